Source: an optimization exercise on an open RTL-to-GDS flow (aim: small area, a short achievable clock period and few clock cycles). Production flows keep margins and buffers that such runs may drop.
Only simulation tests tie the RTL to the original design; equivalence was not proved.
Runs are listed by start time; runs that overlapped did not see each other's results, and the first one shown may already differ from the original design.
The series may have gaps, and a smaller design here may also do less where the tests do not look.
Power and IR drop assume default switching activity.

[flow/design.v]
module aims_core (
    input  wire         clk,
    input  wire         rst,           
    input  wire         host_we,
    input  wire [3:0]   host_addr,
    input  wire [63:0]  host_wdata,
    output reg  [63:0]  host_rdata,
    input  wire [2:0]   rs_idx,
    output wire [31:0]  rs_data,
    output wire [9:0]   imem_addr,
    input  wire [127:0] imem_rdata
);
    localparam NREG    = 6;
    localparam MAXPROG = 1024;
    localparam [2:0] IP_DEFAULT = 3'd1;
    localparam [2:0] ST_IDLE   = 3'd0;
    localparam [2:0] ST_RUN    = 3'd1;
    localparam [2:0] ST_HALT   = 3'd2;
    localparam [2:0] ST_CAPPED = 3'd3;
    localparam [2:0] ST_FAULT  = 3'd4;
    localparam [3:0] LE_BAD_IP   = 4'd4;
    localparam [3:0] LE_TOO_LONG = 4'd7;
    localparam [3:0] FC_ILLEGAL_OP = 4'd1;
    localparam [3:0] FC_BAD_INDEX  = 4'd2;
    reg [31:0] x [0:NREG-1];
    reg [2:0]  state;
    reg        exec_phase;         
    reg [2:0]  ipsel;
    reg [10:0] plen;
    reg        cap_en;
    reg [63:0] cap_n;
    reg [63:0] iter;
    reg [31:0] fault_pc;
    reg        load_err;
    reg [3:0]  load_code;
    reg [3:0]  fault_code;
    function [31:0] rd_reg;
        input [31:0] idx;
        begin
            rd_reg = 32'd0;
            if (idx < NREG)
                rd_reg = x[idx[2:0]];
        end
    endfunction
    wire [31:0] pc          = x[ipsel];
    wire        pc_in_range = pc < {21'd0, plen};
    assign imem_addr = pc[9:0];
    wire [31:0] lane_op = imem_rdata[31:0];
    wire [31:0] lane_a  = imem_rdata[63:32];
    wire [31:0] lane_b  = imem_rdata[95:64];
    wire [31:0] lane_c  = imem_rdata[127:96];
    wire [3:0]  op      = lane_op[3:0];
    wire        op_bad  = |lane_op[31:4];
    reg a_is_reg;
    reg b_is_reg;
    always @(*) begin
        case (op)
            4'd9, 4'd10, 4'd13: a_is_reg = 1'b0;
            default:            a_is_reg = 1'b1;
        endcase
        case (op)
            4'd0, 4'd2, 4'd4, 4'd6, 4'd10, 4'd12, 4'd13, 4'd15: b_is_reg = 1'b1;
            default:                                            b_is_reg = 1'b0;
        endcase
    end
    wire a_ok = lane_a < NREG;
    wire b_ok = lane_b < NREG;
    wire c_ok = lane_c < NREG;
    wire idx_bad = (a_is_reg & ~a_ok) | (b_is_reg & ~b_ok) | ~c_ok;
    wire [31:0] va = a_is_reg ? rd_reg(lane_a) : lane_a;
    wire [31:0] vb = b_is_reg ? rd_reg(lane_b) : lane_b;
    reg [31:0] result;
    always @(*) begin
        case (op)
            4'd0, 4'd1:          result = va + vb;
            4'd2, 4'd3:          result = va * vb;
            4'd4, 4'd5:          result = va & vb;
            4'd6, 4'd7:          result = va | vb;
            4'd8, 4'd9:          result = va;
            4'd10, 4'd11, 4'd12: result = {31'd0, $signed(va) > $signed(vb)};
            default:             result = {31'd0, va == vb};
        endcase
    end
    wire [2:0]  c_idx   = lane_c[2:0];
    wire [31:0] ip_base = (c_idx == ipsel) ? result : pc;
    wire [31:0] ip_next = ip_base + 32'd1;
    wire [63:0] iter_next = iter + 64'd1;
    wire        cap_hit   = cap_en && (cap_n != 64'd0) && (iter_next == cap_n);
    wire idle = (state == ST_IDLE);
    integer i;
    always @(posedge clk) begin
        if (rst) begin
            for (i = 0; i < NREG; i = i + 1)
                x[i] <= 32'd0;
            state      <= ST_IDLE;
            exec_phase <= 1'b0;
            ipsel      <= IP_DEFAULT;
            plen       <= 11'd0;
            cap_en     <= 1'b0;
            cap_n      <= 64'd0;
            iter       <= 64'd0;
            fault_pc   <= 32'd0;
            load_err   <= 1'b0;
            load_code  <= 4'd0;
            fault_code <= 4'd0;
        end else begin
            if (host_we && idle) begin
                case (host_addr)
                    4'h1: begin
                        if (host_wdata < NREG)
                            ipsel <= host_wdata[2:0];
                        else if (!load_err) begin
                            load_err  <= 1'b1;
                            load_code <= LE_BAD_IP;
                        end
                    end
                    4'h2: begin
                        if (host_wdata <= MAXPROG)
                            plen <= host_wdata[10:0];
                        else if (!load_err) begin
                            load_err  <= 1'b1;
                            load_code <= LE_TOO_LONG;
                        end
                    end
                    4'h3: cap_en <= host_wdata[0];
                    4'h4: cap_n  <= host_wdata;
                    4'h7: begin
                        if (host_wdata[0] && !load_err) begin
                            state      <= ST_RUN;
                            exec_phase <= 1'b0;
                        end
                    end
                    default: ;
                endcase
            end
            if (state == ST_RUN) begin
                if (!exec_phase) begin
                    if (pc_in_range)
                        exec_phase <= 1'b1;
                    else
                        state <= ST_HALT;
                end else begin
                    exec_phase <= 1'b0;
                    if (op_bad) begin
                        state      <= ST_FAULT;
                        fault_code <= FC_ILLEGAL_OP;
                        fault_pc   <= pc;
                    end else if (idx_bad) begin
                        state      <= ST_FAULT;
                        fault_code <= FC_BAD_INDEX;
                        fault_pc   <= pc;
                    end else begin
                        x[c_idx] <= result;
                        x[ipsel] <= ip_next;
                        iter     <= iter_next;
                        if (cap_hit)
                            state <= ST_CAPPED;
                    end
                end
            end
        end
    end
    always @(*) begin
        case (host_addr)
            4'h0:    host_rdata = {52'd0, fault_code, load_code, load_err, state};
            4'h1:    host_rdata = {61'd0, ipsel};
            4'h2:    host_rdata = {53'd0, plen};
            4'h3:    host_rdata = {63'd0, cap_en};
            4'h4:    host_rdata = cap_n;
            4'h5:    host_rdata = iter;
            4'h6:    host_rdata = {32'd0, fault_pc};
            default: host_rdata = 64'd0;
        endcase
    end
    assign rs_data = rd_reg({29'd0, rs_idx});
endmodule
[flow/constraint.sdc]
create_clock -name core_clock -period 13.0 [get_ports {clk}]
set_input_delay 2.6000 -clock core_clock [delete_from_list [all_inputs] [get_ports {clk}]]
set_output_delay 2.6000 -clock core_clock [all_outputs]
set_load 0.01 [all_outputs]
[flow/run.sh]
#!/bin/bash
# synth_recipe.tcl (not shown) runs the flow's synth.tcl, then flattens the netlist and writes it again
# the make line also repeats each setting of config.mk as NAME=value (left out here)
make -C /OpenROAD-flow-scripts/flow DESIGN_CONFIG=/design/flow/config.mk WORK_HOME=/design/flow/orfs CLKGATE_MAP_FILE= SYNTH_SCRIPT=/design/flow/synth_recipe.tcl finish
[flow/config.mk]
export PLATFORM = sky130hd
export DESIGN_NAME = aims_core
export DESIGN_NICKNAME = aims_core
export VERILOG_FILES = /design/flow/design.v
export SDC_FILE = /design/flow/constraint.sdc
export NUM_CORES = 4
export LEC_CHECK = 0
export CAP_MARGIN = 20
export CORE_MARGIN = 2
export CORE_UTILIZATION = 40
export PLACE_DENSITY = 0.6
export SLEW_MARGIN = 20
==> results of run 1 <==
[cell usage after synthesis, drive strengths merged (48+ instances only)]
cell type | number | area, um^2
nor4 | 80 | 528.0
o22ai | 201 | 1257
edfxtp | 256 | 7687
clkbuf | 248 | 932.1
xnor2 | 166 | 1510
xor2 | 99 | 867.1
mux2i | 254 | 2542
mux4 | 226 | 5090
inv | 645 | 2421
nand2 | 633 | 2391
o21ai | 141 | 795.8
nand3 | 90 | 455.4
dfxtp | 187 | 3744
nor2 | 523 | 1971
buf | 117 | 636.9
fa | 409 | 8188
a21oi | 229 | 1150
ha | 231 | 2890
nand4 | 48 | 319.1
[timing repair]
action,CTS,global route
setup endpoints to repair,43,110
pin swaps,0,6
setup buffers,0,7
resized for setup,3,33
hold endpoints to repair,0,0
[kinds of logic (layout without fill, tap and decap cells)]
group / count (synthesis) / count (layout) / share of synthesized area
adder cells (fa/ha/maj): 640 / 640 / 0.2217
multiplexers: 508 / 508 / 0.1591
AND/OR/NAND/NOR: 1588 / 1588 / 0.1414
XOR/XNOR: 269 / 269 / 0.04938
flip-flops: 443 / 443 / 0.2288
other: 0 / 2 / 0
AO/OA/AOI/OAI: 894 / 894 / 0.1192
buffers and inverters: 1019 / 1733 / 0.08053
[state kept, by name, summed over array words and instances, names as in the netlist, named ones only]
register and flops:
fault_pc 32, iter 64, x 256, plen 11, cap_en 1, load_err 1
load_code 2, state 3, cap_n 64, ipsel 3, fault_code 2
[area by class of cell]
| type | instances | share of cell area |
|---|---|---|
| clock inverter | 32 | 0.007309 |
| inverter | 654 | 0.04035 |
| clock buffer | 52 | 0.01891 |
| antenna | 2 | 0.00008213 |
| timing repair buffer | 995 | 0.1409 |
| sequential | 443 | 0.1877 |
| tap | 1637 | 0.03361 |
| multi-input combinational | 3899 | 0.5712 |
[worst max-delay path, delay by kind of cell]
kind / cells / cell delay (ns)
simple gates: 7 / 1.52
fa+ha+maj: 9 / 4.02
compound gates: 9 / 2.15
buf+inv: 15 / 2.57
xor+xnor: 1 / 0.14
[per-layer routing]
| metal | up-vias | wire length, um |
|---|---|---|
| li1 | 19960 | - |
| met1 | 23100 | 86810 |
| met2 | 2739 | 101200 |
| met3 | 589 | 23590 |
| met4 | 6 | 14650 |
| met5 | - | 38 |
[worst paths after layout]
| check | startpoint | end | slack [ns] |
|---|---|---|---|
| worst max-delay path | imem_rdata[58] | x[1][29] | 0.30 |
| worst min-delay path | load_code[2] | load_code[2] | 0.45 |
| worst max register to register | x[3][11] | x[1][29] | 2.69 |
| worst min register to register | load_code[2] | load_code[2] | 0.45 |
[per-stage QoR]
stage,utilization,std cells,instance area (um^2),TNS (ns),hold WS [ns]
after floorplan,-,5361,49970,0,0.4251
after global placement,0.4776,7621,59130,-46.31,0.4337
after detailed placement,0.4776,7621,59130,-55.21,0.4403
after CTS,0.4906,7705,60740,0,0.4500
after global routing,0.4922,7712,60930,0,0.4820
final,0.4922,7714,60940,0,0.4493
[where the power goes]
| part | internal (W) | switching (W) | total [W] |
|---|---|---|---|
| combinational | 0.000739 | 0.00105 | 0.00179 |
| clock | 0.000842 | 0.000609 | 0.00145 |
| sequential | 0.00151 | 0.0000347 | 0.00155 |
| total | 0.00309 | 0.00169 | 0.00479 |
[placed cells by master (no fill, tap or decap), types with 28 or more instances in the layout]
cell / synthesis / layout
clkdlybuf4s50_1: 0 / 292
a21oi_1: 228 / 222
o21ai_0: 106 / 99
nor3_1: 39 / 35
xor2_1: 99 / 99
clkbuf_16: 0 / 45
a21o_1: 31 / 31
a211oi_1: 36 / 35
ha_1: 231 / 231
a22o_1: 43 / 43
mux2_2: 28 / 28
nand2_1: 629 / 625
or3_1: 31 / 31
nor4_1: 77 / 73
buf_4: 25 / 662
inv_1: 639 / 638
xnor2_1: 160 / 160
dfxtp_1: 187 / 184
nand4_1: 45 / 45
nand3_1: 89 / 87
fa_1: 409 / 409
and3_1: 40 / 39
nor2_1: 522 / 517
o22ai_1: 201 / 201
mux4_2: 226 / 226
mux2i_1: 254 / 254
buf_12: 0 / 30
edfxtp_1: 256 / 256
==> results by group, run 1 <==
Outcome
  • Status: finished clean

Yosys
  • Post-synthesis sequential area ratio: 0.2288
  • Library cells used by synthesis: 103
  • Post-synthesis cell area: 0.04997 mm^2
  • Synthesis warning total: 1
  • Asr flop ratio synth: 0
  • Mapped Cells: 5361
  • Number of flops mapped to enable cells by yosys: ~260
  • FF+latch count, synth: 443
  • Avg Cell Area, Syn: 9.320 um^2
  • Predominant post-synthesis flop cell: edfxtp_1

Layout
  • Storage element area: 0.01144 mm^2
  • Multi-input logic area: 0.03481 mm^2
  • Area Growth Syn to Fin: 21.96%
  • Proportion of layout cells with a drive suffix above 1: 0.1905
  • Layout Nets: about 7k
  • Fillcell total: 11.67k

Clock network
  • Sink Count: 443
  • CTS tree: built
  • Clock Pin Slew Worst Setup and Hold Paths: 0.06 ns
  • Clock buffer depth: 3
  • CTS Root Cell: clkbuf_16
  • Clock Latency Late Sink: roughly 0.62 ns
  • CTS Buf Count: 45
  • H-tree depth: 2
  • Count of hold-fix buffers inserted at cts: 0

Die
  • Chip height: about 360 um
  • Die area: 0.1278 mm^2
  • Die width: 357.4 um
  • I/O pins: approximately 300
  • Initial Util: 0.4036
  • Core Area: 0.1238 mm^2
  • Std-Cell Rows: approximately 130

Route
  • Via/cell ratio: 6.013
  • DR WL/cell: 29.34 um
  • DRC Markers: 0
  • Initial DRC Count: 5769
  • First-pass iteration count of the detailed router: 6
  • Final ANT Viol Nets: 0
  • WL final: 226300 um
  • Vias post-DR: 46.39k

Worst setup path
  • Crit path DAT: around 13 ns
  • CP Launch Type: primary input
  • Required @ worst endpoint: 13.32 ns
  • Crit path largest cell delay: 0.55 ns
  • CP max-delay cell: fa_1
  • WS Path Type: in2reg
  • Worst setup EP type: register
  • Worst reg2reg path depth: 38
  • Worst-path fanout max: 8
  • Most used cell, CP: buf_4

Timing
  • FMAX: approximately 79 MHz
  • Max transition margin: 0.1983
  • Tmin final: 12.70 ns
  • Clock Skew: 0.02345 ns
  • Final hold vios: 0
  • Setup-failing EPs final: 0
  • Final Slew Violations: 0
  • Worst-Margin Slew: 1.169 ns
  • RSZ-0062 raised after global routing: false
  • Final worst-path cycle share: 0.9771
  • Final WS setup: 0.2974 ns

Flow run
  • Max Cap Viol: 0

Placed design
  • GPL Wtd Cong: 1.072
  • Count of buffers from port buffering: 307
  • Pre-CTS setup slack: -0.9406 ns
  • Detail Placement HPWL: 176700 um

Global route
  • Largest net degree at the start of global routing: around 110
  • Most used routing layer: met2
  • Vias in the first global route: 45.65k
  • GR Layer Usage met3: 0.07219
  • Global-route wire length before repair: 323300 um
  • Total gr overflow: 0
  • Met1 GRT Util: 0.4582
  • Met2 GRT Util: 0.5469
  • Initial antenna violation count: 6
  • Tot GR Track Use: 0.3506

Hold path
  • Min-Delay Path Class: reg2reg
  • Hold-critical path depth: 2

Power
  • PD cells: between 70 and 80 mW/mm^2
  • Worst vdd ir: roughly 0.095 mV
  • Pleak: ~25 nW
  • Design Power: between 0.004 and 0.005 W
Testbench counts, summed over its fixed seeds: cycles 127,581.
==> run 2, diff against run 1 <==
==> flow/design.v (replaced) <==
module aims_core (
    input  wire         clk,
    input  wire         rst,           
    input  wire         host_we,
    input  wire [3:0]   host_addr,
    input  wire [63:0]  host_wdata,
    output wire [63:0]  host_rdata,
    input  wire [2:0]   rs_idx,
    output wire [31:0]  rs_data,
    output wire [9:0]   imem_addr,
    input  wire [127:0] imem_rdata
);
    localparam NREG    = 6;
    localparam MAXPROG = 1024;
    localparam [2:0] IP_DEFAULT = 3'd1;
    localparam [2:0] ST_IDLE   = 3'd0;
    localparam [2:0] ST_RUN    = 3'd1;
    localparam [2:0] ST_HALT   = 3'd2;
    localparam [2:0] ST_CAPPED = 3'd3;
    localparam [2:0] ST_FAULT  = 3'd4;
    localparam [3:0] LE_BAD_IP   = 4'd4;
    localparam [3:0] LE_TOO_LONG = 4'd7;
    reg [31:0] x0, x1, x2, x3, x4, x5;
    reg [2:0]  state;
    reg        fix;                
    reg        bub;                
    reg [2:0]  ipsel;
    reg [10:0] plen;
    reg        cap_en;
    reg [63:0] cap_n;
    reg [63:0] iter;
    reg        load_err;
    reg [3:0]  load_code;
    reg [1:0]  fault_code;
    reg        mbusy;              
    reg [31:0] ma;                 
    reg [31:0] mb;                 
    reg        mprev;              
    reg [2:0]  mc;                 
    function [5:0] dec;
        input [2:0] i;
        begin
            dec[0] = (i == 3'd0);
            dec[1] = (i == 3'd1);
            dec[2] = (i == 3'd2);
            dec[3] = (i == 3'd3);
            dec[4] = i[2] & ~i[0];
            dec[5] = i[2] &  i[0];
        end
    endfunction
    function [31:0] rd1h;
        input [5:0] s;
        begin
            rd1h = (x0 & {32{s[0]}}) | (x1 & {32{s[1]}}) | (x2 & {32{s[2]}}) |
                   (x3 & {32{s[3]}}) | (x4 & {32{s[4]}}) | (x5 & {32{s[5]}});
        end
    endfunction
    function [31:0] add32;
        input [31:0] a;
        input [31:0] b;
        input        ci;
        reg   [31:0] p, g, t;
        integer i, d;
        begin
            p = a ^ b;
            g = a & b;
            g[0] = g[0] | (p[0] & ci);
            t = p;
            for (d = 1; d < 32; d = d * 2)
                for (i = 31; i >= d; i = i - 1) begin
                    g[i] = g[i] | (t[i] & g[i-d]);
                    t[i] = t[i] & t[i-d];
                end
            add32 = p ^ {g[30:0], ci};
        end
    endfunction
    function [9:0] add10;
        input [9:0] a;
        input [9:0] b;
        input       ci;
        reg   [9:0] p, g, t;
        integer i, d;
        begin
            p = a ^ b;
            g = a & b;
            g[0] = g[0] | (p[0] & ci);
            t = p;
            for (d = 1; d < 10; d = d * 2)
                for (i = 9; i >= d; i = i - 1) begin
                    g[i] = g[i] | (t[i] & g[i-d]);
                    t[i] = t[i] & t[i-d];
                end
            add10 = p ^ {g[8:0], ci};
        end
    endfunction
    wire run  = (state == ST_RUN);
    wire idle = (state == ST_IDLE);
    wire [31:0] pc;
    wire [9:0]  s0, s1, s2, s3, s4, s5;
    aims_core_pcsum u_pcsum (
        .ipsel(ipsel), .x0(x0), .x1(x1), .x2(x2), .x3(x3), .x4(x4), .x5(x5),
        .pc(pc), .s0(s0), .s1(s1), .s2(s2), .s3(s3), .s4(s4), .s5(s5)
    );
    wire [31:0] racc;
    aims_core_rdport u_rdport (
        .run(run), .mc(mc), .rs_idx(rs_idx),
        .x0(x0), .x1(x1), .x2(x2), .x3(x3), .x4(x4), .x5(x5),
        .racc(racc), .rs_data(rs_data)
    );
    wire        inr = (pc[31:11] == 21'd0) && (pc[10:0] < plen);
    wire [31:0] pc1 = pc + 32'd1;
    wire [31:0] lane_op = imem_rdata[31:0];
    wire [31:0] lane_a  = imem_rdata[63:32];
    wire [31:0] lane_b  = imem_rdata[95:64];
    wire [31:0] lane_c  = imem_rdata[127:96];
    wire [3:0]  op      = lane_op[3:0];
    wire        op_bad  = |lane_op[31:4];
    reg a_is_reg;
    reg b_is_reg;
    always @(*) begin
        case (op)
            4'd9, 4'd10, 4'd13: a_is_reg = 1'b0;
            default:            a_is_reg = 1'b1;
        endcase
        case (op)
            4'd0, 4'd2, 4'd4, 4'd6, 4'd10, 4'd12, 4'd13, 4'd15: b_is_reg = 1'b1;
            default:                                            b_is_reg = 1'b0;
        endcase
    end
    wire a_ok = (lane_a[31:3] == 29'd0) && !(lane_a[2] && lane_a[1]);
    wire b_ok = (lane_b[31:3] == 29'd0) && !(lane_b[2] && lane_b[1]);
    wire c_ok = (lane_c[31:3] == 29'd0) && !(lane_c[2] && lane_c[1]);
    wire idx_bad = (a_is_reg & ~a_ok) | (b_is_reg & ~b_ok) | ~c_ok;
    wire [2:0]  c_idx  = lane_c[2:0];
    wire        c_ip   = (c_idx == ipsel);
    wire        a_ip   = (lane_a[2:0] == ipsel);
    wire        is_add = (op == 4'd0) || (op == 4'd1);
    wire        is_set = (op == 4'd8) || (op == 4'd9);
    wire        addop  = is_add || is_set;      
    wire        is_mul = (op[3:1] == 3'b001);
    wire [5:0]  sel_a = dec(lane_a[2:0]);
    wire [5:0]  sel_b = dec(lane_b[2:0]);
    wire [31:0] va = rd1h(sel_a & {6{a_is_reg}}) | (lane_a & {32{~a_is_reg}});
    wire [31:0] vb = rd1h(sel_b & {6{b_is_reg}}) | (lane_b & {32{~b_is_reg}});
    wire [31:0] vb_add = is_set ? 32'd0 : vb;
    wire [31:0] sum   = add32(va, vb_add, c_ip);
    wire        mzero = (va == 32'd0) || (vb == 32'd0);
    reg [31:0] alu;
    always @(*) begin
        case (op)
            4'd0, 4'd1, 4'd8, 4'd9: alu = sum;
            4'd2, 4'd3:             alu = 32'd0;    
            4'd4, 4'd5:             alu = va & vb;
            4'd6, 4'd7:             alu = va | vb;
            4'd10, 4'd11, 4'd12:    alu = {31'd0, $signed(va) > $signed(vb)};
            default:                alu = {31'd0, va == vb};
        endcase
    end
    wire        bneg  = mb[1] & ~(mb[0] & mprev);
    wire        btwo  = (mb[1] & ~mb[0] & ~mprev) | (~mb[1] & mb[0] & mprev);
    wire        bnz   = (mb[0] ^ mprev) | btwo;
    wire [31:0] bpp   = (btwo ? {ma[30:0], 1'b0} : ma) & {32{bnz}};
    wire [31:0] acc_n = racc + (bpp ^ {32{bneg}}) + {31'd0, bneg};
    wire        mdone = (mb[31:1] == 31'd0) || (mb[31:1] == {31{1'b1}});
    wire        j_seti = (op == 4'd9);
    wire        j_addi = (op == 4'd1) & a_ip;
    wire        j_addr = (op == 4'd0) & a_ip;
    wire        fastj  = c_ip & (j_seti | j_addi | j_addr);
    wire ex     = run & ~fix & ~bub & ~mbusy;        
    wire go     = ex & inr & ~op_bad & ~idx_bad;
    wire mstart = go & is_mul & ~mzero;
    wire commit = go & ~mstart;                       
    wire mfin   = mbusy & mdone;                      
    wire mclr   = go & mstart;                        
    wire slow   = commit & c_ip & ~addop;             
    wire mslow  = (mc == ipsel);
    wire count  = (commit & ~slow) | (mfin & ~mslow) | (run & fix);
    wire [63:0] iter_next = iter + 64'd1;
    wire        cap_hit   = cap_en && (cap_n != 64'd0) && (iter_next == cap_n);
    wire adv  = run & ~bub;
    wire [9:0] seqa = adv ? pc1[9:0] : pc[9:0];
    aims_core_fetch u_fetch (
        .op(op), .lane_a(lane_a[9:0]), .lane_b(lane_b[9:0]), .c_idx(c_idx),
        .ipsel(ipsel), .ex(ex), .pc(pc[9:0]), .seqa(seqa),
        .s0(s0), .s1(s1), .s2(s2), .s3(s3), .s4(s4), .s5(s5),
        .imem_addr(imem_addr)
    );
    wire        w_en   = commit | mclr | mbusy;
    wire [2:0]  w_idx  = mbusy ? mc : c_idx;
    wire        w_ip   = mbusy ? mslow : c_ip;
    wire [31:0] w_data = mbusy ? acc_n : alu;
    wire        wr_ip  = ((commit | mfin) & ~w_ip) | (run & fix);
    wire        refetch = c_ip & addop & ~fastj;
    always @(posedge clk) begin
        if (mbusy) begin
            ma    <= {ma[29:0], 2'b00};
            mb    <= {{2{mb[31]}}, mb[31:2]};
            mprev <= mb[1];
        end else begin
            ma    <= va;
            mb    <= vb;
            mprev <= 1'b0;
            mc    <= c_idx;
        end
    end
    always @(posedge clk) begin
        if (rst) begin
            x0 <= 32'd0; x1 <= 32'd0; x2 <= 32'd0;
            x3 <= 32'd0; x4 <= 32'd0; x5 <= 32'd0;
        end else begin
            if ((w_en && w_idx == 3'd0) || (wr_ip && ipsel == 3'd0))
                x0 <= (w_en && w_idx == 3'd0) ? w_data : pc1;
            if ((w_en && w_idx == 3'd1) || (wr_ip && ipsel == 3'd1))
                x1 <= (w_en && w_idx == 3'd1) ? w_data : pc1;
            if ((w_en && w_idx == 3'd2) || (wr_ip && ipsel == 3'd2))
                x2 <= (w_en && w_idx == 3'd2) ? w_data : pc1;
            if ((w_en && w_idx == 3'd3) || (wr_ip && ipsel == 3'd3))
                x3 <= (w_en && w_idx == 3'd3) ? w_data : pc1;
            if ((w_en && w_idx == 3'd4) || (wr_ip && ipsel == 3'd4))
                x4 <= (w_en && w_idx == 3'd4) ? w_data : pc1;
            if ((w_en && w_idx == 3'd5) || (wr_ip && ipsel == 3'd5))
                x5 <= (w_en && w_idx == 3'd5) ? w_data : pc1;
        end
    end
    always @(posedge clk) begin
        if (rst) begin
            state      <= ST_IDLE;
            fix        <= 1'b0;
            bub        <= 1'b0;
            mbusy      <= 1'b0;
            ipsel      <= IP_DEFAULT;
            plen       <= 11'd0;
            cap_en     <= 1'b0;
            cap_n      <= 64'd0;
            iter       <= 64'd0;
            load_err   <= 1'b0;
            load_code  <= 4'd0;
            fault_code <= 2'd0;
        end else begin
            if (host_we && idle) begin
                case (host_addr)
                    4'h1: begin
                        if (host_wdata < NREG)
                            ipsel <= host_wdata[2:0];
                        else if (!load_err) begin
                            load_err  <= 1'b1;
                            load_code <= LE_BAD_IP;
                        end
                    end
                    4'h2: begin
                        if (host_wdata <= MAXPROG)
                            plen <= host_wdata[10:0];
                        else if (!load_err) begin
                            load_err  <= 1'b1;
                            load_code <= LE_TOO_LONG;
                        end
                    end
                    4'h3: cap_en <= host_wdata[0];
                    4'h4: cap_n  <= host_wdata;
                    4'h7: begin
                        if (host_wdata[0] && !load_err) begin
                            state <= ST_RUN;
                            fix   <= 1'b0;
                            bub   <= 1'b0;
                            mbusy <= 1'b0;
                        end
                    end
                    default: ;
                endcase
            end
            if (run) begin
                if (fix | bub) begin
                    fix <= 1'b0;
                    bub <= 1'b0;
                end else if (mbusy) begin
                    if (mdone) begin
                        mbusy <= 1'b0;
                        fix   <= mslow;
                    end
                end else if (!inr) begin
                    state <= ST_HALT;
                end else if (op_bad) begin
                    state      <= ST_FAULT;
                    fault_code <= 2'd1;
                end else if (idx_bad) begin
                    state      <= ST_FAULT;
                    fault_code <= 2'd2;
                end else if (mstart) begin
                    mbusy <= 1'b1;
                end else begin
                    fix <= slow;
                    bub <= refetch;
                end
                if (count) begin
                    iter <= iter_next;
                    if (cap_hit)
                        state <= ST_CAPPED;
                end
            end
        end
    end
    wire [31:0] fault_pc = (state == ST_FAULT) ? pc : 32'd0;
    aims_core_hostrd u_hostrd (
        .host_addr(host_addr),
        .status({2'd0, fault_code, load_code, load_err, state}),
        .ipsel(ipsel), .plen(plen), .cap_en(cap_en), .cap_n(cap_n),
        .iter(iter), .fault_pc(fault_pc), .host_rdata(host_rdata)
    );
endmodule
module aims_core_fetch (
    input  wire [3:0] op,
    input  wire [9:0] lane_a,
    input  wire [9:0] lane_b,
    input  wire [2:0] c_idx,
    input  wire [2:0] ipsel,
    input  wire       ex,
    input  wire [9:0] pc,
    input  wire [9:0] seqa,
    input  wire [9:0] s0, s1, s2, s3, s4, s5,
    output wire [9:0] imem_addr
);
    function [9:0] add10;
        input [9:0] a;
        input [9:0] b;
        input       ci;
        reg   [9:0] p, g, t;
        integer i, d;
        begin
            p = a ^ b;
            g = a & b;
            g[0] = g[0] | (p[0] & ci);
            t = p;
            for (d = 1; d < 10; d = d * 2)
                for (i = 9; i >= d; i = i - 1) begin
                    g[i] = g[i] | (t[i] & g[i-d]);
                    t[i] = t[i] & t[i-d];
                end
            add10 = p ^ {g[8:0], ci};
        end
    endfunction
    wire [2:0] bi = lane_b[2:0];
    wire [5:0] sel_b;
    assign sel_b[0] = (bi == 3'd0);
    assign sel_b[1] = (bi == 3'd1);
    assign sel_b[2] = (bi == 3'd2);
    assign sel_b[3] = (bi == 3'd3);
    assign sel_b[4] = bi[2] & ~bi[0];
    assign sel_b[5] = bi[2] &  bi[0];
    wire [9:0] s_b = (s0 & {10{sel_b[0]}}) | (s1 & {10{sel_b[1]}}) |
                     (s2 & {10{sel_b[2]}}) | (s3 & {10{sel_b[3]}}) |
                     (s4 & {10{sel_b[4]}}) | (s5 & {10{sel_b[5]}});
    wire [9:0] t_seti = add10(lane_a, 10'd0, 1'b1);
    wire [9:0] t_addi = add10(pc, lane_b, 1'b1);
    wire c_ip = (c_idx == ipsel);
    wire a_ip = (lane_a[2:0] == ipsel);
    wire j    = ex & c_ip;
    wire sel_seti = j & (op == 4'd9);
    wire sel_addi = j & (op == 4'd1) & a_ip;
    wire sel_addr = j & (op == 4'd0) & a_ip;
    wire sel_seq  = ~(sel_seti | sel_addi | sel_addr);
    assign imem_addr = (t_seti & {10{sel_seti}}) | (t_addi & {10{sel_addi}}) |
                       (s_b & {10{sel_addr}}) | (seqa & {10{sel_seq}});
endmodule
module aims_core_rdport (
    input  wire        run,
    input  wire [2:0]  mc,
    input  wire [2:0]  rs_idx,
    input  wire [31:0] x0, x1, x2, x3, x4, x5,
    output wire [31:0] racc,
    output wire [31:0] rs_data
);
    wire [2:0] i = run ? mc : rs_idx;
    wire [5:0] s;
    assign s[0] = (i == 3'd0);
    assign s[1] = (i == 3'd1);
    assign s[2] = (i == 3'd2);
    assign s[3] = (i == 3'd3);
    assign s[4] = i[2] & ~i[0];
    assign s[5] = i[2] &  i[0];
    assign racc = (x0 & {32{s[0]}}) | (x1 & {32{s[1]}}) | (x2 & {32{s[2]}}) |
                  (x3 & {32{s[3]}}) | (x4 & {32{s[4]}}) | (x5 & {32{s[5]}});
    assign rs_data = racc & {32{~(rs_idx[2] & rs_idx[1])}};
endmodule
module aims_core_hostrd (
    input  wire [3:0]  host_addr,
    input  wire [11:0] status,
    input  wire [2:0]  ipsel,
    input  wire [10:0] plen,
    input  wire        cap_en,
    input  wire [63:0] cap_n,
    input  wire [63:0] iter,
    input  wire [31:0] fault_pc,
    output reg  [63:0] host_rdata
);
    always @(*) begin
        case (host_addr)
            4'h0:    host_rdata = {52'd0, status};
            4'h1:    host_rdata = {61'd0, ipsel};
            4'h2:    host_rdata = {53'd0, plen};
            4'h3:    host_rdata = {63'd0, cap_en};
            4'h4:    host_rdata = cap_n;
            4'h5:    host_rdata = iter;
            4'h6:    host_rdata = {32'd0, fault_pc};
            default: host_rdata = 64'd0;
        endcase
    end
endmodule
module aims_core_pcsum (
    input  wire [2:0]  ipsel,
    input  wire [31:0] x0, x1, x2, x3, x4, x5,
    output wire [31:0] pc,
    output wire [9:0]  s0, s1, s2, s3, s4, s5
);
    function [9:0] add10;
        input [9:0] a;
        input [9:0] b;
        input       ci;
        reg   [9:0] p, g, t;
        integer i, d;
        begin
            p = a ^ b;
            g = a & b;
            g[0] = g[0] | (p[0] & ci);
            t = p;
            for (d = 1; d < 10; d = d * 2)
                for (i = 9; i >= d; i = i - 1) begin
                    g[i] = g[i] | (t[i] & g[i-d]);
                    t[i] = t[i] & t[i-d];
                end
            add10 = p ^ {g[8:0], ci};
        end
    endfunction
    wire [5:0] s;
    assign s[0] = (ipsel == 3'd0);
    assign s[1] = (ipsel == 3'd1);
    assign s[2] = (ipsel == 3'd2);
    assign s[3] = (ipsel == 3'd3);
    assign s[4] = ipsel[2] & ~ipsel[0];
    assign s[5] = ipsel[2] &  ipsel[0];
    assign pc = (x0 & {32{s[0]}}) | (x1 & {32{s[1]}}) | (x2 & {32{s[2]}}) |
                (x3 & {32{s[3]}}) | (x4 & {32{s[4]}}) | (x5 & {32{s[5]}});
    assign s0 = add10(pc[9:0], x0[9:0], 1'b1);
    assign s1 = add10(pc[9:0], x1[9:0], 1'b1);
    assign s2 = add10(pc[9:0], x2[9:0], 1'b1);
    assign s3 = add10(pc[9:0], x3[9:0], 1'b1);
    assign s4 = add10(pc[9:0], x4[9:0], 1'b1);
    assign s5 = add10(pc[9:0], x5[9:0], 1'b1);
endmodule
--- a/flow/config.mk
+++ b/flow/config.mk
@@ -9,4 +9,6 @@
 export CORE_MARGIN = 2
 export CORE_UTILIZATION = 40
 export PLACE_DENSITY = 0.6
+export SETUP_SLACK_MARGIN = 5
 export SLEW_MARGIN = 20
+export SYNTH_HIERARCHICAL = 1
==> run 2 against run 1 <==
Still clean on timing, DRC and antenna. Die area shrank 21%. Worst setup slack better by 4.6 ns. Design area decreased by 24%. Global-route usage up 2.9 points. First-iteration DRC count is 8.2% higher. Clock skew grew 0.037 ns. Non-clock buffer count decreased by 533. Combinational power decreased by 58%. Maximum frequency rose by 57%. Register-to-register slack gained 3.7 ns. Synthesized cell count shrank 6.9%. Core utilization shrank 1.6 points. Highest routed layer unchanged.
==> results by group, run 2 <==
Outcome
  • Status: finished clean

Timing
  • Final worst-path cycle share: 0.6231
  • RSZ-0062 raised after global routing: true
  • Setup-failing EPs final: 0
  • Clock Skew: roughly 0.06 ns
  • Max transition margin: 0.08714
  • Final Slew Violations: 0
  • Worst-Margin Slew: 1.369 ns
  • Total Neg Setup Slack: 0 ns
  • FMAX: between 100 and 150 MHz
  • Hold slack: 0.4439 ns
  • Final hold vios: 0
  • Tmin final: slightly above 8 ns
  • Final WS setup: 4.900 ns

Clock network
  • Sink Count: 414
  • CTS tree: built
  • H-tree depth: 2
  • Clock buffer depth: 3
  • Count of hold-fix buffers inserted at cts: 0
  • CTS Buf Count: 51
  • Clock Latency Late Sink: 0.70 ns
  • Clock Pin Slew Worst Setup and Hold Paths: 0.06 ns
  • CTS Root Cell: clkbuf_16

Route
  • First-pass iteration count of the detailed router: 9
  • Met2 Wirelength: between 80000 and 90000 um
  • Max Used Layer: met5
  • Vias post-DR: 43.81k
  • Via/cell ratio: 6.742
  • Final ANT Viol Nets: 0
  • DR WL/cell: roughly 30 um
  • Metal3 WL: approximately 25000 um
  • Initial DRC Count: between 6k and 7k
  • DRC Markers: 0
  • Wl on met1: 75580 um
  • WL final: 198800 um

Yosys
  • FF+latch count, synth: ~410
  • Post-synthesis sequential area ratio: 0.2117
  • Dominant cell by count in the synthesized netlist: nand2_1
  • Yosys top cell area share: 0.2109
  • Library cells used by synthesis: 98
  • Top post-synthesis cells by area: dfxtp_1 21%, ha_1 7.4%, a21oi_1 5.3%, mux2i_1 5.2%, xnor2_1 4.6%
  • Avg Cell Area, Syn: 7.858 um^2
  • Top cells by count, synth: 466 x nand2_1, 414 x a21oi_1, 413 x dfxtp_1, 411 x nor2_1, 233 x ha_1
  • Mapped Cells: 4989
  • Post-synthesis cell area: 0.03920 mm^2
  • Predominant post-synthesis flop cell: dfxtp_1
  • Synthesis warning total: 10
  • Synth area leader: dfxtp_1
  • Number of flops mapped to enable cells by yosys: 1
  • Asr flop ratio synth: 0

Die
  • Std-Cell Rows: between 100 and 150
  • Chip height: roughly 320 um
  • Die width: 317.1 um
  • Initial Util: 0.4048
  • Core Area: 0.09685 mm^2
  • I/O pins: 308
  • Die area: 0.1005 mm^2

Placed design
  • Count of buffers from port buffering: 307
  • Pre-CTS setup slack: 3.442 ns
  • GPL Wtd Cong: 1.042
  • Cells after DPL: 6378
  • Detail Placement HPWL: 147000 um

Layout
  • Commonest non-fill, non-tap cell in the layout: nand2_1
  • Area Growth Syn to Fin: 17.64%
  • Largest regs: cap_n x64, iter x64
  • Most frequent cells in the layout: 462 x nand2_1, 409 x dfxtp_1, 406 x a21oi_1, 404 x nor2_1, 289 x clkdlybuf4s50_1
  • Proportion of layout cells with a drive suffix above 1: 0.1150
  • Layout Nets: 5625
  • Cell Count, Final, Fillers Out: 6498

Worst setup path
  • Worst-path fanout max: 23
  • CP max-delay cell: nand2_2
  • Crit path largest cell delay: 0.79 ns
  • CP Launch Type: primary input
  • Crit path DAT: 8.69 ns
  • WS Path Type: in2reg
  • Required @ worst endpoint: 13.59 ns
  • Crit path cell chain: clkdlybuf4s50_1 -> buf_12 -> and4bb_2 -> nor2_4 -> buf_4 -> mux2i_1 -> nand4_1 -> nor4_1 -> nand4_1 -> and3_1 -> a21bo_2 -> nand3_1 -> buf_4 -> nand2_2 -> o221a_2
  • Worst setup EP type: register

Global route
  • Largest net degree at the start of global routing: 83
  • Total gr overflow: 0
  • Vias in the first global route: roughly 40k
  • Initial antenna violation count: 13
  • Global-route wire length before repair: roughly 280000 um
  • Tot GR Track Use: 0.3800

Hold path
  • Min-Delay Path Class: reg2reg

Power
  • Design Power: 0.003609 W
  • PD cells: between 70 and 80 mW/mm^2
  • Pleak: approximately 18 nW
  • Worst vdd ir: about 0.10 mV

Flow run
  • Max Cap Viol: 0
==> run 2: changes by cell type in the layout (fill, tap and decap cells not counted), moves of 98 or more <==
| cell | delta |
|---|---|
| a21oi_1 | +184 |
| buf_4 | -527 |
| dfxtp_1 | +225 |
| edfxtp_1 | -255 |
| fa_1 | -399 |
| inv_1 | -461 |
| mux4_2 | -165 |
| nand2_1 | -163 |
| nor2_1 | -113 |
| o21ai_0 | +98 |
| o22ai_1 | -149 |
==> run 2: kinds of logic (layout without fill, tap and decap cells) <==
| family | after synthesis | after routing | synth area share |
|---|---|---|---|
| AOI/OAI and AO/OA | 1379 | 1379 | 0.2406 |
| xor gates and xnor gates | 303 | 303 | 0.06769 |
| adders and majority gates | 243 | 243 | 0.07947 |
| buffers and inverters | 509 | 737 | 0.05413 |
| DFF | 414 | 414 | 0.2117 |
| muxes | 388 | 388 | 0.1232 |
| other | 1 | 6 | 0.00009566 |
| and+or+nand+nor | 1752 | 1752 | 0.2231 |
==> run 2: modules after synthesis (local to each module, per instance) <==
module            times used  flip-flops and latches
aims_core                  1                     414
aims_core_pcsum            1                       0
aims_core_fetch            1                       0
aims_core_rdport           1                       0
aims_core_hostrd           1                       0
==> run 2: through the flow <==
step / area, um^2 / utilization
6_report: 46120 / 0.4762
5_1_grt: 46110 / 0.4761
4_1_cts: 45720 / 0.4721
3_5_place_dp: 43560 / 0.4498
3_3_place_gp: 43560 / 0.4497
2_1_floorplan: 39210 / -
==> run 2: what timing repair did <==
action / 4_1_cts / 5_1_grt
setup buffers: 8 / 12
gates cloned: 1 / 2
gates resized for setup: 61 / 53
setup endpoints to repair: 209 / 193
pin swaps: 6 / 8
==> run 2: critical path, delay by kind of cell <==
kind | cells | cell delay [ns]
buffers and inverters | 4 | 1.37
muxes | 1 | 0.56
AOI/OAI and AO/OA | 2 | 0.62
and+or+nand+nor | 8 | 3.51
==> run 2: final cells by class <==
type	instances	area (um^2)
repair buffers	462	4431
flip-flops and latches	414	8313
inverters	183	693.2
well taps	1276	1597
multi-input cells	4068	29310
clock buffers	78	1468
diodes	3	7.507
clock inverters	14	304.0
fillers	9624	50730
==> run 2: worst paths after layout <==
| path | from | endpoint | slack, ns | cells past startpoint |
|---|---|---|---|---|
| max | imem_rdata[2] | x0[7] | 4.90 | 15 |
| min reg2reg | load_code[2] | load_code[2] | 0.44 | 2 |
| min | load_code[2] | load_code[2] | 0.44 | 2 |
| max reg2reg | state[1] | x5[30] | 6.41 | 21 |
==> run 2: where the power goes <==
part           internal, W  total, W  leakage, nW  switching (W)
Clock             0.000902   0.00156        0.851       0.000655
Sequential         0.00128   0.00130         3.36      0.0000171
Combinational     0.000263  0.000751         14.1       0.000487
==> run 2: metal layers <==
layer,global-route usage,vias up
met5,0.003314,-
met4,0.2268,18
met3,0.1146,799
met2,0.5734,2938
met1,0.4764,20950
li1,-,19110
Testbench counts for the RTL of run 2, summed over its fixed seeds: cycles 65,371.
==> run 3, diff against run 2 <==
--- a/flow/design.v
+++ b/flow/design.v
@@ -20,7 +20,8 @@
     localparam [2:0] ST_FAULT  = 3'd4;
     localparam [3:0] LE_BAD_IP   = 4'd4;
     localparam [3:0] LE_TOO_LONG = 4'd7;
-    reg [31:0] x0, x1, x2, x3, x4, x5;
+    reg [31:0] p0, p1, p2, p3, p4;   
+    reg [31:0] pcr;                
     reg [2:0]  state;
     reg        fix;                
     reg        bub;                
@@ -48,13 +49,6 @@
             dec[5] = i[2] &  i[0];
         end
     endfunction
-    function [31:0] rd1h;
-        input [5:0] s;
-        begin
-            rd1h = (x0 & {32{s[0]}}) | (x1 & {32{s[1]}}) | (x2 & {32{s[2]}}) |
-                   (x3 & {32{s[3]}}) | (x4 & {32{s[4]}}) | (x5 & {32{s[5]}});
-        end
-    endfunction
     function [31:0] add32;
         input [31:0] a;
         input [31:0] b;
@@ -74,41 +68,41 @@
             add32 = p ^ {g[30:0], ci};
         end
     endfunction
-    function [9:0] add10;
-        input [9:0] a;
-        input [9:0] b;
-        input       ci;
-        reg   [9:0] p, g, t;
-        integer i, d;
+    wire run  = (state == ST_RUN);
+    wire idle = (state == ST_IDLE);
+    wire [5:0]  ipm = dec(ipsel);              
+    wire [4:0]  lt  = {ipsel > 3'd4, ipsel > 3'd3, ipsel > 3'd2,
+                       ipsel > 3'd1, ipsel > 3'd0};     
+    function [4:0] smap;
+        input [5:0] d;
+        input [4:0] l;
+        integer k;
         begin
-            p = a ^ b;
-            g = a & b;
-            g[0] = g[0] | (p[0] & ci);
-            t = p;
-            for (d = 1; d < 10; d = d * 2)
-                for (i = 9; i >= d; i = i - 1) begin
-                    g[i] = g[i] | (t[i] & g[i-d]);
-                    t[i] = t[i] & t[i-d];
-                end
-            add10 = p ^ {g[8:0], ci};
+            for (k = 0; k < 5; k = k + 1)
+                smap[k] = l[k] ? d[k] : d[k+1];
         end
     endfunction
-    wire run  = (state == ST_RUN);
-    wire idle = (state == ST_IDLE);
-    wire [31:0] pc;
-    wire [9:0]  s0, s1, s2, s3, s4, s5;
-    aims_core_pcsum u_pcsum (
-        .ipsel(ipsel), .x0(x0), .x1(x1), .x2(x2), .x3(x3), .x4(x4), .x5(x5),
-        .pc(pc), .s0(s0), .s1(s1), .s2(s2), .s3(s3), .s4(s4), .s5(s5)
-    );
-    wire [31:0] racc;
+    function [31:0] rdx;
+        input [5:0] d;
+        input [5:0] m;                         
+        input [4:0] l;                         
+        input [31:0] r0, r1, r2, r3, r4, p;
+        reg   [4:0] sx;
+        begin
+            sx  = smap(d, l);
+            rdx = (r0 & {32{sx[0]}}) | (r1 & {32{sx[1]}}) | (r2 & {32{sx[2]}}) |
+                  (r3 & {32{sx[3]}}) | (r4 & {32{sx[4]}}) |
+                  (p & {32{|(d & m)}});
+        end
+    endfunction
+    wire [31:0] pc  = pcr;
+    wire [31:0] pc1 = pc + 32'd1;
+    wire        inr = (pc[31:11] == 21'd0) && (pc[10:0] < plen);
     aims_core_rdport u_rdport (
-        .run(run), .mc(mc), .rs_idx(rs_idx),
-        .x0(x0), .x1(x1), .x2(x2), .x3(x3), .x4(x4), .x5(x5),
-        .racc(racc), .rs_data(rs_data)
+        .rs_idx(rs_idx), .ipm(ipm), .lt(lt),
+        .p0(p0), .p1(p1), .p2(p2), .p3(p3), .p4(p4), .pcr(pcr),
+        .rs_data(rs_data)
     );
-    wire        inr = (pc[31:11] == 21'd0) && (pc[10:0] < plen);
-    wire [31:0] pc1 = pc + 32'd1;
     wire [31:0] lane_op = imem_rdata[31:0];
     wire [31:0] lane_a  = imem_rdata[63:32];
     wire [31:0] lane_b  = imem_rdata[95:64];
@@ -138,12 +132,16 @@
     wire        is_set = (op == 4'd8) || (op == 4'd9);
     wire        addop  = is_add || is_set;      
     wire        is_mul = (op[3:1] == 3'b001);
-    wire [5:0]  sel_a = dec(lane_a[2:0]);
-    wire [5:0]  sel_b = dec(lane_b[2:0]);
-    wire [31:0] va = rd1h(sel_a & {6{a_is_reg}}) | (lane_a & {32{~a_is_reg}});
-    wire [31:0] vb = rd1h(sel_b & {6{b_is_reg}}) | (lane_b & {32{~b_is_reg}});
-    wire [31:0] vb_add = is_set ? 32'd0 : vb;
-    wire [31:0] sum   = add32(va, vb_add, c_ip);
+    wire        a_reg = a_is_reg | mbusy;
+    wire [5:0]  sel_a = dec(mbusy ? mc : lane_a[2:0]) & {6{a_reg}};
+    wire [5:0]  sel_b = dec(lane_b[2:0]) & {6{b_is_reg}};
+    wire [31:0] va = rdx(sel_a, ipm, lt, p0, p1, p2, p3, p4, pcr) |
+                     (lane_a & {32{~a_reg}});
+    wire [31:0] vb = rdx(sel_b, ipm, lt, p0, p1, p2, p3, p4, pcr) |
+                     (lane_b & {32{~b_is_reg}});
+    wire [31:0] vb_add;
+    wire        cin;
+    wire [31:0] sum   = add32(va, vb_add, cin);
     wire        mzero = (va == 32'd0) || (vb == 32'd0);
     reg [31:0] alu;
     always @(*) begin
@@ -160,11 +158,18 @@
     wire        btwo  = (mb[1] & ~mb[0] & ~mprev) | (~mb[1] & mb[0] & mprev);
     wire        bnz   = (mb[0] ^ mprev) | btwo;
     wire [31:0] bpp   = (btwo ? {ma[30:0], 1'b0} : ma) & {32{bnz}};
-    wire [31:0] acc_n = racc + (bpp ^ {32{bneg}}) + {31'd0, bneg};
+    assign vb_add = mbusy ? (bpp ^ {32{bneg}}) : (is_set ? 32'd0 : vb);
+    assign cin    = mbusy ? bneg : c_ip;
     wire        mdone = (mb[31:1] == 31'd0) || (mb[31:1] == {31{1'b1}});
+    wire [5:0]  z01 = {pcr[31:1] == 31'd0,
+                       p4[31:1] == 31'd0, p3[31:1] == 31'd0,
+                       p2[31:1] == 31'd0, p1[31:1] == 31'd0, p0[31:1] == 31'd0};
+    wire [5:0]  xl  = {pcr[0], p4[0], p3[0], p2[0], p1[0], p0[0]};
+    wire [5:0]  db  = dec(lane_b[2:0]);
+    wire [5:0]  sb7 = {|(db & ipm), smap(db, lt)};
     wire        j_seti = (op == 4'd9);
     wire        j_addi = (op == 4'd1) & a_ip;
-    wire        j_addr = (op == 4'd0) & a_ip;
+    wire        j_addr = (op == 4'd0) & a_ip & |(z01 & sb7);
     wire        fastj  = c_ip & (j_seti | j_addi | j_addr);
     wire ex     = run & ~fix & ~bub & ~mbusy;        
     wire go     = ex & inr & ~op_bad & ~idx_bad;
@@ -178,17 +183,19 @@
     wire [63:0] iter_next = iter + 64'd1;
     wire        cap_hit   = cap_en && (cap_n != 64'd0) && (iter_next == cap_n);
     wire adv  = run & ~bub;
-    wire [9:0] seqa = adv ? pc1[9:0] : pc[9:0];
+    wire [9:0] pc1_10 = pc[9:0] + 10'd1;
+    wire [9:0] pc2_10 = pc[9:0] + 10'd2;
     aims_core_fetch u_fetch (
         .op(op), .lane_a(lane_a[9:0]), .lane_b(lane_b[9:0]), .c_idx(c_idx),
-        .ipsel(ipsel), .ex(ex), .pc(pc[9:0]), .seqa(seqa),
-        .s0(s0), .s1(s1), .s2(s2), .s3(s3), .s4(s4), .s5(s5),
+        .ipsel(ipsel), .ipm(ipm), .lt(lt), .ex(ex), .adv(adv), .pc(pc[9:0]),
+        .pc1(pc1_10), .pc2(pc2_10), .z01(z01), .xl(xl),
         .imem_addr(imem_addr)
     );
     wire        w_en   = commit | mclr | mbusy;
     wire [2:0]  w_idx  = mbusy ? mc : c_idx;
     wire        w_ip   = mbusy ? mslow : c_ip;
-    wire [31:0] w_data = mbusy ? acc_n : alu;
+    wire [31:0] w_data = mbusy ? sum : alu;
+    wire [4:0]  w_slot = smap(dec(w_idx), lt);
     wire        wr_ip  = ((commit | mfin) & ~w_ip) | (run & fix);
     wire        refetch = c_ip & addop & ~fastj;
     always @(posedge clk) begin
@@ -205,21 +212,19 @@
     end
     always @(posedge clk) begin
         if (rst) begin
-            x0 <= 32'd0; x1 <= 32'd0; x2 <= 32'd0;
-            x3 <= 32'd0; x4 <= 32'd0; x5 <= 32'd0;
+            p0  <= 32'd0; p1 <= 32'd0; p2 <= 32'd0;
+            p3  <= 32'd0; p4 <= 32'd0;
+            pcr <= 32'd0;
         end else begin
-            if ((w_en && w_idx == 3'd0) || (wr_ip && ipsel == 3'd0))
-                x0 <= (w_en && w_idx == 3'd0) ? w_data : pc1;
-            if ((w_en && w_idx == 3'd1) || (wr_ip && ipsel == 3'd1))
-                x1 <= (w_en && w_idx == 3'd1) ? w_data : pc1;
-            if ((w_en && w_idx == 3'd2) || (wr_ip && ipsel == 3'd2))
-                x2 <= (w_en && w_idx == 3'd2) ? w_data : pc1;
-            if ((w_en && w_idx == 3'd3) || (wr_ip && ipsel == 3'd3))
-                x3 <= (w_en && w_idx == 3'd3) ? w_data : pc1;
-            if ((w_en && w_idx == 3'd4) || (wr_ip && ipsel == 3'd4))
-                x4 <= (w_en && w_idx == 3'd4) ? w_data : pc1;
-            if ((w_en && w_idx == 3'd5) || (wr_ip && ipsel == 3'd5))
-                x5 <= (w_en && w_idx == 3'd5) ? w_data : pc1;
+            if (w_en && w_slot[0]) p0 <= w_data;
+            if (w_en && w_slot[1]) p1 <= w_data;
+            if (w_en && w_slot[2]) p2 <= w_data;
+            if (w_en && w_slot[3]) p3 <= w_data;
+            if (w_en && w_slot[4]) p4 <= w_data;
+            if (w_en && w_ip)
+                pcr <= w_data;
+            else if (wr_ip)
+                pcr <= pc1;
         end
     end
     always @(posedge clk) begin
@@ -313,10 +318,15 @@
     input  wire [9:0] lane_b,
     input  wire [2:0] c_idx,
     input  wire [2:0] ipsel,
+    input  wire [5:0] ipm,
+    input  wire [4:0] lt,
     input  wire       ex,
+    input  wire       adv,
     input  wire [9:0] pc,
-    input  wire [9:0] seqa,
-    input  wire [9:0] s0, s1, s2, s3, s4, s5,
+    input  wire [9:0] pc1,
+    input  wire [9:0] pc2,
+    input  wire [5:0] z01,
+    input  wire [5:0] xl,
     output wire [9:0] imem_addr
 );
     function [9:0] add10;
@@ -339,37 +349,45 @@
         end
     endfunction
     wire [2:0] bi = lane_b[2:0];
-    wire [5:0] sel_b;
-    assign sel_b[0] = (bi == 3'd0);
-    assign sel_b[1] = (bi == 3'd1);
-    assign sel_b[2] = (bi == 3'd2);
-    assign sel_b[3] = (bi == 3'd3);
-    assign sel_b[4] = bi[2] & ~bi[0];
-    assign sel_b[5] = bi[2] &  bi[0];
-    wire [9:0] s_b = (s0 & {10{sel_b[0]}}) | (s1 & {10{sel_b[1]}}) |
-                     (s2 & {10{sel_b[2]}}) | (s3 & {10{sel_b[3]}}) |
-                     (s4 & {10{sel_b[4]}}) | (s5 & {10{sel_b[5]}});
+    wire [5:0] db;
+    assign db[0] = (bi == 3'd0);
+    assign db[1] = (bi == 3'd1);
+    assign db[2] = (bi == 3'd2);
+    assign db[3] = (bi == 3'd3);
+    assign db[4] = bi[2] & ~bi[0];
+    assign db[5] = bi[2] &  bi[0];
+    wire [4:0] sx;
+    assign sx[0] = lt[0] ? db[0] : db[1];
+    assign sx[1] = lt[1] ? db[1] : db[2];
+    assign sx[2] = lt[2] ? db[2] : db[3];
+    assign sx[3] = lt[3] ? db[3] : db[4];
+    assign sx[4] = lt[4] ? db[4] : db[5];
+    wire [5:0] sb = {|(db & ipm), sx};
+    wire       zb  = |(z01 & sb);
+    wire       xb  = |(xl & sb);
+    wire [9:0] s_b = xb ? pc2 : pc1;
     wire [9:0] t_seti = add10(lane_a, 10'd0, 1'b1);
     wire [9:0] t_addi = add10(pc, lane_b, 1'b1);
+    wire [9:0] seqa   = adv ? pc1 : pc;
     wire c_ip = (c_idx == ipsel);
     wire a_ip = (lane_a[2:0] == ipsel);
     wire j    = ex & c_ip;
     wire sel_seti = j & (op == 4'd9);
     wire sel_addi = j & (op == 4'd1) & a_ip;
-    wire sel_addr = j & (op == 4'd0) & a_ip;
+    wire sel_addr = j & (op == 4'd0) & a_ip & zb;
     wire sel_seq  = ~(sel_seti | sel_addi | sel_addr);
     assign imem_addr = (t_seti & {10{sel_seti}}) | (t_addi & {10{sel_addi}}) |
                        (s_b & {10{sel_addr}}) | (seqa & {10{sel_seq}});
 endmodule
 module aims_core_rdport (
-    input  wire        run,
-    input  wire [2:0]  mc,
     input  wire [2:0]  rs_idx,
-    input  wire [31:0] x0, x1, x2, x3, x4, x5,
-    output wire [31:0] racc,
+    input  wire [5:0]  ipm,
+    input  wire [4:0]  lt,
+    input  wire [31:0] p0, p1, p2, p3, p4, pcr,
     output wire [31:0] rs_data
 );
-    wire [2:0] i = run ? mc : rs_idx;
+    wire [31:0] racc;
+    wire [2:0] i = rs_idx;
     wire [5:0] s;
     assign s[0] = (i == 3'd0);
     assign s[1] = (i == 3'd1);
@@ -377,8 +395,16 @@
     assign s[3] = (i == 3'd3);
     assign s[4] = i[2] & ~i[0];
     assign s[5] = i[2] &  i[0];
-    assign racc = (x0 & {32{s[0]}}) | (x1 & {32{s[1]}}) | (x2 & {32{s[2]}}) |
-                  (x3 & {32{s[3]}}) | (x4 & {32{s[4]}}) | (x5 & {32{s[5]}});
+    wire [4:0] sx;
+    assign sx[0] = lt[0] ? s[0] : s[1];
+    assign sx[1] = lt[1] ? s[1] : s[2];
+    assign sx[2] = lt[2] ? s[2] : s[3];
+    assign sx[3] = lt[3] ? s[3] : s[4];
+    assign sx[4] = lt[4] ? s[4] : s[5];
+    wire       sp = |(s & ipm);
+    assign racc = (p0 & {32{sx[0]}}) | (p1 & {32{sx[1]}}) | (p2 & {32{sx[2]}}) |
+                  (p3 & {32{sx[3]}}) | (p4 & {32{sx[4]}}) |
+                  (pcr & {32{sp}});
     assign rs_data = racc & {32{~(rs_idx[2] & rs_idx[1])}};
 endmodule
 module aims_core_hostrd (
@@ -405,44 +431,3 @@
         endcase
     end
 endmodule
-module aims_core_pcsum (
-    input  wire [2:0]  ipsel,
-    input  wire [31:0] x0, x1, x2, x3, x4, x5,
-    output wire [31:0] pc,
-    output wire [9:0]  s0, s1, s2, s3, s4, s5
-);
-    function [9:0] add10;
-        input [9:0] a;
-        input [9:0] b;
-        input       ci;
-        reg   [9:0] p, g, t;
-        integer i, d;
-        begin
-            p = a ^ b;
-            g = a & b;
-            g[0] = g[0] | (p[0] & ci);
-            t = p;
-            for (d = 1; d < 10; d = d * 2)
-                for (i = 9; i >= d; i = i - 1) begin
-                    g[i] = g[i] | (t[i] & g[i-d]);
-                    t[i] = t[i] & t[i-d];
-                end
-            add10 = p ^ {g[8:0], ci};
-        end
-    endfunction
-    wire [5:0] s;
-    assign s[0] = (ipsel == 3'd0);
-    assign s[1] = (ipsel == 3'd1);
-    assign s[2] = (ipsel == 3'd2);
-    assign s[3] = (ipsel == 3'd3);
-    assign s[4] = ipsel[2] & ~ipsel[0];
-    assign s[5] = ipsel[2] &  ipsel[0];
-    assign pc = (x0 & {32{s[0]}}) | (x1 & {32{s[1]}}) | (x2 & {32{s[2]}}) |
-                (x3 & {32{s[3]}}) | (x4 & {32{s[4]}}) | (x5 & {32{s[5]}});
-    assign s0 = add10(pc[9:0], x0[9:0], 1'b1);
-    assign s1 = add10(pc[9:0], x1[9:0], 1'b1);
-    assign s2 = add10(pc[9:0], x2[9:0], 1'b1);
-    assign s3 = add10(pc[9:0], x3[9:0], 1'b1);
-    assign s4 = add10(pc[9:0], x4[9:0], 1'b1);
-    assign s5 = add10(pc[9:0], x5[9:0], 1'b1);
-endmodule
==> flow/flow/run.sh (new file) <==
#!/bin/bash
set -euo pipefail
bash standard.sh "BUFFER_PORTS_ARGS=-buffer_cell sky130_fd_sc_hd__buf_2" \
    SETUP_SLACK_MARGIN=6 finish > flow_standard.log 2>&1
==> flow/standard.sh (new file) <==
#!/bin/bash
# synth_recipe.tcl (not shown) runs the flow's synth.tcl, then flattens the netlist and writes it again
# the make line also repeats each setting of config.mk as NAME=value (left out here)
make -C /OpenROAD-flow-scripts/flow DESIGN_CONFIG=/design/flow/config.mk WORK_HOME=/design/flow/orfs CLKGATE_MAP_FILE= SYNTH_SCRIPT=/design/flow/synth_recipe.tcl "${@:-finish}"
--- a/flow/config.mk
+++ b/flow/config.mk
@@ -7,8 +7,9 @@
 export LEC_CHECK = 0
 export CAP_MARGIN = 20
 export CORE_MARGIN = 2
-export CORE_UTILIZATION = 40
-export PLACE_DENSITY = 0.6
+export CORE_UTILIZATION = 50
+export PLACE_DENSITY = 0.65
 export SETUP_SLACK_MARGIN = 5
 export SLEW_MARGIN = 20
 export SYNTH_HIERARCHICAL = 1
+export TNS_END_PERCENT = 0
removed: flow/run.sh
==> run 3 against run 2 <==
Total power decreased by 5.1%. Via count decreased by 16%. Area after synthesis decreased by 18%. Sequential share of layout area increased by 4.1 points. Clock skew decreased by 0.033 ns. Hold slack improved by 0.015 ns. Synthesized cell count decreased by 15%. Design area decreased by 19%. Combinational power decreased by 23%. Highest routed layer unchanged.
==> results by group, run 3 <==
Outcome
  • Status: finished clean

Yosys
  • FF+latch count, synth: 414
  • Top post-synthesis cells by area: dfxtp_1 26%, ha_1 5.9%, nand2_1 5.2%, nor2_1 4.9%, a21oi_1 4.1%
  • Mapped Cells: 4238
  • Avg Cell Area, Syn: approximately 7.6 um^2
  • Yosys top cell area share: 0.2566
  • Library cells used by synthesis: slightly above 100
  • Dominant cell by count in the synthesized netlist: nand2_1
  • Number of flops mapped to enable cells by yosys: 1
  • Synth area leader: dfxtp_1
  • Predominant post-synthesis flop cell: dfxtp_1
  • Synthesis warning total: 9
  • Top cells by count, synth: 443 x nand2_1, 418 x nor2_1, 413 x dfxtp_1, 264 x clkbuf_1, 263 x a21oi_1
  • Post-synthesis cell area: 0.03222 mm^2
  • Post-synthesis sequential area ratio: 0.2576
  • Asr flop ratio synth: 0

Layout
  • Cell area after layout: roughly 0.037 mm^2
  • Commonest non-fill, non-tap cell in the layout: nand2_1
  • Largest regs: cap_n x64, iter x64
  • Fillcell total: 6096
  • Most frequent cells in the layout: 438 x nand2_1, 413 x nor2_1, 412 x dfxtp_1, 298 x buf_2, 255 x a21oi_1
  • Proportion of layout cells with a drive suffix above 1: 0.1685
  • Area Growth Syn to Fin: 16.24%
  • Layout Nets: 4794

Worst setup path
  • CP Launch Type: primary input
  • CP max-delay cell: mux4_2
  • Most used cell, CP: buf_2
  • Crit path largest cell delay: 0.55 ns
  • Family with the most delay on the worst path: buffers and inverters
  • Worst-path fanout max: 32
  • Required @ worst endpoint: 10.40 ns
  • Worst Path Buf+Inv: 3
  • Crit path cell chain: buf_2 -> mux4_2 -> o2bb2ai_2 -> buf_4 -> nand2_1 -> nand4_1 -> buf_2
  • Crit path DAT: between 4 and 5 ns
  • Worst setup EP type: output port
  • WS Path Type: in2out

Die
  • Initial Util: 0.5025
  • Std-Cell Rows: between 90 and 100
  • Chip height: 257.8 um
  • Die area: around 0.066 mm^2
  • Core Area: 0.06412 mm^2
  • I/O pins: about 300
  • Die width: 257.8 um

Timing
  • Final worst-path cycle share: 0.5638
  • Total Neg Setup Slack: 0 ns
  • RSZ-0062 raised after global routing: true
  • Hold slack: 0.4585 ns
  • Final WS setup: between 5 and 6 ns
  • Max transition margin: 0.04680
  • Final hold vios: 0
  • Setup-failing EPs final: 0
  • Final Slew Violations: 0
  • Tmin final: between 7 and 8 ns
  • Worst-Margin Slew: 1.425 ns
  • Clock Skew: 0.02801 ns
  • FMAX: 136.4 MHz

Route
  • WL final: 153200 um
  • Final ANT Viol Nets: 0
  • Via/cell ratio: 6.874
  • First-pass iteration count of the detailed router: 14
  • DR WL/cell: 28.74 um
  • DRC Markers: 0
  • Initial DRC Count: around 5.8k
  • Vias post-DR: between 30k and 40k

Placed design
  • Count of buffers from port buffering: 307
  • Placed Area: 0.03462 mm^2
  • GPL Wtd Cong: 1.068
  • Detail Placement HPWL: 108000 um
  • Pre-CTS setup slack: about 4.1 ns

Power
  • Worst vdd ir: 0.09152 mV
  • Sw Pwr: between 0.001 and 0.0015 W
  • Sw Ratio: 0.2983
  • Comb power frac: 0.169
  • Internal power: ~0.0024 W
  • Design Power: ~0.0034 W
  • Pleak: between 10 and 15 nW
  • PD cells: 91.42 mW/mm^2
  • Clk pwr share: 0.449
  • Flop pwr share: 0.382

Global route
  • Total gr overflow: 0
  • Global-route wire length before repair: 221100 um
  • Vias in the first global route: 33.43k
  • Largest net degree at the start of global routing: between 100 and 150
  • Tot GR Track Use: 0.4361
  • Initial antenna violation count: 6

Clock network
  • Count of hold-fix buffers inserted at cts: 0
  • CTS tree: built
  • Clock Pin Slew Worst Setup and Hold Paths: 0.06 ns
  • Clock buffer depth: 3
  • CTS Buf Count: 51
  • Clock Latency Late Sink: between 0.6 and 0.7 ns
  • H-tree depth: 2
  • Sink Count: 414
  • CTS Root Cell: clkbuf_16

Flow run
  • Max Cap Viol: 0

Hold path
  • Min-Delay Path Class: reg2reg
[run 3: cell types whose count changed after synthesis, sizes merged, moves of 62 or more]
cell    before  now
ha         233  151
a21oi      414  265
a22oi       37  166
a211oi      51  174
clkbuf     202  264
mux2i      206   42
buf        124   57
xnor2      204  126
o21ai      209  131
[run 3: logic make-up after synthesis]
group           count (synthesis)  share of synthesized area
other cells                     1                  0.0001164
mux                           155                    0.05324
flops                         414                     0.2576
fa+ha+maj                     154                    0.06050
xor+xnor                      217                    0.05899
simple gates                 1639                     0.2515
buf+inv                       474                    0.05953
compound gates               1184                     0.2585
[run 3: power by group through the flow]
stage                     Clock, W  Sequential (W)  Combinational [W]
final                      0.00154         0.00131           0.000579
after CTS                  0.00154         0.00131           0.000538
after global routing       0.00159         0.00131           0.000601
after global placement           0         0.00133           0.000514
after floorplan                  0         0.00133           0.000302
after detailed placement         0         0.00133           0.000514
[run 3: worst paths after layout]
check	from	end	slack, ns	depth (start not counted)
worst max-delay path	rs_idx[0]	rs_data[0]	5.67	7
worst min-delay path	load_code[2]	load_code[2]	0.46	2
worst max register to register	ipsel[1]	pcr[26]	6.80	22
worst min register to register	load_code[2]	load_code[2]	0.46	2
[run 3: worst register-to-register path, cell delays in order (launching register included)]
cell      delay, ns
dfxtp_1        0.88
a21oi_1        0.45
inv_1          0.32
mux2i_2        0.29
buf_8          0.29
a22oi_1        0.14
nand3_1        0.10
a21boi_2       0.29
inv_1          0.18
o22ai_1        0.27
ha_4           0.26
nor2b_2        0.16
o31a_1         0.32
o21a_2         0.26
o311ai_4       0.27
a21boi_2       0.16
o21ai_2        0.22
a211oi_2       0.09
buf_4          0.16
or3_1          0.39
a32oi_4        0.28
o21ai_0        0.11
a31o_1         0.23
[run 3: through the flow]
stage,utilization,cells
6_report,0.5841,5331
3_3_place_gp,0.5398,5186
2_1_floorplan,-,4240
5_1_grt,0.5840,5329
4_1_cts,0.5773,5305
3_5_place_dp,0.5400,5187
[run 3: per-layer routing]
metal | wire [um] | vias up | global-route usage
met5 | 74 | - | 0.004986
met4 | 13280 | 6 | 0.3014
met3 | 17800 | 701 | 0.1213
met2 | 64400 | 2477 | 0.6555
met1 | 57660 | 17300 | 0.5404
li1 | - | 16160 | -
[run 3: modules after synthesis (local to each module, per instance)]
module,flip-flops and latches,copies in the design,area (um^2)
aims_core_hostrd,0,1,1236
aims_core,414,1,28440
aims_core_fetch,0,1,1365
aims_core_rdport,0,1,1180
[run 3: area by class of cell]
| type | count | area (um^2) | area share |
|---|---|---|---|
| tap | 855 | 1070 | 0.02856 |
| timing repair buffer | 464 | 2972 | 0.07935 |
| clock buffer | 72 | 1516 | 0.04049 |
| inverter | 153 | 576.8 | 0.01540 |
| clock inverter | 17 | 270.3 | 0.007216 |
| multi-input combinational | 3354 | 22740 | 0.6072 |
| sequential | 414 | 8299 | 0.2216 |
| antenna | 2 | 5.005 | 0.0001336 |
[run 3: repair_timing]
item	in CTS	in global routing
cloned	3	3
pin swaps	23	27
setup buffers	26	21
gates resized for setup	72	59
endpoints found under the setup margin	274	269
Testbench counts for the RTL of run 3, summed over its fixed seeds: cycles 65,974.
==> run 4, diff against run 3 <==
--- a/flow/design.v
+++ b/flow/design.v
@@ -31,7 +31,7 @@
     reg [63:0] cap_n;
     reg [63:0] iter;
     reg        load_err;
-    reg [3:0]  load_code;
+    reg        load_7;             
     reg [1:0]  fault_code;
     reg        mbusy;              
     reg [31:0] ma;                 
@@ -58,14 +58,13 @@
         begin
             p = a ^ b;
             g = a & b;
-            g[0] = g[0] | (p[0] & ci);
             t = p;
             for (d = 1; d < 32; d = d * 2)
                 for (i = 31; i >= d; i = i - 1) begin
                     g[i] = g[i] | (t[i] & g[i-d]);
                     t[i] = t[i] & t[i-d];
                 end
-            add32 = p ^ {g[30:0], ci};
+            add32 = p ^ {g[30:0] | (t[30:0] & {31{ci}}), ci};
         end
     endfunction
     wire run  = (state == ST_RUN);
@@ -239,7 +238,7 @@
             cap_n      <= 64'd0;
             iter       <= 64'd0;
             load_err   <= 1'b0;
-            load_code  <= 4'd0;
+            load_7     <= 1'b0;
             fault_code <= 2'd0;
         end else begin
             if (host_we && idle) begin
@@ -249,7 +248,7 @@
                             ipsel <= host_wdata[2:0];
                         else if (!load_err) begin
                             load_err  <= 1'b1;
-                            load_code <= LE_BAD_IP;
+                            load_7    <= 1'b0;      
                         end
                     end
                     4'h2: begin
@@ -257,7 +256,7 @@
                             plen <= host_wdata[10:0];
                         else if (!load_err) begin
                             load_err  <= 1'b1;
-                            load_code <= LE_TOO_LONG;
+                            load_7    <= 1'b1;      
                         end
                     end
                     4'h3: cap_en <= host_wdata[0];
@@ -305,6 +304,7 @@
         end
     end
     wire [31:0] fault_pc = (state == ST_FAULT) ? pc : 32'd0;
+    wire [3:0]  load_code = {1'b0, load_err, load_7, load_7};
     aims_core_hostrd u_hostrd (
         .host_addr(host_addr),
         .status({2'd0, fault_code, load_code, load_err, state}),
==> flow/run.sh (new file) <==
#!/bin/bash
# synth_recipe.tcl (not shown) runs the flow's synth.tcl, then flattens the netlist and writes it again
# the make line also repeats each setting of config.mk as NAME=value (left out here)
make -C /OpenROAD-flow-scripts/flow DESIGN_CONFIG=/design/flow/config.mk WORK_HOME=/design/flow/orfs CLKGATE_MAP_FILE= SYNTH_SCRIPT=/design/flow/synth_recipe.tcl finish
--- a/flow/config.mk
+++ b/flow/config.mk
@@ -7,7 +7,7 @@
 export LEC_CHECK = 0
 export CAP_MARGIN = 20
 export CORE_MARGIN = 2
-export CORE_UTILIZATION = 50
+export CORE_UTILIZATION = 45
 export PLACE_DENSITY = 0.65
 export SETUP_SLACK_MARGIN = 5
 export SLEW_MARGIN = 20
removed: flow/flow/run.sh
removed: flow/standard.sh
==> run 4 against run 3 <==
Maximum frequency down 9.1%. Critical path type unchanged. Register-to-register slack got worse by 0.36 ns. Die area up 11%. Still clean on timing, DRC and antenna. Design area increased by 1.9%. Routed wire length fell by 6.6%. Sequential share of layout area down 0.46 points. Hold slack improved by 0.028 ns. Clock skew up 0.019 ns. Critical path depth stayed put. Flip-flop and latch count shrank 1. Combinational power fell by 5.7%. Sequential power hardly changed.
==> results by group, run 4 <==
Yosys
  • Mapped Cells: 4245
  • Synth area leader: dfxtp_1
  • Predominant post-synthesis flop cell: dfxtp_1
  • Asr flop ratio synth: 0
  • Avg Cell Area, Syn: 7.585 um^2
  • Synthesis warning total: 9
  • Library cells used by synthesis: 113
  • Yosys top cell area share: 0.2562
  • Post-synthesis sequential area ratio: 0.2571
  • Top cells by count, synth: 455 x nand2_1, 435 x nor2_1, 412 x dfxtp_1, 260 x clkbuf_1, 223 x a21oi_1
  • Dominant cell by count in the synthesized netlist: nand2_1
  • Number of flops mapped to enable cells by yosys: 1
  • Post-synthesis cell area: 0.03220 mm^2
  • Top post-synthesis cells by area: dfxtp_1 26%, ha_1 5.9%, nand2_1 5.3%, nor2_1 5.1%, a22oi_1 4.6%
  • FF+latch count, synth: 413

Route
  • Initial DRC Count: 5576
  • DRC Markers: 0
  • First-pass iteration count of the detailed router: 15
  • Vias post-DR: 36.03k
  • Via/cell ratio: 6.687
  • WL final: approximately 140000 um
  • Final ANT Viol Nets: 0
  • DR WL/cell: 26.54 um

Power
  • Pleak: 13.88 nW
  • Worst vdd ir: 0.1138 mV
  • PD cells: 88.49 mW/mm^2

Layout
  • Area Growth Syn to Fin: 18.49%
  • Layout Nets: 4746
  • Largest regs: cap_n x64, iter x64
  • Commonest non-fill, non-tap cell in the layout: nand2_1
  • Most frequent cells in the layout: 455 x nand2_1, 430 x nor2_1, 411 x dfxtp_1, 295 x clkdlybuf4s50_1, 219 x a21oi_1
  • Cell Count, Final, Fillers Out: about 5.4k
  • Proportion of layout cells with a drive suffix above 1: 0.09276

Worst setup path
  • Most used cell, CP: clkdlybuf4s50_1
  • Worst reg2reg path depth: 19
  • CP max-delay cell: clkdlybuf4s50_1
  • Worst reg2reg endpoint: pcr[20]
  • Worst Path Buf+Inv: 3
  • Crit path DAT: 5.46 ns
  • Worst flop-to-flop path startpoint: ipsel[1]
  • Worst setup EP type: output port
  • Required @ worst endpoint: between 10 and 15 ns
  • Family with the most delay on the worst path: buffers and inverters
  • CP Launch Type: primary input
  • WS Path Type: in2out
  • Worst-path fanout max: 32
  • R2R setup slack: 6.44 ns
  • Crit path cell chain: clkdlybuf4s50_1 -> mux4_2 -> o2bb2ai_2 -> buf_4 -> nand2_1 -> nand4_1 -> clkdlybuf4s50_1
  • Crit path largest cell delay: 0.79 ns

Clock network
  • CTS Buf Count: 51
  • Clock Pin Slew Worst Setup and Hold Paths: 0.06 ns
  • CTS Root Cell: clkbuf_16
  • CTS tree: built
  • H-tree depth: 2
  • Count of hold-fix buffers inserted at cts: 0
  • Sink Count: 413
  • Clock buffer depth: 3
  • Clock Latency Late Sink: 0.64 ns

Timing
  • Final worst-path cycle share: 0.6202
  • Worst-Margin Slew: 1.148 ns
  • Max transition margin: 0.2318
  • Setup-failing EPs final: 0
  • FMAX: 124.0 MHz
  • Final hold vios: 0
  • Final Slew Violations: 0
  • Tmin final: 8.063 ns
  • Clock Skew: 0.04742 ns
  • Total Neg Setup Slack: 0 ns
  • RSZ-0062 raised after global routing: true

Outcome
  • Status: finished clean

Hold path
  • Hold-critical path depth: 2
  • Min-delay src: ma[25]
  • Hold path endpoint: ma[27]
  • Min-Delay Path Class: reg2reg

Global route
  • Global-route wire length before repair: 210900 um
  • Total gr overflow: 0
  • Initial antenna violation count: 13
  • Largest net degree at the start of global routing: 173
  • Vias in the first global route: 32.55k
  • Tot GR Track Use: 0.3685

Placed design
  • Detail Placement HPWL: between 100000 and 150000 um
  • Count of buffers from port buffering: around 310
  • Cells after DPL: 5284
  • GPL Wtd Cong: 1.046

Die
  • Std-Cell Rows: 98
  • Die width: between 200 and 300 um
  • Die area: 0.07370 mm^2
  • Chip height: 271.5 um
  • Core Area: 0.07112 mm^2
  • I/O pins: just over 300
  • Initial Util: 0.4527

Flow run
  • Max Cap Viol: 0
run 4: cell count changes in the layout (fill, tap and decap cells not counted), sizes merged, moves of 21 or more:
cell / change
buf: -345
clkdlybuf4s50: +295
a222oi: -30
a41oi: +21
o21ai: +45
a22oi: +30
and3: +23
a21oi: -41
a32oi: +31
run 4: repair_timing:
item | in CTS | in global routing
endpoints found under the setup margin | 154 | 205
gates cloned | 0 | 0
setup buffers | 0 | 3
resized for setup | 16 | 41
pin swaps | 0 | 4
endpoints found under the hold margin | 0 | 0
run 4: final cells by class:
cell class                 instances  area (um^2)
multi-input combinational       3357        22390
tap                              950         1189
fill                            6828        32970
sequential                       413         8279
timing repair buffer             418         3930
clock inverter                    29        352.8
clock buffer                      65         1429
inverter                         149        561.8
antenna                            7        17.52
run 4: cells by family after synthesis:
kind of cell / synth area share
AO/OA/AOI/OAI: 0.2513
XOR/XNOR: 0.05876
adder cells (fa/ha/maj): 0.06031
buffers and inverters: 0.06121
flip-flops: 0.2571
multiplexers: 0.05526
other: 0.0001165
AND/OR/NAND/NOR: 0.2559
run 4: power by group:
group          switching, W  leakage [nW]  internal [W]
Combinational      0.000356          9.66      0.000190
Sequential        0.0000171          3.35       0.00128
Clock              0.000629         0.869      0.000900
Total               0.00100          13.9       0.00237
run 4: worst max path at each step:
stage,endpoint,start,depth (start not counted)
finish,rs_data[2],rs_idx[0],7
global route,pcr[20],imem_rdata[3],22
CTS,host_rdata[20],host_addr[1],6
detailed placement,pcr[21],imem_rdata[1],21
global placement,pcr[21],imem_rdata[0],21
floorplan,pcr[21],imem_rdata[2],20
run 4: per-layer routing:
metal | vias up | global-route usage | wire (um)
li1 | 16020 | - | -
met1 | 16980 | 0.4773 | 55560
met2 | 2461 | 0.5544 | 60420
met3 | 562 | 0.09368 | 17050
met4 | 8 | 0.2118 | 9909
met5 | - | 0 | 67
run 4: per-stage QoR:
step | instance area, um^2 | utilization | worst slack [ns] | hold WS [ns] | power, W
2_1_floorplan | 32200 | - | 5.612 | 0.4497 | 0.001607
3_3_place_gp | 36140 | 0.5082 | 3.835 | 0.4732 | 0.001843
3_5_place_dp | 36140 | 0.5082 | 3.745 | 0.4785 | 0.001843
4_1_cts | 37960 | 0.5338 | 4.844 | 0.4882 | 0.003356
5_1_grt | 38130 | 0.5362 | 4.854 | 0.5063 | 0.003450
6_report | 38150 | 0.5365 | 4.937 | 0.4861 | 0.003376
run 4: tightest hold or removal path, stage by stage (launching register included):
cell and delay, ns:
dfxtp_1 0.32, nor2_1 0.08, a21oi_1 0.04
run 4: modules after synthesis (local to each module, per instance):
| module | cells | area (um^2) |
|---|---|---|
| aims_core | 3703 | 28420 |
| aims_core_fetch | 184 | 1365 |
| aims_core_rdport | 196 | 1180 |
| aims_core_hostrd | 162 | 1236 |
Testbench counts for the RTL of run 4, summed over its fixed seeds: cycles 65,974.
==> run 5, diff against run 4 <==
==> flow/flow/run.sh (new file) <==
#!/bin/bash
set -euo pipefail
bash standard.sh "BUFFER_PORTS_ARGS=-buffer_cell sky130_fd_sc_hd__buf_2" \
    SETUP_SLACK_MARGIN=6 finish > flow_standard.log 2>&1
==> flow/standard.sh (new file) <==
#!/bin/bash
# synth_recipe.tcl (not shown) runs the flow's synth.tcl, then flattens the netlist and writes it again
# the make line also repeats each setting of config.mk as NAME=value (left out here)
make -C /OpenROAD-flow-scripts/flow DESIGN_CONFIG=/design/flow/config.mk WORK_HOME=/design/flow/orfs CLKGATE_MAP_FILE= SYNTH_SCRIPT=/design/flow/synth_recipe.tcl "${@:-finish}"
--- a/flow/config.mk
+++ b/flow/config.mk
@@ -7,8 +7,8 @@
 export LEC_CHECK = 0
 export CAP_MARGIN = 20
 export CORE_MARGIN = 2
-export CORE_UTILIZATION = 45
-export PLACE_DENSITY = 0.65
+export CORE_UTILIZATION = 55
+export PLACE_DENSITY = 0.7
 export SETUP_SLACK_MARGIN = 5
 export SLEW_MARGIN = 20
 export SYNTH_HIERARCHICAL = 1
removed: flow/run.sh
==> run 5 against run 4 <==
Still clean on timing, DRC and antenna. Combinational power is essentially flat. Routed wire length down 0.12%. Register-to-register slack improved by 0.62 ns. Synthesized cell count stayed put. Non-clock buffer count up 19. Die area down 18%. Sequential share of layout area increased by 0.66 points. Critical path type unchanged. Largest cell class unchanged.
==> results by group, run 5 <==
Yosys
  • Post-synthesis sequential area ratio: 0.2571
  • Top post-synthesis cells by area: dfxtp_1 26%, ha_1 5.9%, nand2_1 5.3%, nor2_1 5.1%, a22oi_1 4.6%
  • Avg Cell Area, Syn: 7.585 um^2
  • Number of flops mapped to enable cells by yosys: 1
  • FF+latch count, synth: 413
  • Mapped Cells: 4245
  • Synthesis warning total: 9
  • Predominant post-synthesis flop cell: dfxtp_1
  • Top cells by count, synth: 455 x nand2_1, 435 x nor2_1, 412 x dfxtp_1, 260 x clkbuf_1, 223 x a21oi_1
  • Dominant cell by count in the synthesized netlist: nand2_1
  • Asr flop ratio synth: 0
  • Yosys top cell area share: 0.2562
  • Library cells used by synthesis: 113
  • Synth area leader: dfxtp_1
  • Post-synthesis cell area: 0.03220 mm^2

Power
  • Worst vdd ir: 0.1112 mV
  • Pleak: 14.26 nW
  • PD cells: between 80 and 90 mW/mm^2

Timing
  • Final worst-path cycle share: 0.5568
  • Setup-failing EPs final: 0
  • Tmin final: approximately 7.2 ns
  • Clock Skew: 0.02951 ns
  • Worst-Margin Slew: 1.177 ns
  • Final hold vios: 0
  • Hold slack: 0.4877 ns
  • FMAX: 138.1 MHz
  • Final Slew Violations: 0
  • Total Neg Setup Slack: 0 ns
  • RSZ-0062 raised after global routing: true
  • Max transition margin: 0.2151

Clock network
  • Clock buffer depth: 3
  • CTS Root Cell: clkbuf_16
  • CTS Buf Count: 49
  • Sink Count: 413
  • Clock Pin Slew Worst Setup and Hold Paths: 0.06 ns
  • CTS tree: built
  • H-tree depth: 2
  • Clock Latency Late Sink: 0.63 ns

Worst setup path
  • Crit path DAT: 4.64 ns
  • CP max-delay cell: or4b_4
  • Worst reg2reg path depth: 18
  • Required @ worst endpoint: about 10 ns
  • R2R setup slack: 7.06 ns
  • Crit path largest cell delay: 0.55 ns
  • CP Launch Type: primary input
  • Worst setup EP type: output port
  • WS Path Type: in2out
  • Worst-path fanout max: 6
  • Worst reg2reg endpoint: pcr[6]
  • Crit path cell chain: buf_12 -> buf_12 -> and4b_1 -> o21ai_2 -> or4b_4 -> o21ai_2 -> a21oi_1 -> or4b_4 -> buf_6
  • Worst flop-to-flop path startpoint: ipsel[2]

Route
  • WL final: around 140000 um
  • DR WL/cell: 27.38 um
  • Via/cell ratio: 6.952
  • Vias post-DR: between 30k and 40k
  • DRC Markers: 0
  • Final ANT Viol Nets: 0
  • Initial DRC Count: 5321
  • First-pass iteration count of the detailed router: 10

Die
  • Chip height: 246.0 um
  • Core Area: 0.05781 mm^2
  • Die width: 246.0 um
  • Die area: between 0.06 and 0.07 mm^2
  • Initial Util: 0.5570
  • Std-Cell Rows: 88
  • I/O pins: roughly 310

Global route
  • Vias in the first global route: 33.06k
  • Initial antenna violation count: 10
  • Largest net degree at the start of global routing: 210
  • Tot GR Track Use: 0.4562
  • Global-route wire length before repair: around 210000 um
  • Total gr overflow: 0

Hold path
  • Hold-critical path depth: 2
  • Min-delay src: mb[17]
  • Min-Delay Path Class: reg2reg
  • Hold path endpoint: mb[15]

Layout
  • Largest regs: cap_n x64, iter x64
  • Most frequent cells in the layout: 454 x nand2_1, 428 x nor2_1, 410 x dfxtp_1, 298 x buf_2, 216 x a21oi_1
  • Proportion of layout cells with a drive suffix above 1: 0.1743
  • Commonest non-fill, non-tap cell in the layout: nand2_1
  • Fillcell total: 5217
  • Cell Count, Final, Fillers Out: 5217
  • Layout Nets: 4763
  • Area Growth Syn to Fin: 15.01%
  • Final core occ: 0.6406

Placed design
  • Cells after DPL: 5089
  • Detail Placement HPWL: 100400 um
  • Count of buffers from port buffering: 307
  • GPL Wtd Cong: 1.090

Flow run
  • Max Cap Viol: 0

Outcome
  • Status: finished clean
==> run 5: cell counts after synthesis <==
Identical to the previous run, type by type.
==> run 5: worst max path at each step <==
stage	slack (ns)	endpoint	from
floorplan	5.97	pcr[29]	imem_rdata[65]
global placement	4.23	pcr[14]	imem_rdata[66]
detailed placement	4.04	pcr[14]	imem_rdata[66]
CTS	5.83	imem_addr[6]	imem_rdata[66]
global route	5.66	p3[31]	imem_rdata[64]
finish	5.76	imem_addr[6]	imem_rdata[66]
==> run 5: metal layers <==
layer | GRT usage | wire length (um) | vias up
met1 | 0.5760 | 53500 | 16900
met2 | 0.6868 | 59920 | 2632
li1 | - | - | 16060
met3 | 0.1208 | 17600 | 673
met5 | 0.004085 | 62 | -
met4 | 0.2893 | 11770 | 4
==> run 5: final cells by class <==
| class | count | area [um^2] | share of cell area |
|---|---|---|---|
| Multi-Input combinational cell | 3357 | 22750 | 0.6144 |
| Sequential cell | 413 | 8280 | 0.2236 |
| Timing Repair Buffer | 437 | 2771 | 0.07484 |
| Clock buffer | 77 | 1534 | 0.04143 |
| Tap cell | 765 | 957.2 | 0.02585 |
| Inverter | 149 | 564.3 | 0.01524 |
| Clock inverter | 14 | 160.2 | 0.004325 |
| Antenna cell | 5 | 12.51 | 0.0003379 |
==> run 5: stage by stage <==
| stage | area (um^2) | worst slack (ns) | total power (W) |
|---|---|---|---|
| floorplan | 32240 | 5.968 | 0.001608 |
| finish | 37030 | 5.761 | 0.003320 |
| global placement | 34300 | 4.235 | 0.001808 |
| detailed placement | 34310 | 4.039 | 0.001809 |
| CTS | 36700 | 5.829 | 0.003275 |
| global route | 37020 | 5.657 | 0.003394 |
==> run 5: per-module statistics from Yosys, one instance, submodules excluded <==
| module | flops+latches | area, um^2 | times used | cells |
|---|---|---|---|---|
| aims_core_hostrd | 0 | 1236 | 1 | 162 |
| aims_core_fetch | 0 | 1365 | 1 | 184 |
| aims_core_rdport | 0 | 1180 | 1 | 196 |
| aims_core | 413 | 28420 | 1 | 3703 |
==> run 5: cells by family after synthesis <==
group	after synthesis	synth area share
AND/OR/NAND/NOR	1661	0.2559
AO/OA/AOI/OAI	1160	0.2513
buffers and inverters	477	0.06121
flip-flops	413	0.2571
XOR/XNOR	216	0.05876
multiplexers	163	0.05526
adder cells (fa/ha/maj)	154	0.06031
other	1	0.0001165
==> run 5: power by group <==
group	internal, W	switching, W	total (W)
sequential	0.00128	0.0000177	0.00130
combinational	0.000174	0.000370	0.000543
clock	0.000868	0.000608	0.00148
total	0.00233	0.000995	0.00332
==> run 5: worst max-delay path, delay by kind of cell <==
family / cells / cell delay, ns
AND/OR/NAND/NOR: 3 / 1.28
AO/OA/AOI/OAI: 3 / 0.36
buffers and inverters: 3 / 0.39
==> run 5: repair_timing <==
action	CTS	global route
setup buffers	20	7
gates resized for setup	88	46
hold buffers	0	0
hold endpoints to repair	0	0
pin swaps	19	7
setup endpoints to repair	280	236
cloned	5	0
==> run 6, diff against run 5 <==
--- a/flow/config.mk
+++ b/flow/config.mk
@@ -7,8 +7,8 @@
 export LEC_CHECK = 0
 export CAP_MARGIN = 20
 export CORE_MARGIN = 2
-export CORE_UTILIZATION = 55
-export PLACE_DENSITY = 0.7
+export CORE_UTILIZATION = 62
+export PLACE_DENSITY = 0.75
 export SETUP_SLACK_MARGIN = 5
 export SLEW_MARGIN = 20
 export SYNTH_HIERARCHICAL = 1
==> run 6 against run 5 <==
Highest routed layer unchanged. Still clean. Clock skew is 0.0039 ns lower. Design area down 1.6%. Combinational power about the same. Non-clock buffer count is 12 lower. Total power down 3.8%. Clock power fell by 9%.
==> results by group, run 6 <==
Die
  • I/O pins: 308
  • Die width: approximately 230 um
  • Chip height: 231.9 um
  • Die area: 0.05377 mm^2
  • Core Area: 0.05130 mm^2
  • Std-Cell Rows: 83
  • Initial Util: 0.6276

Yosys
  • Mapped Cells: 4245
  • Number of flops mapped to enable cells by yosys: 1
  • FF+latch count, synth: roughly 410
  • Asr flop ratio synth: 0
  • Post-synthesis cell area: 0.03220 mm^2
  • Dominant cell by count in the synthesized netlist: nand2_1
  • Top cells by count, synth: 455 x nand2_1, 435 x nor2_1, 412 x dfxtp_1, 260 x clkbuf_1, 223 x a21oi_1
  • Synthesis warning total: 9
  • Library cells used by synthesis: 113
  • Yosys top cell area share: 0.2562
  • Post-synthesis sequential area ratio: 0.2571
  • Predominant post-synthesis flop cell: dfxtp_1
  • Avg Cell Area, Syn: 7.585 um^2
  • Synth area leader: dfxtp_1
  • Top post-synthesis cells by area: dfxtp_1 26%, ha_1 5.9%, nand2_1 5.3%, nor2_1 5.1%, a22oi_1 4.6%

Placed design
  • Count of buffers from port buffering: 307
  • Detail Placement HPWL: 101800 um
  • GPL Wtd Cong: 1.079
  • Pre-CTS setup slack: 4.105 ns
  • Cells after DPL: 5004

Power
  • Design Power: ~0.0032 W
  • Worst vdd ir: 0.1057 mV
  • Pleak: 14.07 nW
  • PD cells: 87.58 mW/mm^2

Layout
  • Area Growth Syn to Fin: 13.21%
  • Most frequent cells in the layout: 454 x nand2_1, 429 x nor2_1, 411 x dfxtp_1, 300 x buf_2, 215 x a21oi_1
  • Fillcell total: between 4k and 5k
  • Layout Nets: 4751
  • Cell Count, Final, Fillers Out: 5117
  • Proportion of layout cells with a drive suffix above 1: 0.1669
  • Commonest non-fill, non-tap cell in the layout: nand2_1
  • Largest regs: cap_n x64, iter x64
  • Final core occ: 0.7105

Timing
  • RSZ-0062 raised after global routing: true
  • Tmin final: 7.430 ns
  • Final WS setup: 5.570 ns
  • FMAX: 134.6 MHz
  • Worst-Margin Slew: 1.245 ns
  • Total Neg Setup Slack: 0 ns
  • Final hold vios: 0
  • Clock Skew: ~0.026 ns
  • Final Slew Violations: 0
  • Setup-failing EPs final: 0
  • Final worst-path cycle share: 0.5716
  • Max transition margin: 0.1671

Global route
  • Total gr overflow: 0
  • Global-route wire length before repair: 216100 um
  • Largest net degree at the start of global routing: ~150
  • Vias in the first global route: between 30k and 40k
  • Tot GR Track Use: 0.5258
  • Initial antenna violation count: 20

Route
  • Final ANT Viol Nets: 0
  • DRC Markers: 0
  • Via/cell ratio: 7.323
  • WL final: 147100 um
  • Initial DRC Count: 6536
  • First-pass iteration count of the detailed router: 13
  • Vias post-DR: around 37k
  • DR WL/cell: about 29 um

Worst setup path
  • Worst-path fanout max: 48
  • Crit path largest cell delay: between 0.6 and 0.7 ns
  • Worst setup EP type: register
  • Worst flop-to-flop path startpoint: pcr[24]
  • R2R setup slack: 6.94 ns
  • Family with the most delay on the worst path: compound AO/OA/AOI/OAI gates
  • CP Launch Type: primary input
  • Worst Path Buf+Inv: 3
  • Required @ worst endpoint: about 13 ns
  • CP max-delay cell: a311oi_4
  • Crit path from: imem_rdata[0]
  • Crit path cell chain: buf_2 -> or3b_4 -> a32o_1 -> a21boi_2 -> buf_6 -> a222oi_1 -> and3_1 -> nand4_1 -> nor4_1 -> nand3_2 -> a311oi_4 -> buf_4 -> o21ai_0 -> o31ai_1
  • Crit path DAT: about 7.9 ns
  • WS Path Type: in2reg

Clock network
  • Clock Latency Late Sink: 0.62 ns
  • CTS Root Cell: clkbuf_16
  • H-tree depth: 2
  • CTS tree: built
  • Clock Pin Slew Worst Setup and Hold Paths: 0.06 ns
  • Sink Count: 413
  • Clock buffer depth: 3
  • CTS Buf Count: 47

Hold path
  • Min-delay src: fault_code[0]
  • Min-Delay Path Class: reg2reg

Outcome
  • Status: finished clean

Flow run
  • Max Cap Viol: 0
==> run 6: cell counts after synthesis <==
No cell type changed its count.
==> run 6: kinds of logic (layout without fill, tap and decap cells) <==
| family | Yosys count | in the layout | synth area share |
|---|---|---|---|
| XOR/XNOR | 216 | 216 | 0.05876 |
| buffers and inverters | 477 | 656 | 0.06121 |
| AND/OR/NAND/NOR | 1661 | 1661 | 0.2559 |
| flip-flops | 413 | 413 | 0.2571 |
| other | 1 | 12 | 0.0001165 |
| multiplexers | 163 | 163 | 0.05526 |
| AO/OA/AOI/OAI | 1160 | 1162 | 0.2513 |
| adder cells (fa/ha/maj) | 154 | 154 | 0.06031 |
==> run 6: power breakdown <==
| part | internal, W | leakage [nW] | switching (W) |
|---|---|---|---|
| Combinational | 0.000168 | 9.99 | 0.000378 |
| Clock | 0.000762 | 0.732 | 0.000582 |
| Sequential | 0.00128 | 3.35 | 0.0000187 |
==> run 6: path summary, 6_finish.rpt <==
kind | depth (start not counted) | to
setup / recovery | 14 | state[1]
hold / removal | 2 | fault_code[0]
setup reg to reg | 12 | state[1]
hold reg to reg | 2 | fault_code[0]
==> run 6: Yosys stat by module (local to each module, per instance) <==
module,cells,times used
aims_core_hostrd,162,1
aims_core_fetch,184,1
aims_core_rdport,196,1
aims_core,3703,1
==> run 6: repair_timing <==
| action | 4_1_cts | 5_1_grt |
|---|---|---|
| gates resized for setup | 64 | 45 |
| hold buffers | 0 | 0 |
| endpoints found under the hold margin | 0 | 0 |
| pin swaps | 15 | 9 |
| setup buffers | 10 | 4 |
| cloned | 3 | 2 |
| setup endpoints to repair | 267 | 276 |
==> run 6: worst register-to-register path, cell delays in order, from the launching register on <==
cell and delay, ns:
dfxtp_1 0.56, nor4_1 0.65, nand4_1 0.36, nor4_2 0.53, nand3_1 0.27, o31ai_1 0.53
nand4_1 0.16, nor4_1 0.54, nand3_2 0.40, a311oi_4 0.64, buf_4 0.56, o21ai_0 0.16
o31ai_1 0.53
==> run 6: layer usage <==
metal	routed length, um	global-route usage	vias up
met1	50950	0.6305	17270
met3	20910	0.1744	933
met5	174	0	-
li1	-	-	16050
met4	14660	0.4125	18
met2	60430	0.7713	3201
==> run 6: per-stage QoR <==
stage,hold WS (ns),cell area [um^2]
after CTS,0.4915,36160
after global placement,0.4687,34190
after detailed placement,0.4779,34190
after global routing,0.5028,36430
final,0.4984,36450
after floorplan,0.4497,32240
==> run 6: area by class of cell <==
cell class                 count  area, um^2  share of cell area
inverter                     149       564.3             0.01548
antenna                        9       22.52           0.0006179
tap                          680       850.8             0.02334
sequential                   413        8279              0.2271
clock buffer                  67        1311             0.03597
timing repair buffer         425        2611             0.07164
clock inverter                15       176.4            0.004840
multi-input combinational   3359       22630              0.6210

-- what the ideal ports hide --
In the flow no input, the clock included, has a driving cell. The finished layouts below were timed again as built, in two steps. Step 1 assumes that a clkbuf_16 drives the clock port and a buf_2 every other input. Step 2 adds t to the input delays and takes it off the output delays; t is the mean of the earliest and latest rising clock arrival at the registers after step 1. Input paths then give back, and output paths get back, about the clock's delay inside the block. Slacks: ideal / step 1 / step 2; pairs: ideal / step 1.
| run | t, ns | setup slack, ns | worst setup path after step 2 | cell pins on the clock port's net |
|---|---|---|---|---|
| run 1 | 0.673 | 0.297 / 0.254 / -0.419 | input to register | 1 |
| run 2 | 0.746 | 4.900 / 4.947 / 4.201 | input to register | 1 |
| run 3 | 0.673 | 5.671 / 5.450 / 5.111 | input to register | 1 |
| run 4 | 0.679 | 4.937 / 4.907 / 4.322 | input to register | 1 |
| run 5 | 0.684 | 5.761 / 5.649 / 5.055 | input to register | 1 |
| run 6 | 0.673 | 5.570 / 5.520 / 4.933 | input to register | 1 |
With both steps, setup timing fails in run 1, where it was met with ideal ports. The setup slack of run 1, which loses most, moves by -0.043 ns with the drivers and by -0.716 ns with both steps.
